This design comes from an exercise in tuning for a short achievable clock period and few clock cycles on the open sky130 flow, not from production work.
At most, simulation tests tie the RTL to the original design; equivalence was not proved.
Runs are listed by start time; runs that overlapped did not see each other's results, and the first one shown may already differ from the original design.
Not every run is shown, and edits may drop behaviour that the tests do not exercise.
No functional check of the RTL was part of runs 5, 6, 13 and 14.

## flow/run.sh

```bash
#!/bin/bash
# synth_recipe.tcl (not shown) runs the flow's synth.tcl, then flattens the netlist and writes it again
# the make line also repeats each setting of config.mk as NAME=value (left out here)
make -C /OpenROAD-flow-scripts/flow DESIGN_CONFIG=/design/flow/config.mk WORK_HOME=/design/flow/orfs CLKGATE_MAP_FILE= SYNTH_SCRIPT=/design/flow/synth_recipe.tcl finish
```

## flow/config.mk

```make
export PLATFORM = sky130hd
export DESIGN_NAME = fm_codec
export DESIGN_NICKNAME = fm_codec
export VERILOG_FILES = /design/flow/design.v
export SDC_FILE = /design/flow/constraint.sdc
export NUM_CORES = 4
export LEC_CHECK = 0
export CAP_MARGIN = 20
export CORE_MARGIN = 2
export CORE_UTILIZATION = 40
export PLACE_DENSITY = 0.6
export SLEW_MARGIN = 20
```

## flow/constraint.sdc

```tcl
create_clock -name core_clock -period 15.0 [get_ports {clk}]
set_input_delay 3.0000 -clock core_clock [delete_from_list [all_inputs] [get_ports {clk}]]
set_output_delay 3.0000 -clock core_clock [all_outputs]
set_load 0.01 [all_outputs]
```

## flow/design.v

```verilog
module fm_codec (
    input  wire        clk,
    input  wire        rst,
    input  wire        cmd_valid,
    output wire        cmd_ready,
    input  wire [15:0] cmd,
    output wire        rsp_valid,
    input  wire        rsp_ready,
    output wire [1:0]  rsp_type,
    output wire [7:0]  rsp_data
);
    localparam [1:0] RSP_BYTE  = 2'd0;
    localparam [1:0] RSP_END   = 2'd1;
    localparam [1:0] RSP_ERROR = 2'd2;
    localparam [3:0] E_ILLEGAL    = 4'd1;
    localparam [3:0] E_DEM_NOINIT = 4'd2;
    localparam [3:0] E_MOD_SEQ    = 4'd3;
    localparam [3:0] OP_DEM_RESET  = 4'h1;
    localparam [3:0] OP_DEM_FEED   = 4'h2;
    localparam [3:0] OP_DEM_FINISH = 4'h3;
    localparam [3:0] OP_MOD_BEGIN  = 4'h4;
    localparam [3:0] OP_MOD_WORD   = 4'h5;
    localparam [3:0] OP_MOD_END    = 4'h6;
    localparam [3:0] OP_REG_READ   = 4'hA;
    localparam [11:0] SIDE_LEN  = 12'd3125;
    localparam [8:0]  MIN_BLOCK = 9'd256;
    localparam [2:0] ST_IDLE   = 3'd0;   
    localparam [2:0] ST_DECODE = 3'd1;   
    localparam [2:0] ST_CELL   = 3'd2;   
    localparam [2:0] ST_EMIT   = 3'd3;   
    localparam [2:0] ST_PAD    = 3'd4;   
    localparam [2:0] ST_WORD   = 3'd5;   
    localparam [2:0] ST_END    = 3'd6;   
    localparam [2:0] ST_ERR    = 3'd7;   
    reg        dem_init;      
    reg        dem_step2;     
    reg        dem_phase;     
    reg [7:0]  dem_dacc;      
    reg [7:0]  dem_sacc;      
    reg [3:0]  dem_bcnt;      
    reg [11:0] dem_olen;      
    reg        mod_open;      
    reg [8:0]  mod_cnt;       
    reg        err;           
    reg [3:0]  ecode;         
    reg [2:0]  state;
    reg [15:0] cmd_r;
    reg [7:0]  raw;           
    reg [3:0]  cell_left;     
    reg [7:0]  emit_byte;
    reg [11:0] pad_cnt;
    reg [7:0]  pad_byte;
    reg [31:0] out_sr;
    reg [2:0]  out_left;
    reg [3:0]  err_code;
    wire [3:0] op    = cmd_r[15:12];
    wire [2:0] rsv   = cmd_r[11:9];
    wire       f_bit = cmd_r[8];
    wire [7:0] d     = cmd_r[7:0];
    reg legal;
    always @(*) begin
        case (op)
            OP_DEM_RESET:  legal = (rsv == 3'd0) && (d == 8'd0);
            OP_DEM_FEED:   legal = (rsv == 3'd0) && !f_bit;
            OP_DEM_FINISH: legal = (rsv == 3'd0) && !f_bit && (d == 8'd0);
            OP_MOD_BEGIN:  legal = (rsv == 3'd0) && !f_bit && (d == 8'd0);
            OP_MOD_WORD:   legal = (rsv == 3'd0);
            OP_MOD_END:    legal = (rsv == 3'd0) && !f_bit && (d == 8'd0);
            OP_REG_READ:   legal = (rsv == 3'd0) && !f_bit;
            default:       legal = 1'b0;
        endcase
    end
    reg [15:0] fm_word;
    integer i;
    always @(*) begin
        fm_word = 16'd0;
        for (i = 0; i < 8; i = i + 1) begin
            fm_word[15 - 2*i] = d[i];
            fm_word[14 - 2*i] = 1'b1;
        end
        if (f_bit)
            fm_word[12] = 1'b0;
    end
    reg [31:0] reg_val;
    always @(*) begin
        case (d)
            8'h00:   reg_val = {24'd0, dem_bcnt, 1'b0, dem_step2, dem_phase, dem_init};
            8'h01:   reg_val = {24'd0, dem_dacc};
            8'h02:   reg_val = {24'd0, dem_sacc};
            8'h03:   reg_val = {20'd0, dem_olen};
            8'h04:   reg_val = {31'd0, mod_open};
            8'h05:   reg_val = {23'd0, mod_cnt};
            8'h09:   reg_val = {24'd0, ecode, 3'd0, err};
            default: reg_val = 32'd0;    
        endcase
    end
    wire       cell_bit = dem_step2 ? raw[1] : raw[0];
    reg        cs_phase;
    reg [7:0]  cs_dacc;
    reg [7:0]  cs_sacc;
    reg [3:0]  cs_bcnt;
    reg        cs_emit;
    reg [7:0]  cs_byte;
    always @(*) begin
        cs_phase = dem_phase;
        cs_dacc  = dem_dacc;
        cs_sacc  = dem_sacc;
        cs_bcnt  = dem_bcnt;
        if (dem_phase) begin
            cs_dacc = {dem_dacc[6:0], cell_bit};
            cs_bcnt = dem_bcnt + 4'd1;
        end else begin
            cs_sacc = {dem_sacc[6:0], cell_bit};
        end
        if (dem_phase && cs_dacc == 8'h06 && cs_sacc == 8'hFD)
            cs_bcnt = 4'd8;
        if (!dem_phase && cs_sacc == 8'h06 && cs_dacc == 8'hFD) begin
            cs_dacc  = 8'h06;
            cs_sacc  = 8'hFD;
            cs_phase = 1'b1;
            cs_bcnt  = 4'd8;
        end
        cs_emit = (cs_bcnt == 4'd8);
        cs_byte = cs_dacc;
        if (cs_emit)
            cs_bcnt = 4'd0;
        cs_phase = ~cs_phase;
    end
    reg        rsp_valid_c;
    reg [1:0]  rsp_type_c;
    reg [7:0]  rsp_data_c;
    always @(*) begin
        rsp_valid_c = 1'b0;
        rsp_type_c  = RSP_BYTE;
        rsp_data_c  = 8'd0;
        case (state)
            ST_EMIT: begin rsp_valid_c = 1'b1; rsp_data_c = emit_byte;        end
            ST_PAD:  begin rsp_valid_c = 1'b1; rsp_data_c = pad_byte;         end
            ST_WORD: begin rsp_valid_c = 1'b1; rsp_data_c = out_sr[7:0];      end
            ST_END:  begin rsp_valid_c = 1'b1; rsp_type_c = RSP_END;          end
            ST_ERR:  begin rsp_valid_c = 1'b1; rsp_type_c = RSP_ERROR;
                           rsp_data_c = {4'd0, err_code};                     end
            default: ;
        endcase
    end
    assign cmd_ready = (state == ST_IDLE);
    assign rsp_valid = rsp_valid_c;
    assign rsp_type  = rsp_type_c;
    assign rsp_data  = rsp_data_c;
    wire beat = rsp_valid_c && rsp_ready;
    always @(posedge clk) begin
        if (rst) begin
            state     <= ST_IDLE;
            dem_init  <= 1'b0;
            dem_step2 <= 1'b0;
            dem_phase <= 1'b0;
            dem_dacc  <= 8'd0;
            dem_sacc  <= 8'd0;
            dem_bcnt  <= 4'd0;
            dem_olen  <= 12'd0;
            mod_open  <= 1'b0;
            mod_cnt   <= 9'd0;
            err       <= 1'b0;
            ecode     <= 4'd0;
        end else begin
            case (state)
                ST_IDLE: begin
                    if (cmd_valid) begin
                        cmd_r <= cmd;
                        state <= ST_DECODE;
                    end
                end
                ST_DECODE: begin
                    if (!legal) begin
                        err_code <= E_ILLEGAL;
                        state    <= ST_ERR;
                    end else begin
                        case (op)
                            OP_DEM_RESET: begin
                                dem_init  <= 1'b1;
                                dem_step2 <= f_bit;
                                dem_phase <= 1'b0;
                                dem_dacc  <= 8'd0;
                                dem_sacc  <= 8'd0;
                                dem_bcnt  <= 4'd0;
                                dem_olen  <= 12'd0;
                                state     <= ST_END;
                            end
                            OP_DEM_FEED: begin
                                if (!dem_init) begin
                                    err_code <= E_DEM_NOINIT;
                                    state    <= ST_ERR;
                                end else begin
                                    raw       <= d;
                                    cell_left <= dem_step2 ? 4'd4 : 4'd8;
                                    state     <= ST_CELL;
                                end
                            end
                            OP_DEM_FINISH: begin
                                if (!dem_init) begin
                                    err_code <= E_DEM_NOINIT;
                                    state    <= ST_ERR;
                                end else begin
                                    pad_cnt  <= SIDE_LEN - dem_olen;
                                    pad_byte <= 8'h00;
                                    state    <= (dem_olen == SIDE_LEN) ? ST_END : ST_PAD;
                                end
                            end
                            OP_MOD_BEGIN: begin
                                if (mod_open) begin
                                    err_code <= E_MOD_SEQ;
                                    state    <= ST_ERR;
                                end else begin
                                    mod_open <= 1'b1;
                                    mod_cnt  <= 9'd0;
                                    state    <= ST_END;
                                end
                            end
                            OP_MOD_WORD: begin
                                if (!mod_open) begin
                                    err_code <= E_MOD_SEQ;
                                    state    <= ST_ERR;
                                end else begin
                                    out_sr   <= {16'd0, fm_word};
                                    out_left <= 3'd2;
                                    if (mod_cnt < MIN_BLOCK)
                                        mod_cnt <= mod_cnt + 9'd2;
                                    state    <= ST_WORD;
                                end
                            end
                            OP_MOD_END: begin
                                if (!mod_open) begin
                                    err_code <= E_MOD_SEQ;
                                    state    <= ST_ERR;
                                end else begin
                                    mod_open <= 1'b0;
                                    pad_cnt  <= {3'd0, MIN_BLOCK - mod_cnt};
                                    pad_byte <= 8'h55;
                                    state    <= (mod_cnt == MIN_BLOCK) ? ST_END : ST_PAD;
                                end
                            end
                            default: begin   
                                if (d > 8'h09) begin
                                    err_code <= E_ILLEGAL;
                                    state    <= ST_ERR;
                                end else begin
                                    out_sr   <= reg_val;
                                    out_left <= 3'd4;
                                    state    <= ST_WORD;
                                end
                            end
                        endcase
                    end
                end
                ST_CELL: begin
                    dem_phase <= cs_phase;
                    dem_dacc  <= cs_dacc;
                    dem_sacc  <= cs_sacc;
                    dem_bcnt  <= cs_bcnt;
                    raw       <= dem_step2 ? {2'b00, raw[7:2]} : {1'b0, raw[7:1]};
                    cell_left <= cell_left - 4'd1;
                    if (cs_emit && dem_olen != SIDE_LEN) begin
                        dem_olen  <= dem_olen + 12'd1;
                        emit_byte <= cs_byte;
                        state     <= ST_EMIT;
                    end else if (cell_left == 4'd1) begin
                        state <= ST_END;
                    end
                end
                ST_EMIT: begin
                    if (beat)
                        state <= (cell_left == 4'd0) ? ST_END : ST_CELL;
                end
                ST_PAD: begin
                    if (beat) begin
                        pad_cnt <= pad_cnt - 12'd1;
                        if (pad_cnt == 12'd1)
                            state <= ST_END;
                    end
                end
                ST_WORD: begin
                    if (beat) begin
                        out_sr   <= {8'd0, out_sr[31:8]};
                        out_left <= out_left - 3'd1;
                        if (out_left == 3'd1)
                            state <= ST_END;
                    end
                end
                ST_END: begin
                    if (beat)
                        state <= ST_IDLE;
                end
                ST_ERR: begin
                    if (beat) begin
                        if (!err) begin
                            err   <= 1'b1;
                            ecode <= err_code;
                        end
                        state <= ST_IDLE;
                    end
                end
                default: state <= ST_IDLE;
            endcase
        end
    end
endmodule
```

==> impl_metrics.toml, run 1 <==
[sta]
finalClockSkew_ns = 0.0113
tightest_slew_ns = 1.06
finalWorstSetupSlack_ns = 8.78
final-setup-viol-count = 0
clock.fmax_mhz = 161
min_period_over_period = 0.415
final.setup.tns_ns = 0
slew_headroom = 0.292
grt_setup_unrepaired = "no"
hold_viol = 0
drv_slew = 0
fin_crit_ns = 6.22

[placed_design]
place_congestion = 0.903
place_ws_ns = 9.26
post-dp-hpwl_mm = 15.5
io_buffer_count = 31

[floorplanning]
boundaryPins = 32
fp.dieH_microns = 139
initial_core_util = 0.406
rows = 49
fp.dieW_microns = 139
design.core.area_sq_mm = 0.0178
die_area_sq_mm = 0.0192

[synth]
ys_seq_elements = 120
synth_flop_cell = "edfxtp_1"
async_flop_share = 0
synth.avg_cell_area_sq_um = 9.08
synth_cell_type_count = 80
syn_inst = 798
synth_area_leaders = "edfxtp_1 (29%), dfxtp_1 (14%), a21oi_1 (4.6%)"
synth_area_leader_cell = "edfxtp_1"
synth_area_sq_mm = 0.00725
synth.net_count = 833
synth_edf_count = 70
synth_top_area_frac = 0.290
yosys_warnings = 1
ys_seq_area_frac = 0.428

[run]
cap_violations = 0

[final_layout]
antenna_cells = 0
multi_input_area_sq_mm = 0.00382
area_delta_synth_final_pct = 13.7
final-seq-area_sq_mm = 0.00310
drive_gt1_frac = 0.0788
fill_cells = 1688
layout.nets = 834

[critical_path]
cp-end-kind = "output pin"
start_kind = "flop"
crit_required_ns = 12.00
critPathMaxFanout = 17
crit_arrival_ns = 3.22
critPathKind = "reg -> out"
slowest_delay_ns = 0.75
path_common_cell = "a22o_1"
crit_path_cell_trace = "inv_1, nor2_1, a22o_1, a22o_1, clkdlybuf4s50_1"
slowest_stage = "dfxtp_1"

[global_route]
gr-total-overflow = 0
grt_use_total = 0.229
grt_max_degree = 38
grt_pass1_wl_mm = 34.4
grt_pass1_vias = 6133
antenna_found_initial = 0

[cts]
cts.sinks = 120
postCtsHoldBufs = 0
postCtsSetupBuffers = 0
cts_resized = 0
numCtsBuffers = 17
cts_root_buf = "clkbuf_16"
cts_tree = "done"
path_clk_slew_ns = 0.06
clk_path_buf_depth = 2
clk_latency_ns = 0.43
ctsHtreeMaxLevel = 4

[route]
drt-total-wl_mm = 21.9
dr_total_vias = 6372
drt-vias-per-instance = 6.12
dr.pass1.iters = 5
routed-wl-met2_mm = 10.0
top_layer_used = "met4"
drc = 0
wl_met1_mm = 9.79
ant_nets = 0
wl_per_cell_microns = 21.0
route.met3.wl_mm = 1.46
drt_iter0_drc = 912

[min_path]
hp-class = "reg -> reg"

[status]
outcome = "timing/DRC/antenna clean"
## synth_stat cells (9+ instances only)
cell type,count
and3_1,10
nor2_1,58
o21ai_0,57
ha_1,15
clkbuf_1,43
inv_1,26
nand2b_1,11
nor2b_1,11
a22oi_1,14
nand3_1,23
xnor2_1,23
or3_1,9
mux2i_1,30
nand2_1,85
edfxtp_1,70
dfxtp_1,50
a21oi_1,66
nor3_1,28
## kinds of logic after synthesis
logic type | after synthesis | synth area share
compound gates | 223 | 0.199
xor+xnor | 29 | 0.0350
fa+ha+maj | 15 | 0.0259
buf+inv | 80 | 0.0463
flops | 120 | 0.428
mux | 35 | 0.0492
simple gates | 296 | 0.217
## registers in the layout (all words and copies together), names as in the netlist, 8 cells and up
signal     count
dem_olen      12
cmd_r         16
dem_sacc       8
dem_dacc       8
out_sr        16
raw            8
mod_cnt        8
pad_cnt       12
emit_byte      8
## metal layers
layer	vias to the layer above	track usage
li1	2960	-
met3	45	0.0497
met2	252	0.350
met4	0	0.107
met1	3115	0.312
met5	-	0
## final timing paths
| check | startpoint | end | slack, ns | depth (start not counted) |
|---|---|---|---|---|
| worst min-delay path | dem_sacc[7]$_SDFFE_PP0P_ | dem_sacc[7]$_SDFFE_PP0P_ | 0.50 | 2 |
| worst max register to register | dem_step2$_SDFFE_PP0P_ | emit_byte[6]$_DFFE_PP_ | 11.51 | 5 |
| worst max-delay path | state[2]$_SDFFE_PP0P_ | rsp_data[6] | 8.78 | 5 |
| worst min register to register | dem_sacc[7]$_SDFFE_PP0P_ | dem_sacc[7]$_SDFFE_PP0P_ | 0.50 | 2 |
## critical path: cells and delay by family (launching register included)
kind / cells / cell delay (ns)
AO/OA/AOI/OAI: 2 / 0.42
buffers and inverters: 2 / 0.94
flip-flops: 1 / 0.75
AND/OR/NAND/NOR: 1 / 0.68
## cell type report
type / instances / share of cell area
Multi-Input combinational cell: 598 / 0.464
Sequential cell: 120 / 0.377
Inverter: 26 / 0.0118
Clock buffer: 24 / 0.0623
Tap cell: 229 / 0.0348
Timing Repair Buffer: 36 / 0.0422
Clock inverter: 8 / 0.00820
## layout by cell type (no fill, tap or decap), types with 5 or more instances in the layout
master,count
or4_1,5
and3_1,10
o22ai_1,5
mux2i_1,30
inv_1,26
a22o_1,8
nor2_1,58
or3_1,9
dfxtp_1,50
o21ai_1,8
a31oi_1,8
nor2b_1,11
xor2_1,6
nor4_1,5
nand4_1,6
o31ai_1,6
clkdlybuf4s50_1,31
mux2_2,5
buf_4,5
edfxtp_1,70
nand2b_1,11
ha_1,15
nand3_1,23
a21oi_1,65
a22oi_1,14
clkbuf_16,18
nand2_1,85
a211oi_1,7
o21ai_0,57
nor3_1,26
and4_1,6
xnor2_1,23
## metrics by stage
| stage | cells | util | instance area [sq um] | hold slack [ns] |
|---|---|---|---|---|
| 6_report | 1041 | 0.462 | 8240 | 0.497 |
| 5_1_grt | 1041 | 0.462 | 8240 | 0.532 |
| 4_1_cts | 1041 | 0.462 | 8240 | 0.498 |
| 3_5_place_dp | 1009 | 0.429 | 7650 | 0.488 |
| 3_3_place_gp | 1009 | 0.429 | 7650 | 0.476 |
| 2_1_floorplan | 798 | - | 7250 | 0.454 |
Testbench counts, summed over its fixed seeds: cycles 716,066.
Power of run 1 is not shown: the default activity estimate is doubtful for this run.
==> run 2, diff against run 1 <==
==> flow/design.v (replaced) <==
module fm_codec (
    input  wire        clk,
    input  wire        rst,
    input  wire        cmd_valid,
    output wire        cmd_ready,
    input  wire [15:0] cmd,
    output wire        rsp_valid,
    input  wire        rsp_ready,
    output wire [1:0]  rsp_type,
    output wire [7:0]  rsp_data
);
    localparam [1:0] RSP_BYTE  = 2'd0;
    localparam [1:0] RSP_END   = 2'd1;
    localparam [1:0] RSP_ERROR = 2'd2;
    localparam [3:0] E_ILLEGAL    = 4'd1;
    localparam [3:0] E_DEM_NOINIT = 4'd2;
    localparam [3:0] E_MOD_SEQ    = 4'd3;
    localparam [3:0] OP_DEM_RESET  = 4'h1;
    localparam [3:0] OP_DEM_FEED   = 4'h2;
    localparam [3:0] OP_DEM_FINISH = 4'h3;
    localparam [3:0] OP_MOD_BEGIN  = 4'h4;
    localparam [3:0] OP_MOD_WORD   = 4'h5;
    localparam [3:0] OP_MOD_END    = 4'h6;
    localparam [3:0] OP_REG_READ   = 4'hA;
    localparam [11:0] SIDE_LEN  = 12'd3125;
    localparam [8:0]  MIN_BLOCK = 9'd256;
    localparam [15:0] SYNC_PAT  = 16'hAAB6;
    reg        dem_init;      
    reg        dem_step2;     
    reg        dem_phase;     
    reg [15:0] dem_hist;      
    reg [2:0]  dem_bcnt;      
    reg [11:0] dem_olen;      
    reg        mod_open;      
    reg [8:0]  mod_cnt;       
    reg        err;           
    reg [3:0]  ecode;         
    wire [7:0] hist_even = {dem_hist[14], dem_hist[12], dem_hist[10], dem_hist[8],
                            dem_hist[6],  dem_hist[4],  dem_hist[2],  dem_hist[0]};
    wire [7:0] hist_odd  = {dem_hist[15], dem_hist[13], dem_hist[11], dem_hist[9],
                            dem_hist[7],  dem_hist[5],  dem_hist[3],  dem_hist[1]};
    wire [7:0] dem_dacc  = dem_phase ? hist_odd  : hist_even;
    wire [7:0] dem_sacc  = dem_phase ? hist_even : hist_odd;
    reg        cmd_rdy_q;
    reg        cq_v;
    reg [15:0] cq;
    wire [3:0] op    = cq[15:12];
    wire [2:0] rsv   = cq[11:9];
    wire       f_bit = cq[8];
    wire [7:0] d     = cq[7:0];
    reg legal;
    always @(*) begin
        case (op)
            OP_DEM_RESET:  legal = (rsv == 3'd0) && (d == 8'd0);
            OP_DEM_FEED:   legal = (rsv == 3'd0) && !f_bit;
            OP_DEM_FINISH: legal = (rsv == 3'd0) && !f_bit && (d == 8'd0);
            OP_MOD_BEGIN:  legal = (rsv == 3'd0) && !f_bit && (d == 8'd0);
            OP_MOD_WORD:   legal = (rsv == 3'd0);
            OP_MOD_END:    legal = (rsv == 3'd0) && !f_bit && (d == 8'd0);
            OP_REG_READ:   legal = (rsv == 3'd0) && !f_bit;
            default:       legal = 1'b0;
        endcase
    end
    reg [15:0] fm_word;
    integer i;
    always @(*) begin
        fm_word = 16'd0;
        for (i = 0; i < 8; i = i + 1) begin
            fm_word[15 - 2*i] = d[i];
            fm_word[14 - 2*i] = 1'b1;
        end
        if (f_bit)
            fm_word[12] = 1'b0;
    end
    reg [31:0] reg_val;
    always @(*) begin
        case (d[3:0])
            4'h0:    reg_val = {24'd0, 1'b0, dem_bcnt, 1'b0, dem_step2, dem_phase, dem_init};
            4'h1:    reg_val = {24'd0, dem_dacc};
            4'h2:    reg_val = {24'd0, dem_sacc};
            4'h3:    reg_val = {20'd0, dem_olen};
            4'h4:    reg_val = {31'd0, mod_open};
            4'h5:    reg_val = {23'd0, mod_cnt};
            4'h9:    reg_val = {24'd0, ecode, 3'd0, err};
            default: reg_val = 32'd0;    
        endcase
    end
    wire [23:0] x1 = {dem_hist, d[0], d[1], d[2], d[3], d[4], d[5], d[6], d[7]};
    wire [19:0] x2 = {dem_hist, d[1], d[3], d[5], d[7]};
    reg  [7:0] m1;
    reg  [3:0] m2;
    reg  [7:0] eb1 [0:7];    
    reg  [7:0] eb2 [0:3];
    integer k, j;
    always @(*) begin
        for (k = 0; k < 8; k = k + 1) begin
            m1[k] = (x1[7-k +: 16] == SYNC_PAT);
            for (j = 0; j < 8; j = j + 1)
                eb1[k][j] = x1[7-k + 2*j];
        end
        for (k = 0; k < 4; k = k + 1) begin
            m2[k] = (x2[3-k +: 16] == SYNC_PAT);
            for (j = 0; j < 8; j = j + 1)
                eb2[k][j] = x2[3-k + 2*j];
        end
    end
    reg        fd_phase;
    reg [2:0]  fd_bcnt;
    reg [1:0]  fd_n;        
    reg [7:0]  fd_b0, fd_b1;
    reg        any_m;
    reg [2:0]  mpos;        
    reg [3:0]  npos;        
    reg        n_ok;        
    reg [7:0]  nbyte;
    always @(*) begin
        npos = {(3'd7 - dem_bcnt), ~dem_phase};
        if (!dem_step2) begin
            any_m = |m1;
            mpos  = 3'd0;
            for (k = 0; k < 8; k = k + 1)
                if (m1[k]) mpos = k;
            nbyte = eb1[npos[2:0]];
            n_ok  = (npos < 4'd8) && (!any_m || (npos[2:0] < mpos));
        end else begin
            any_m = |m2;
            mpos  = 3'd0;
            for (k = 0; k < 4; k = k + 1)
                if (m2[k]) mpos = k;
            nbyte = eb2[npos[1:0]];
            n_ok  = (npos < 4'd4) && (!any_m || (npos[1:0] < mpos[1:0]));
        end
        if (any_m) begin
            fd_phase = ~mpos[0];
            if (!dem_step2) fd_bcnt = {1'b0, (3'd7 - mpos) >> 1};
            else            fd_bcnt = {1'b0, (3'd3 - mpos) >> 1};
        end else begin
            fd_phase = dem_phase;
            fd_bcnt  = dem_bcnt + (dem_step2 ? 3'd2 : 3'd4);
        end
        fd_n  = {1'b0, n_ok} + {1'b0, any_m};
        fd_b0 = n_ok ? nbyte : 8'h06;
        fd_b1 = 8'h06;
    end
    wire [11:0] olen_p1 = dem_olen + 12'd1;
    wire [11:0] olen_p2 = dem_olen + 12'd2;
    reg  [1:0]  fd_out;     
    reg  [11:0] fd_olen;
    always @(*) begin
        if (dem_olen == SIDE_LEN) begin
            fd_out  = 2'd0;
            fd_olen = dem_olen;
        end else if (fd_n == 2'd2 && olen_p1 != SIDE_LEN) begin
            fd_out  = 2'd2;
            fd_olen = olen_p2;
        end else if (fd_n != 2'd0) begin
            fd_out  = 2'd1;
            fd_olen = olen_p1;
        end else begin
            fd_out  = 2'd0;
            fd_olen = dem_olen;
        end
    end
    reg        x_err;
    reg [31:0] x_data;
    reg [2:0]  x_nb;
    reg [11:0] x_pad;
    reg        x_pb;
    reg [3:0]  x_code;
    always @(*) begin
        x_err  = 1'b0;
        x_code = 4'd0;
        x_data = 32'd0;
        x_nb   = 3'd0;
        x_pad  = 12'd0;
        x_pb   = 1'b0;
        if (!legal) begin
            x_err  = 1'b1;
            x_code = E_ILLEGAL;
        end else begin
            case (op)
                OP_DEM_FEED: begin
                    if (!dem_init) begin
                        x_err  = 1'b1;
                        x_code = E_DEM_NOINIT;
                    end else begin
                        x_data = {16'd0, fd_b1, fd_b0};
                        x_nb   = {1'b0, fd_out};
                    end
                end
                OP_DEM_FINISH: begin
                    if (!dem_init) begin
                        x_err  = 1'b1;
                        x_code = E_DEM_NOINIT;
                    end else begin
                        x_pad = SIDE_LEN - dem_olen;
                    end
                end
                OP_MOD_BEGIN: begin
                    if (mod_open) begin
                        x_err  = 1'b1;
                        x_code = E_MOD_SEQ;
                    end
                end
                OP_MOD_WORD: begin
                    if (!mod_open) begin
                        x_err  = 1'b1;
                        x_code = E_MOD_SEQ;
                    end else begin
                        x_data = {16'd0, fm_word};
                        x_nb   = 3'd2;
                    end
                end
                OP_MOD_END: begin
                    if (!mod_open) begin
                        x_err  = 1'b1;
                        x_code = E_MOD_SEQ;
                    end else begin
                        x_pad = {3'd0, MIN_BLOCK - mod_cnt};
                        x_pb  = 1'b1;
                    end
                end
                OP_REG_READ: begin
                    if (d > 8'h09) begin
                        x_err  = 1'b1;
                        x_code = E_ILLEGAL;
                    end else begin
                        x_data = reg_val;
                        x_nb   = 3'd4;
                    end
                end
                default: ;    
            endcase
        end
        if (x_err)
            x_data = {28'd0, x_code};
    end
    localparam DW = 1 + 32 + 3 + 12 + 1;
    reg [DW-1:0] fifo [0:3];
    reg [1:0]    wp, rp;
    reg [2:0]    fcnt;
    wire [DW-1:0] x_desc = {x_err, x_data, x_nb, x_pad, x_pb};
    reg        a_v;
    reg        a_err;
    reg [31:0] a_data;
    reg [2:0]  a_nb;
    reg [11:0] a_pad;
    reg        a_pb;
    reg        r_v;
    reg [1:0]  r_type;
    reg [7:0]  r_data;
    assign cmd_ready = cmd_rdy_q;
    assign rsp_valid = r_v;
    assign rsp_type  = r_type;
    assign rsp_data  = r_data;
    wire adv    = !r_v || rsp_ready;            
    wire a_last = a_err || (a_nb == 3'd0 && a_pad == 12'd0);
    wire f_ne   = (fcnt != 3'd0);
    wire a_take = !a_v || (adv && a_last);      
    wire pop    = a_take && f_ne;
    wire push   = cq_v;
    wire acc    = cmd_valid && cmd_rdy_q;
    reg [1:0] b_type;
    reg [7:0] b_data;
    always @(*) begin
        if (a_err) begin
            b_type = RSP_ERROR;
            b_data = a_data[7:0];
        end else if (a_nb != 3'd0) begin
            b_type = RSP_BYTE;
            b_data = a_data[7:0];
        end else if (a_pad != 12'd0) begin
            b_type = RSP_BYTE;
            b_data = a_pb ? 8'h55 : 8'h00;
        end else begin
            b_type = RSP_END;
            b_data = 8'h00;
        end
    end
    wire [2:0] fcnt_n = fcnt + {2'd0, push} - {2'd0, pop};
    wire       cq_v_n = acc;
    always @(posedge clk) begin
        cq <= cmd;
        if (push)
            fifo[wp] <= x_desc;
    end
    always @(posedge clk) begin
        if (rst) begin
            cmd_rdy_q <= 1'b1;
            cq_v      <= 1'b0;
            wp        <= 2'd0;
            rp        <= 2'd0;
            fcnt      <= 3'd0;
            a_v       <= 1'b0;
            r_v       <= 1'b0;
            dem_init  <= 1'b0;
            dem_step2 <= 1'b0;
            dem_phase <= 1'b0;
            dem_hist  <= 16'd0;
            dem_bcnt  <= 3'd0;
            dem_olen  <= 12'd0;
            mod_open  <= 1'b0;
            mod_cnt   <= 9'd0;
            err       <= 1'b0;
            ecode     <= 4'd0;
        end else begin
            cq_v      <= cq_v_n;
            fcnt      <= fcnt_n;
            cmd_rdy_q <= ({1'b0, fcnt_n} + {3'd0, cq_v_n}) < 4'd4;
            if (push) wp <= wp + 2'd1;
            if (pop)  rp <= rp + 2'd1;
            if (cq_v) begin
                if (x_err) begin
                    if (!err) begin
                        err   <= 1'b1;
                        ecode <= x_code;
                    end
                end else begin
                    case (op)
                        OP_DEM_RESET: begin
                            dem_init  <= 1'b1;
                            dem_step2 <= f_bit;
                            dem_phase <= 1'b0;
                            dem_hist  <= 16'd0;
                            dem_bcnt  <= 3'd0;
                            dem_olen  <= 12'd0;
                        end
                        OP_DEM_FEED: begin
                            dem_phase <= fd_phase;
                            dem_hist  <= dem_step2 ? x2[15:0] : x1[15:0];
                            dem_bcnt  <= fd_bcnt;
                            dem_olen  <= fd_olen;
                        end
                        OP_MOD_BEGIN: begin
                            mod_open <= 1'b1;
                            mod_cnt  <= 9'd0;
                        end
                        OP_MOD_WORD: begin
                            if (mod_cnt < MIN_BLOCK)
                                mod_cnt <= mod_cnt + 9'd2;
                        end
                        OP_MOD_END: begin
                            mod_open <= 1'b0;
                        end
                        default: ;
                    endcase
                end
            end
            if (a_take) begin
                a_v <= f_ne;
                {a_err, a_data, a_nb, a_pad, a_pb} <= fifo[rp];
            end else if (adv) begin
                if (a_nb != 3'd0) begin
                    a_nb   <= a_nb - 3'd1;
                    a_data <= {8'd0, a_data[31:8]};
                end else if (a_pad != 12'd0) begin
                    a_pad  <= a_pad - 12'd1;
                end
            end
            if (adv) begin
                r_v    <= a_v;
                r_type <= b_type;
                r_data <= b_data;
            end
        end
    end
endmodule
==> impl_metrics.toml, run 2 <==
[synth]
synth_area_leaders = "edfxtp_1 (42%), dfxtp_1 (12%), mux4_2 (6.3%)"
synth_top_area_frac = 0.418
ys_seq_area_frac = 0.537
synth.most_common_cell = "edfxtp_1"
syn_inst = 1116
synth_commonest_cells = "edfxtp_1 (175), nand2_1 (104), nor2_1 (89)"
async_flop_share = 0
synth_area_sq_mm = 0.0126
yosys_warnings = 3
synth_edf_count = 175
synth.net_count = 1158
synth_cell_type_count = 81
synth.avg_cell_area_sq_um = 11.3
synth_flop_cell = "edfxtp_1"
ys_seq_elements = 250
synth_area_leader_cell = "edfxtp_1"

[critical_path]
crit_end = "cmd_rdy_q$_SDFF_PP1_"
critPathKind = "in -> reg"
r2r_cells = 10
cp-end-kind = "flop"
start_kind = "input pin"
crit_arrival_ns = 5.79
crit_required_ns = 15.46
reg2reg_to = "fifo[0][13]$_DFFE_PP_"
r2r_start = "cq[3]$_DFF_P_"
worstSetupStartpoint = "rsp_ready"
critPathMaxFanout = 48
ff2ff_setup_slack_ns = 10.39

[route]
dr_total_vias = 8823
drt-vias-per-instance = 5.76
drc = 0
drt-total-wl_mm = 30.4
wl_per_cell_microns = 19.8
dr.pass1.iters = 5
ant_nets = 0
drt_iter0_drc = 869

[final_layout]
largest_reg_flops = 132
layout.nets = 1158
fill_cells = 2848
antenna_cells = 0
layout_commonest_cell = "edfxtp_1"
drive_gt1_frac = 0.114
layout_common_cells = "edfxtp_1 (175), nand2_1 (104), nor2_1 (89)"
area_delta_synth_final_pct = 11.7
largest_register = "fifo"
final_util = 0.457

[global_route]
grt_pass1_vias = 8544
antenna_found_initial = 0
grt_use_total = 0.185
grt_max_degree = 49
grt_pass1_wl_mm = 48.5
gr-total-overflow = 0

[floorplanning]
die_area_sq_mm = 0.0329
rows = 64
initial_core_util = 0.409
fp.dieH_microns = 181
boundaryPins = 32
design.core.area_sq_mm = 0.0307
fp.dieW_microns = 181

[run]
cap_violations = 0

[sta]
final-setup-viol-count = 0
tightest_slew_ns = 0.998
final.setup.tns_ns = 0
slew_headroom = 0.331
min_period_over_period = 0.355
finalClockSkew_ns = 0.0226
hold_slack_ns = 0.474
clock.fmax_mhz = 188
hold_viol = 0
drv_slew = 0
fin_crit_ns = 5.33
grt_setup_unrepaired = "no"

[status]
outcome = "timing/DRC/antenna clean"

[cts]
cts_root_buf = "clkbuf_16"
postCtsHoldBufs = 0
clk_latency_ns = 0.55
postCtsSetupBuffers = 0
cts_resized = 0
ctsHtreeMaxLevel = 1
path_clk_slew_ns = 0.06
cts.sinks = 250
clk_path_buf_depth = 3
numCtsBuffers = 26
cts_tree = "done"

[placed_design]
place_congestion = 0.901
post-dp-hpwl_mm = 20.4
io_buffer_count = 31

[min_path]
hp-class = "reg -> reg"
-- run 2: worst min-delay path by stage --
stage                               start                    end  slack (ns)  cells after the start
finish              ecode[0]$_SDFFE_PP0P_  ecode[0]$_SDFFE_PP0P_        0.47                      2
global route        ecode[0]$_SDFFE_PP0P_  ecode[0]$_SDFFE_PP0P_        0.51                      2
CTS                 ecode[0]$_SDFFE_PP0P_  ecode[0]$_SDFFE_PP0P_        0.48                      2
detailed placement  ecode[0]$_SDFFE_PP0P_  ecode[0]$_SDFFE_PP0P_        0.46                      2
global placement    ecode[0]$_SDFFE_PP0P_  ecode[0]$_SDFFE_PP0P_        0.46                      2
floorplan           ecode[0]$_SDFFE_PP0P_  ecode[0]$_SDFFE_PP0P_        0.44                      2
-- run 2: stage by stage --
step	instance area [sq um]	setup slack, ns	instances
floorplan	12600	10.06	1116
global placement	13200	9.18	1484
detailed placement	13200	9.15	1484
CTS	14000	9.68	1532
global route	14000	9.49	1532
finish	14000	9.67	1532
-- run 2: kinds of logic after synthesis --
family,Yosys count,synth area share
adders and majority gates,22,0.0225
DFF,250,0.537
muxes,72,0.0944
and+or+nand+nor,393,0.163
AOI/OAI and AO/OA,230,0.121
xor gates and xnor gates,39,0.0272
buffers and inverters,110,0.0347
-- run 2: cell type report --
cell class / count / area [sq um] / area share
Sequential cell: 250 / 6760 / 0.481
Tap cell: 396 / 495 / 0.0353
Multi-Input combinational cell: 756 / 5420 / 0.386
Timing Repair Buffer: 45 / 410 / 0.0292
Clock inverter: 13 / 113 / 0.00802
Inverter: 37 / 139 / 0.00989
Clock buffer: 35 / 714 / 0.0509
-- run 2: layer usage --
metal  GRT usage  vias to the layer above  part of all wire
li1            -                     4207                 -
met1       0.265                     4277              0.46
met2       0.299                      292              0.46
met3      0.0222                       47             0.053
met4      0.0504                        0             0.024
met5           0                        -                 0
-- run 2: worst max-delay path: stages --
cell	delay, ns
clkdlybuf4s50_1	0.40
nor2b_1	0.33
o21ai_4	0.09
buf_4	0.28
o31a_1	0.20
ha_1	0.30
inv_1	0.04
ha_1	0.18
fa_1	0.37
xnor2_1	0.21
xnor2_1	0.14
nor2_1	0.06
a41oi_1	0.16
Testbench counts for the RTL of run 2, summed over its fixed seeds: cycles 139,034.
Power of run 2 is not shown: the default activity estimate is doubtful for this run.
==> run 3, diff against run 2 <==
==> flow/flow/run.sh (new file) <==
#!/bin/bash
set -euo pipefail
bash standard.sh finish SETUP_SLACK_MARGIN=11 > standard.log 2>&1
==> flow/standard.sh (new file) <==
#!/bin/bash
# synth_recipe.tcl (not shown) runs the flow's synth.tcl, then flattens the netlist and writes it again
# the make line also repeats each setting of config.mk as NAME=value (left out here)
make -C /OpenROAD-flow-scripts/flow DESIGN_CONFIG=/design/flow/config.mk WORK_HOME=/design/flow/orfs CLKGATE_MAP_FILE= SYNTH_SCRIPT=/design/flow/synth_recipe.tcl "${@:-finish}"
removed: flow/run.sh
==> impl_metrics.toml, run 3 <==
[global_route]
grt_pass1_vias = 8697
grt_use_total = 0.191
grt_pass1_wl_mm = 49.9
gr-total-overflow = 0
grt_max_degree = 43
antenna_found_initial = 0

[sta]
final-setup-viol-count = 0
clock.fmax_mhz = 224
tightest_slew_ns = 0.879
fin_crit_ns = 4.47
finalWorstSetupSlack_ns = 10.53
grt_setup_unrepaired = "yes"
finalClockSkew_ns = 0.0110
drv_slew = 0
min_period_over_period = 0.298
hold_viol = 0
slew_headroom = 0.413
final.setup.tns_ns = 0

[cts]
clk_latency_ns = 0.55
cts.sinks = 250
numCtsBuffers = 26
ctsHtreeMaxLevel = 1
cts_tree = "done"
clk_path_buf_depth = 3
path_clk_slew_ns = 0.06
cts_root_buf = "clkbuf_16"

[final_layout]
layout.nets = 1168
final-seq-area_sq_mm = 0.00677
layout_common_cells = "edfxtp_1 (175), nand2_1 (103), nor2_1 (87)"
drive_gt1_frac = 0.159
layout_commonest_cell = "edfxtp_1"
area_delta_synth_final_pct = 13.9
largest_register = "fifo"
fin_cells = 1542
largest_reg_flops = 132
multi_input_area_sq_mm = 0.00553
final_util = 0.466
fill_cells = 2865
antenna_cells = 0

[synth]
synth.avg_cell_area_sq_um = 11.3
synth_cell_type_count = 81
yosys_warnings = 3
synth.most_common_cell = "edfxtp_1"
ys_seq_elements = 250
synth_area_leader_cell = "edfxtp_1"
synth_flop_cell = "edfxtp_1"
synth_edf_count = 175
synth_area_leaders = "edfxtp_1 (42%), dfxtp_1 (12%), mux4_2 (6.3%)"
async_flop_share = 0
synth.net_count = 1158
synth_area_sq_mm = 0.0126
synth_top_area_frac = 0.418
ys_seq_area_frac = 0.537
syn_inst = 1116
synth_commonest_cells = "edfxtp_1 (175), nand2_1 (104), nor2_1 (89)"

[route]
ant_nets = 0
drc = 0
drt-total-wl_mm = 31.0
drt_iter0_drc = 800
dr.pass1.iters = 5
dr_total_vias = 8924
wl_per_cell_microns = 20.1
drt-vias-per-instance = 5.79

[floorplanning]
fp.dieH_microns = 181
die_area_sq_mm = 0.0329
rows = 64
fp.dieW_microns = 181
boundaryPins = 32
design.core.area_sq_mm = 0.0307
initial_core_util = 0.409

[placed_design]
place_congestion = 0.907
dp_cells = 1486
post-dp-hpwl_mm = 20.3
place_ws_ns = 9.25
io_buffer_count = 31

[critical_path]
critPathMaxFanout = 2
ff2ff_setup_slack_ns = 11.17
cp-end-kind = "flop"
crit_required_ns = 15.47
crit_arrival_ns = 4.93
start_kind = "input pin"
critPathKind = "in -> reg"

[status]
outcome = "timing/DRC/antenna clean"

[min_path]
hp-class = "reg -> reg"

[run]
cap_violations = 0
-- run 3: cell count changes in the layout (fill, tap and decap cells not counted), sizes merged --
| cell | delta |
|---|---|
| clkinvlp | +2 |
| bufbuf | +2 |
| clkdlybuf4s15 | +1 |
| bufinv | +2 |
| clkbuf | -2 |
| buf | +20 |
| clkinv | -2 |
| clkdlybuf4s50 | -13 |
-- run 3: through the flow --
stage	area, sq um	hold slack, ns
2_1_floorplan	12600	0.437
6_report	14300	0.468
3_5_place_dp	13300	0.460
4_1_cts	14200	0.469
5_1_grt	14300	0.477
3_3_place_gp	13300	0.456
-- run 3: logic make-up (layout without fill, tap and decap cells) --
group	count (synthesis)	count (layout)	share of synthesized area
buf+inv	110	140	0.0347
fa+ha+maj	22	22	0.0225
compound gates	230	230	0.121
flops	250	250	0.537
mux	72	72	0.0944
simple gates	393	393	0.163
xor+xnor	39	39	0.0272
-- run 3: cell type report --
cell class,count,share of cell area
multi-input cells,756,0.386
well taps,396,0.0346
clock inverters,15,0.0126
inverters,37,0.00969
clock buffers,33,0.0493
repair buffers,55,0.0361
flip-flops and latches,250,0.472
-- run 3: worst max-delay path, cell delays in order --
cell and delay [ns]:
buf_6 0.09, nor2b_4 0.14, o21ai_4 0.08, buf_12 0.14, o31a_1 0.11, ha_1 0.27
inv_1 0.04, ha_2 0.17, fa_2 0.35, xnor2_2 0.15, xnor2_1 0.15, nor2_1 0.08
a41oi_1 0.17
-- run 3: path summary, 6_finish.rpt --
path,from,cells after the start,endpoint
hold / removal,ecode[0]$_SDFFE_PP0P_,2,ecode[0]$_SDFFE_PP0P_
setup / recovery,rsp_ready,13,cmd_rdy_q$_SDFF_PP1_
setup reg to reg,a_pad[0]$_DFFE_PP_,14,cmd_rdy_q$_SDFF_PP1_
hold reg to reg,ecode[0]$_SDFFE_PP0P_,2,ecode[0]$_SDFFE_PP0P_
-- run 3: repair_timing --
action,CTS,global route
cloned,2,0
setup buffers,5,1
setup endpoints to repair,92,55
pin swaps,5,6
hold buffers,0,0
gates resized for setup,63,18
-- run 3: per-layer routing --
layer | track usage | wire [microns]
met1 | 0.268 | 14200
met2 | 0.309 | 14400
met3 | 0.0266 | 1460
met4 | 0.0566 | 913
met5 | 0 | 0
Power of run 3 is not shown: the default activity estimate is doubtful for this run.
==> run 4, diff against run 3 <==
==> flow/run.sh (new file) <==
#!/bin/bash
# synth_recipe.tcl (not shown) runs the flow's synth.tcl, then flattens the netlist and writes it again
# the make line also repeats each setting of config.mk as NAME=value (left out here)
make -C /OpenROAD-flow-scripts/flow DESIGN_CONFIG=/design/flow/config.mk WORK_HOME=/design/flow/orfs CLKGATE_MAP_FILE= SYNTH_SCRIPT=/design/flow/synth_recipe.tcl finish
--- a/flow/config.mk
+++ b/flow/config.mk
@@ -5,8 +5,10 @@
 export SDC_FILE = /design/flow/constraint.sdc
 export NUM_CORES = 4
 export LEC_CHECK = 0
-export CAP_MARGIN = 20
+export ABC_CLOCK_PERIOD_IN_PS = 3000
+export CAP_MARGIN = 60
 export CORE_MARGIN = 2
 export CORE_UTILIZATION = 40
 export PLACE_DENSITY = 0.6
-export SLEW_MARGIN = 20
+export SETUP_SLACK_MARGIN = 5
+export SLEW_MARGIN = 60
removed: flow/flow/run.sh
removed: flow/standard.sh
==> impl_metrics.toml, run 4 <==
[status]
outcome = "timing/DRC/antenna clean"

[synth]
synth_area_sq_mm = 0.0126
synth_area_leader_cell = "edfxtp_1"
async_flop_share = 0
synth.avg_cell_area_sq_um = 11.3
ys_seq_elements = 250
yosys_warnings = 3
synth.most_common_cell = "edfxtp_1"
synth_top_area_frac = 0.418
syn_inst = 1116
synth_cell_type_count = 81
synth.net_count = 1158
ys_seq_area_frac = 0.537
synth_commonest_cells = "edfxtp_1 (175), nand2_1 (104), nor2_1 (89)"
synth_flop_cell = "edfxtp_1"
synth_edf_count = 175
synth_area_leaders = "edfxtp_1 (42%), dfxtp_1 (12%), mux4_2 (6.3%)"

[final_layout]
drive_gt1_frac = 0.133
layout_commonest_cell = "edfxtp_1"
multi_input_area_sq_mm = 0.00548
area_delta_synth_final_pct = 13.1
antenna_cells = 0
largest_register = "fifo"
layout.nets = 1161
layout_common_cells = "edfxtp_1 (175), nand2_1 (104), nor2_1 (88)"
fill_cells = 2815
largest_reg_flops = 132
final-seq-area_sq_mm = 0.00677

[placed_design]
place_ws_ns = 9.10
place_congestion = 0.901
post-dp-hpwl_mm = 20.4
io_buffer_count = 31

[global_route]
grt_max_degree = 49
grt_pass1_wl_mm = 48.5
antenna_found_initial = 0
grt_pass1_vias = 8595
gr-total-overflow = 0
grt_use_total = 0.186

[sta]
grt_setup_unrepaired = "no"
hold_viol = 0
final-setup-viol-count = 0
tightest_slew_ns = 0.573
min_period_over_period = 0.358
fin_crit_ns = 5.37
finalWorstSetupSlack_ns = 9.63
clock.fmax_mhz = 186
final.setup.tns_ns = 0
finalClockSkew_ns = 0.0142
slew_headroom = 0.614
drv_slew = 0

[critical_path]
crit_end = "cmd_rdy_q$_SDFF_PP1_"
slowest_stage = "clkdlybuf4s50_1"
crit_required_ns = 15.46
slowest_delay_ns = 0.40
cp-end-kind = "flop"
start_kind = "input pin"
r2r_start = "dem_hist[8]$_SDFFE_PP0P_"
critPathKind = "in -> reg"
crit_path_cell_trace = "clkdlybuf4s50_1, nor2b_1, o21ai_4, buf_4, o31a_1, ha_1, inv_1, ha_1, fa_1, xnor2_1, xnor2_1, nor2_1, a41oi_1"
worst-path-buf-inv = 3
r2r_cells = 15
crit_arrival_ns = 5.83
cp_num_cells = 13
reg2reg_to = "fifo[0][16]$_DFFE_PP_"
critPathMaxFanout = 48
path_delay_family = "adder cells"
ff2ff_setup_slack_ns = 10.74
worstSetupStartpoint = "rsp_ready"

[route]
drc = 0
ant_nets = 0
dr.pass1.iters = 8
drt-vias-per-instance = 5.77
drt-total-wl_mm = 30.4
dr_total_vias = 8862
wl_per_cell_microns = 19.8
drt_iter0_drc = 852

[floorplanning]
die_area_sq_mm = 0.0329
initial_core_util = 0.409
fp.dieW_microns = 181
rows = 64
design.core.area_sq_mm = 0.0307
fp.dieH_microns = 181
boundaryPins = 32

[cts]
cts_resized = 0
postCtsHoldBufs = 0
postCtsSetupBuffers = 0
path_clk_slew_ns = 0.06
ctsHtreeMaxLevel = 1
cts_root_buf = "clkbuf_16"
clk_path_buf_depth = 3
cts.sinks = 250
numCtsBuffers = 26
cts_tree = "done"
clk_latency_ns = 0.54

[run]
cap_violations = 0

[min_path]
hp-class = "reg -> reg"
==> run 4: cell types whose count changed in the layout (fill, tap and decap cells not counted), sizes merged <==
cell / change
clkdlybuf4s50: +13
bufbuf: -2
clkinvlp: -1
clkdlybuf4s15: -1
clkbuf: -1
bufinv: +2
buf: -17
==> run 4: worst min-delay path by stage <==
stage	start	to	slack (ns)	depth (start not counted)
2_1_floorplan	ecode[0]$_SDFFE_PP0P_	ecode[0]$_SDFFE_PP0P_	0.44	2
3_3_place_gp	ecode[0]$_SDFFE_PP0P_	ecode[0]$_SDFFE_PP0P_	0.46	2
3_5_place_dp	ecode[0]$_SDFFE_PP0P_	ecode[0]$_SDFFE_PP0P_	0.47	2
4_1_cts	ecode[0]$_SDFFE_PP0P_	ecode[0]$_SDFFE_PP0P_	0.48	2
5_1_grt	ecode[0]$_SDFFE_PP0P_	ecode[0]$_SDFFE_PP0P_	0.49	2
6_report	ecode[0]$_SDFFE_PP0P_	ecode[0]$_SDFFE_PP0P_	0.47	2
==> run 4: logic make-up (layout without fill, tap and decap cells) <==
| group | after synthesis | after routing | share of synthesized area |
|---|---|---|---|
| flops | 250 | 250 | 0.537 |
| xor+xnor | 39 | 39 | 0.0272 |
| fa+ha+maj | 22 | 22 | 0.0225 |
| buf+inv | 110 | 133 | 0.0347 |
| compound gates | 230 | 230 | 0.121 |
| simple gates | 393 | 393 | 0.163 |
| mux | 72 | 72 | 0.0944 |
==> run 4: through the flow <==
stage                      util  instances  area [sq um]  hold WS [ns]
after global placement    0.430       1484         13200         0.457
after detailed placement  0.432       1487         13300         0.468
after global routing      0.463       1535         14200         0.495
after floorplan               -       1116         12600         0.437
final                     0.463       1535         14200         0.474
after CTS                 0.462       1535         14200         0.476
==> run 4: layout make-up <==
cell class              count  share of cell area
flip-flops and latches    250               0.475
multi-input cells         756               0.385
clock buffers              32              0.0473
well taps                 396              0.0348
repair buffers             48              0.0309
clock inverters            16              0.0164
inverters                  37             0.00976
==> run 4: per-layer routing <==
layer,global-route usage,part of all wire
met5,0,0
met3,0.0252,0.049
met1,0.261,0.45
met2,0.299,0.47
met4,0.0579,0.027
==> run 4: worst reg2reg max path, cell delays in order, from the launching register on <==
cell       delay, ns
dfxtp_1         0.56
nand4bb_1       0.22
nor4_1          0.40
nand4_1         0.18
o22ai_1         0.26
nor2_1          0.07
ha_1            0.28
nor2b_1         0.13
o21ai_0         0.14
nand3_1         0.09
a31oi_1         0.33
nor3_4          0.11
buf_4           0.20
a21oi_1         0.39
a31oi_1         0.16
o21ai_0         0.47
Power of run 4 is not shown: the default activity estimate is doubtful for this run.
==> run 5, diff against run 4 <==
--- a/flow/design.v
+++ b/flow/design.v
@@ -235,12 +235,15 @@
         if (x_err)
             x_data = {28'd0, x_code};
     end
-    localparam DW = 1 + 32 + 3 + 12 + 1;
+    wire x_one = x_err || (x_nb == 3'd0 && x_pad == 12'd0);
+    localparam DW = 1 + 1 + 32 + 3 + 12 + 1;
     reg [DW-1:0] fifo [0:3];
     reg [1:0]    wp, rp;
-    reg [2:0]    fcnt;
-    wire [DW-1:0] x_desc = {x_err, x_data, x_nb, x_pad, x_pb};
+    reg [3:0]    fth;       
+    reg [3:0]    cth;       
+    wire [DW-1:0] x_desc = {x_one, x_err, x_data, x_nb, x_pad, x_pb};
     reg        a_v;
+    reg        a_last;      
     reg        a_err;
     reg [31:0] a_data;
     reg [2:0]  a_nb;
@@ -254,8 +257,7 @@
     assign rsp_type  = r_type;
     assign rsp_data  = r_data;
     wire adv    = !r_v || rsp_ready;            
-    wire a_last = a_err || (a_nb == 3'd0 && a_pad == 12'd0);
-    wire f_ne   = (fcnt != 3'd0);
+    wire f_ne   = fth[0];
     wire a_take = !a_v || (adv && a_last);      
     wire pop    = a_take && f_ne;
     wire push   = cq_v;
@@ -277,8 +279,15 @@
             b_data = 8'h00;
         end
     end
-    wire [2:0] fcnt_n = fcnt + {2'd0, push} - {2'd0, pop};
-    wire       cq_v_n = acc;
+    wire [2:0]  s_nb   = (a_nb != 3'd0) ? a_nb - 3'd1 : a_nb;
+    wire [11:0] s_pad  = (a_nb == 3'd0) ? a_pad - 12'd1 : a_pad;
+    wire        s_last = (a_nb == 3'd0) ? (a_pad == 12'd1)
+                                        : (a_nb == 3'd1 && a_pad == 12'd0);
+    wire [3:0] fth_up = {fth[2:0], 1'b1};
+    wire [3:0] fth_dn = {1'b0, fth[3:1]};
+    wire [3:0] cth_up = {cth[2:0], 1'b1};
+    wire [3:0] cth_dn = {1'b0, cth[3:1]};
+    wire [3:0] cth_n  = (acc && !pop) ? cth_up : (!acc && pop) ? cth_dn : cth;
     always @(posedge clk) begin
         cq <= cmd;
         if (push)
@@ -290,7 +299,8 @@
             cq_v      <= 1'b0;
             wp        <= 2'd0;
             rp        <= 2'd0;
-            fcnt      <= 3'd0;
+            fth       <= 4'd0;
+            cth       <= 4'd0;
             a_v       <= 1'b0;
             r_v       <= 1'b0;
             dem_init  <= 1'b0;
@@ -304,9 +314,13 @@
             err       <= 1'b0;
             ecode     <= 4'd0;
         end else begin
-            cq_v      <= cq_v_n;
-            fcnt      <= fcnt_n;
-            cmd_rdy_q <= ({1'b0, fcnt_n} + {3'd0, cq_v_n}) < 4'd4;
+            cq_v      <= acc;
+            cth       <= cth_n;
+            cmd_rdy_q <= !cth_n[3];
+            if (push && !pop)
+                fth <= fth_up;
+            else if (!push && pop)
+                fth <= fth_dn;
             if (push) wp <= wp + 2'd1;
             if (pop)  rp <= rp + 2'd1;
             if (cq_v) begin
@@ -348,14 +362,13 @@
             end
             if (a_take) begin
                 a_v <= f_ne;
-                {a_err, a_data, a_nb, a_pad, a_pb} <= fifo[rp];
+                {a_last, a_err, a_data, a_nb, a_pad, a_pb} <= fifo[rp];
             end else if (adv) begin
-                if (a_nb != 3'd0) begin
-                    a_nb   <= a_nb - 3'd1;
+                a_last <= s_last;
+                a_nb   <= s_nb;
+                a_pad  <= s_pad;
+                if (a_nb != 3'd0)
                     a_data <= {8'd0, a_data[31:8]};
-                end else if (a_pad != 12'd0) begin
-                    a_pad  <= a_pad - 12'd1;
-                end
             end
             if (adv) begin
                 r_v    <= a_v;
==> flow/flow/run.sh (new file) <==
#!/bin/bash
set -euo pipefail
bash standard.sh finish SETUP_SLACK_MARGIN=12.5 > standard.log 2>&1
==> flow/standard.sh (new file) <==
#!/bin/bash
# synth_recipe.tcl (not shown) runs the flow's synth.tcl, then flattens the netlist and writes it again
# the make line also repeats each setting of config.mk as NAME=value (left out here)
make -C /OpenROAD-flow-scripts/flow DESIGN_CONFIG=/design/flow/config.mk WORK_HOME=/design/flow/orfs CLKGATE_MAP_FILE= SYNTH_SCRIPT=/design/flow/synth_recipe.tcl "${@:-finish}"
==> flow/config.mk (replaced) <==
export PLATFORM = sky130hd
export DESIGN_NAME = fm_codec
export DESIGN_NICKNAME = fm_codec
export VERILOG_FILES = /design/flow/design.v
export SDC_FILE = /design/flow/constraint.sdc
export NUM_CORES = 4
export LEC_CHECK = 0
export CAP_MARGIN = 20
export CORE_MARGIN = 2
export CORE_UTILIZATION = 40
export PLACE_DENSITY = 0.6
export SLEW_MARGIN = 20
removed: flow/run.sh
==> impl_metrics.toml, run 5 <==
[status]
outcome = "timing/DRC/antenna clean"

[route]
drt_iter0_drc = 729
dr.pass1.iters = 5
drt-total-wl_mm = 35.6
wl_per_cell_microns = 21.0
ant_nets = 0
dr_total_vias = 9751
drt-vias-per-instance = 5.76
drc = 0

[synth]
synth_cell_type_count = 79
synth_area_leaders = "edfxtp_1 (42%), dfxtp_1 (12%), mux4_2 (6.1%)"
synth_comb_area_leader = "simple AND/OR/NAND/NOR gates"
ys_seq_area_frac = 0.543
synth_mux_area_frac = 0.0911
synth.avg_cell_area_sq_um = 11.2
synth_commonest_cells = "edfxtp_1 (180), nor2_1 (136), nand2_1 (101)"
synth_area_leader_cell = "edfxtp_1"
synth_edf_count = 180
synth_fa_ha_area_frac = 0.0243
synth.net_count = 1198
synth_xor_area_frac = 0.0258
synth_top_area_frac = 0.419
ys_seq_elements = 260
yosys_warnings = 3
synthSimpleGateAreaFrac = 0.160
synth_compound_area_frac = 0.124
synth_area_sq_mm = 0.0129
synth_flop_cell = "edfxtp_1"
syn_inst = 1153
async_flop_share = 0
synth.most_common_cell = "edfxtp_1"

[critical_path]
slowest_delay_ns = 0.36
start_kind = "flop"
critPathKind = "reg -> out"
worst-path-buf-inv = 1
crit_required_ns = 12.00
crit_path_cell_trace = "buf_2"
cp-end-kind = "output pin"
cp_num_cells = 1
path_delay_family = "flip-flops"
r2r_cells = 13
slowest_stage = "edfxtp_1"
crit_arrival_ns = 1.06
critPathMaxFanout = 1

[final_layout]
largest_register = "fifo"
final_area_sq_mm = 0.0173
drive_gt1_frac = 0.385
layout.nets = 1314
antenna_cells = 0
area_delta_synth_final_pct = 34.3
layout_commonest_cell = "edfxtp_1"
largest_reg_flops = 136
layout_common_cells = "edfxtp_1 (180), nor2_1 (80), nand2_1 (73)"

[sta]
min_period_over_period = 0.271
grt_setup_unrepaired = "yes"
final-setup-viol-count = 0
hold_slack_ns = 0.464
hold_viol = 0
clock.fmax_mhz = 246
tightest_slew_ns = 1.06
slew_headroom = 0.291
final.setup.tns_ns = 0
finalClockSkew_ns = 0.0307
fin_crit_ns = 4.06
drv_slew = 0

[cts]
postCtsHoldBufs = 0
cts.sinks = 260
ctsHtreeMaxLevel = 1
cts_root_buf = "clkbuf_16"
clk_latency_ns = 0.59
cts_tree = "done"
numCtsBuffers = 29
path_clk_slew_ns = 0.06
clk_path_buf_depth = 3

[placed_design]
placed_area_sq_mm = 0.0138
place_congestion = 0.897
post-dp-hpwl_mm = 20.4
io_buffer_count = 31

[floorplanning]
rows = 65
fp.dieH_microns = 184
design.core.area_sq_mm = 0.0316
initial_core_util = 0.408
boundaryPins = 32
die_area_sq_mm = 0.0337
fp.dieW_microns = 184

[global_route]
grt_use_total = 0.210
grt_max_degree = 43
gr-total-overflow = 0
grt_pass1_vias = 9651
grt_pass1_wl_mm = 54.8
antenna_found_initial = 0

[min_path]
hp-class = "reg -> reg"
hold_depth = 0

[run]
cap_violations = 0
[run 5: cell count changes after synthesis, moves of 7 or more]
cell / change
a21oi_1: +25
a22oi_1: +9
inv_1: -7
o21ai_0: -16
nor2b_1: -11
nor2_1: +47
nor3_1: +8
[run 5: stage by stage]
step | std cells | util | setup WS [ns]
after floorplan | 1153 | - | 10.73
after global placement | 1521 | 0.436 | 9.80
after detailed placement | 1521 | 0.436 | 9.79
after CTS | 1674 | 0.523 | 10.90
after global routing | 1694 | 0.547 | 10.88
final | 1694 | 0.547 | 10.94
[run 5: per-layer routing]
metal	part of all wire	up-vias	wire length, microns	GRT usage
met5	0	-	0	0
li1	-	4553	-	-
met1	0.42	4756	14900	0.273
met4	0.034	0	1210	0.0787
met2	0.49	344	17300	0.352
met3	0.060	98	2120	0.0345
[run 5: final cells by class]
cell class                      instances  area, sq um
Timing Repair Buffer                  154         1680
Sequential cell                       260         7070
Multi-Input combinational cell        795         6880
Tap cell                              402          503
Clock inverter                         20          324
Clock buffer                           34          744
Inverter                               29          114
Fill cell                            2560        14300
[run 5: what timing repair did]
action / CTS / global route
pin swaps: 49 / 69
endpoints found under the hold margin: 0 / 0
setup endpoints to repair: 304 / 288
resized for setup: 335 / 151
setup buffers: 81 / 20
gates cloned: 18 / 0
[run 5: worst register-to-register path, delay by kind of cell (launching register included)]
| family | cells | cell delay (ns) |
|---|---|---|
| compound gates | 6 | 1.09 |
| simple gates | 6 | 1.85 |
| flops | 1 | 0.34 |
| fa+ha+maj | 1 | 0.21 |
[run 5: cells by family (layout without fill, tap and decap cells)]
group / count (synthesis) / after routing
AO/OA/AOI/OAI: 241 / 245
multiplexers: 71 / 71
adder cells (fa/ha/maj): 25 / 25
flip-flops: 260 / 260
buffers and inverters: 106 / 237
XOR/XNOR: 38 / 38
AND/OR/NAND/NOR: 412 / 416
[run 5: worst paths after layout]
kind                                                 end                startpoint  slack, ns
worst min-delay path             r_type[1]$_SDFFCE_PP1P_           a_err$_DFFE_PP_       0.46
worst max-delay path                         rsp_type[1]   r_type[1]$_SDFFCE_PP1P_      10.94
worst min register to register   r_type[1]$_SDFFCE_PP1P_           a_err$_DFFE_PP_       0.46
worst max register to register  dem_olen[9]$_SDFFE_PP0P_  dem_hist[7]$_SDFFE_PP0P_      11.48
Power of run 5 is not shown: the default activity estimate is doubtful for this run.
==> run 6, diff against run 5 <==
==> flow/flow/run.sh (replaced) <==
#!/bin/bash
set -euo pipefail
bash standard.sh finish SETUP_SLACK_MARGIN=11 > standard.log 2>&1
==> impl_metrics.toml, run 6 <==
[route]
drc = 0
dr_total_vias = 8936
drt_iter0_drc = 638
drt-vias-per-instance = 5.64
drt-total-wl_mm = 30.0
ant_nets = 0
wl_per_cell_microns = 18.9
dr.pass1.iters = 5

[synth]
async_flop_share = 0
ys_seq_area_frac = 0.543
yosys_warnings = 3
synth_area_sq_mm = 0.0129
synth_area_leaders = "edfxtp_1 (42%), dfxtp_1 (12%), mux4_2 (6.1%)"
synth.net_count = 1198
synth.avg_cell_area_sq_um = 11.2
synth_area_leader_cell = "edfxtp_1"
synth_cell_type_count = 79
syn_inst = 1153
synth_commonest_cells = "edfxtp_1 (180), nor2_1 (136), nand2_1 (101)"
synth_edf_count = 180
synth_flop_cell = "edfxtp_1"
synth_top_area_frac = 0.419
synth.most_common_cell = "edfxtp_1"
ys_seq_elements = 260

[floorplanning]
rows = 65
design.core.area_sq_mm = 0.0316
boundaryPins = 32
initial_core_util = 0.408
fp.dieH_microns = 184
fp.dieW_microns = 184
die_area_sq_mm = 0.0337

[cts]
cts.sinks = 260
cts_root_buf = "clkbuf_16"
clk_latency_ns = 0.56
ctsHtreeMaxLevel = 1
numCtsBuffers = 28
path_clk_slew_ns = 0.06
clk_path_buf_depth = 3
cts_tree = "done"

[critical_path]
critPathKind = "reg -> out"
cp-end-kind = "output pin"
r2r_start = "dem_hist[7]$_SDFFE_PP0P_"
ff2ff_setup_slack_ns = 11.20
path_delay_family = "flip-flops"
slowest_stage = "edfxtp_1"
worst-path-buf-inv = 1
crit_path_cell_trace = "buf_2"
crit_required_ns = 12.00
r2r_cells = 13
start_kind = "flop"
crit_arrival_ns = 1.05
reg2reg_to = "fifo[0][49]$_DFFE_PP_"
critPathMaxFanout = 1
slowest_delay_ns = 0.36

[min_path]
hp-class = "reg -> reg"
hold_depth = 0
hp-start = "a_err$_DFFE_PP_"
hold_path_end = "r_type[1]$_SDFFCE_PP1P_"

[final_layout]
fill_cells = 2847
largest_reg_flops = 136
antenna_cells = 0
layout.nets = 1207
area_delta_synth_final_pct = 14.4
drive_gt1_frac = 0.168
multi_input_area_sq_mm = 0.00571
layout_common_cells = "edfxtp_1 (180), nor2_1 (132), nand2_1 (98)"
fin_cells = 1584
largest_register = "fifo"
layout_commonest_cell = "edfxtp_1"
final-seq-area_sq_mm = 0.00702

[run]
cap_violations = 0

[sta]
fin_crit_ns = 4.05
grt_setup_unrepaired = "yes"
hold_slack_ns = 0.487
finalClockSkew_ns = 0.0131
final-setup-viol-count = 0
final.setup.tns_ns = 0
slew_headroom = 0.310
finalWorstSetupSlack_ns = 10.95
tightest_slew_ns = 1.03
hold_viol = 0
min_period_over_period = 0.270
clock.fmax_mhz = 247
drv_slew = 0

[global_route]
grt_pass1_wl_mm = 48.5
grt_max_degree = 53
grt_use_total = 0.180
grt_pass1_vias = 8806
gr-total-overflow = 0
antenna_found_initial = 0

[placed_design]
place_congestion = 0.883
dp_cells = 1524
post-dp-hpwl_mm = 19.6
io_buffer_count = 31
place_ws_ns = 9.65

[status]
outcome = "timing/DRC/antenna clean"
run 6: routing by layer:
metal	GRT usage	wire, microns
met5	0	0
met4	0.0486	663
met3	0.0261	1390
met2	0.297	14100
met1	0.250	13900
run 6: through the flow:
| step | utilization | cell area, sq um |
|---|---|---|
| floorplan | - | 13000 |
| global placement | 0.431 | 13600 |
| detailed placement | 0.431 | 13600 |
| CTS | 0.465 | 14700 |
| global route | 0.466 | 14800 |
| finish | 0.466 | 14800 |
run 6: kinds of logic after synthesis:
kind of cell | count (synthesis) | share of synthesized area
adder cells (fa/ha/maj) | 25 | 0.0243
AO/OA/AOI/OAI | 241 | 0.124
multiplexers | 71 | 0.0911
buffers and inverters | 106 | 0.0317
AND/OR/NAND/NOR | 412 | 0.160
flip-flops | 260 | 0.543
XOR/XNOR | 38 | 0.0258
run 6: worst max-delay path by stage:
stage | slack, ns | depth (start not counted) | endpoint | start
after floorplan | 10.72 | 8 | cmd_rdy_q$_SDFF_PP1_ | rsp_ready
after global placement | 9.71 | 6 | a_data[15]$_SDFFCE_PP0P_ | rsp_ready
after detailed placement | 9.65 | 6 | a_data[15]$_SDFFCE_PP0P_ | rsp_ready
after CTS | 10.91 | 1 | rsp_data[2] | r_data[2]$_DFFE_PP_
after global routing | 10.89 | 1 | rsp_data[4] | r_data[4]$_DFFE_PP_
final | 10.95 | 1 | rsp_type[1] | r_type[1]$_SDFFCE_PP1P_
run 6: what timing repair did:
item	in CTS	in global routing
setup buffers	5	3
setup endpoints to repair	121	49
hold buffers	0	0
resized for setup	78	12
gates cloned	2	0
pin swaps	0	3
run 6: layout make-up:
class	count	share of cell area
inverters	29	0.00755
multi-input cells	789	0.387
repair buffers	54	0.0297
clock inverters	17	0.0170
clock buffers	33	0.0488
flip-flops and latches	260	0.476
well taps	402	0.0341
Power of run 6 is not shown: the default activity estimate is doubtful for this run.
==> run 7, diff against run 6 <==
--- a/flow/design.v
+++ b/flow/design.v
@@ -249,16 +249,20 @@
     reg [2:0]  a_nb;
     reg [11:0] a_pad;
     reg        a_pb;
-    reg        r_v;
+    reg        r_v;         
     reg [1:0]  r_type;
     reg [7:0]  r_data;
+    reg        q_v;         
+    reg [1:0]  q_type;
+    reg [7:0]  q_data;
     assign cmd_ready = cmd_rdy_q;
     assign rsp_valid = r_v;
     assign rsp_type  = r_type;
     assign rsp_data  = r_data;
     wire adv    = !r_v || rsp_ready;            
+    wire prod   = !q_v;                         
     wire f_ne   = fth[0];
-    wire a_take = !a_v || (adv && a_last);      
+    wire a_take = !a_v || (prod && a_last);     
     wire pop    = a_take && f_ne;
     wire push   = cq_v;
     wire acc    = cmd_valid && cmd_rdy_q;
@@ -279,15 +283,17 @@
             b_data = 8'h00;
         end
     end
+    wire b_v = a_v && prod;
     wire [2:0]  s_nb   = (a_nb != 3'd0) ? a_nb - 3'd1 : a_nb;
     wire [11:0] s_pad  = (a_nb == 3'd0) ? a_pad - 12'd1 : a_pad;
     wire        s_last = (a_nb == 3'd0) ? (a_pad == 12'd1)
                                         : (a_nb == 3'd1 && a_pad == 12'd0);
     wire [3:0] fth_up = {fth[2:0], 1'b1};
     wire [3:0] fth_dn = {1'b0, fth[3:1]};
-    wire [3:0] cth_up = {cth[2:0], 1'b1};
-    wire [3:0] cth_dn = {1'b0, cth[3:1]};
-    wire [3:0] cth_n  = (acc && !pop) ? cth_up : (!acc && pop) ? cth_dn : cth;
+    wire rdy_acc   = pop ? !cth[3] : !cth[2];
+    wire rdy_noacc = pop ? 1'b1    : !cth[3];
+    wire [3:0] cth_acc   = pop ? cth : {cth[2:0], 1'b1};
+    wire [3:0] cth_noacc = pop ? {1'b0, cth[3:1]} : cth;
     always @(posedge clk) begin
         cq <= cmd;
         if (push)
@@ -303,6 +309,7 @@
             cth       <= 4'd0;
             a_v       <= 1'b0;
             r_v       <= 1'b0;
+            q_v       <= 1'b0;
             dem_init  <= 1'b0;
             dem_step2 <= 1'b0;
             dem_phase <= 1'b0;
@@ -315,8 +322,8 @@
             ecode     <= 4'd0;
         end else begin
             cq_v      <= acc;
-            cth       <= cth_n;
-            cmd_rdy_q <= !cth_n[3];
+            cth       <= acc ? cth_acc : cth_noacc;
+            cmd_rdy_q <= acc ? rdy_acc : rdy_noacc;
             if (push && !pop)
                 fth <= fth_up;
             else if (!push && pop)
@@ -363,7 +370,7 @@
             if (a_take) begin
                 a_v <= f_ne;
                 {a_last, a_err, a_data, a_nb, a_pad, a_pb} <= fifo[rp];
-            end else if (adv) begin
+            end else if (prod) begin
                 a_last <= s_last;
                 a_nb   <= s_nb;
                 a_pad  <= s_pad;
@@ -371,9 +378,16 @@
                     a_data <= {8'd0, a_data[31:8]};
             end
             if (adv) begin
-                r_v    <= a_v;
-                r_type <= b_type;
-                r_data <= b_data;
+                r_v    <= q_v ? 1'b1   : b_v;
+                r_type <= q_v ? q_type : b_type;
+                r_data <= q_v ? q_data : b_data;
+                q_v    <= 1'b0;
+            end else if (!q_v) begin
+                q_v    <= b_v;
+            end
+            if (!q_v) begin
+                q_type <= b_type;
+                q_data <= b_data;
             end
         end
     end
==> flow/flow/run.sh (replaced) <==
#!/bin/bash
set -euo pipefail
bash standard.sh finish SETUP_SLACK_MARGIN=12.5 > standard.log 2>&1
==> impl_metrics.toml, run 7 <==
[status]
outcome = "timing/DRC/antenna clean"

[final_layout]
drive_gt1_frac = 0.334
largest_register = "fifo"
area_delta_synth_final_pct = 30.7
final-seq-area_sq_mm = 0.00740
largest_reg_flops = 136
fill_cells = 2861
layout_common_cells = "edfxtp_1 (190), nand2_1 (122), nor2_1 (75)"
layout_commonest_cell = "edfxtp_1"
multi_input_area_sq_mm = 0.00681
layout.nets = 1353
antenna_cells = 0

[cts]
clk_path_buf_depth = 3
path_clk_slew_ns = 0.07
numCtsBuffers = 29
cts.sinks = 271
ctsHtreeMaxLevel = 1
cts_tree = "done"
clk_latency_ns = 0.57
cts_root_buf = "clkbuf_16"

[placed_design]
place_congestion = 0.907
post-dp-hpwl_mm = 21.3
io_buffer_count = 31

[synth]
synth.avg_cell_area_sq_um = 11.2
synth.most_common_cell = "edfxtp_1"
synth_edf_count = 190
synth_area_sq_mm = 0.0135
syn_inst = 1212
synth.net_count = 1254
synth_cell_type_count = 86
synth_flop_cell = "edfxtp_1"
synth_commonest_cells = "edfxtp_1 (190), nor2_1 (131), nand2_1 (127)"
yosys_warnings = 3
async_flop_share = 0
synth_area_leader_cell = "edfxtp_1"
synth_area_leaders = "edfxtp_1 (42%), dfxtp_1 (12%), mux4_2 (6.0%)"
ys_seq_elements = 271
synth_top_area_frac = 0.422
ys_seq_area_frac = 0.542

[critical_path]
ff2ff_setup_slack_ns = 11.52
critPathMaxFanout = 1
crit_required_ns = 12.00
slowest_delay_ns = 0.37
crit_end = "rsp_data[1]"
r2r_cells = 14
cp_num_cells = 1
start_kind = "flop"
worst-path-buf-inv = 1
cp-end-kind = "output pin"
r2r_start = "cq[3]$_DFF_P_"
path_delay_family = "flip-flops"
worstSetupStartpoint = "r_data[1]$_DFFE_PP_"
reg2reg_to = "dem_olen[11]$_SDFFE_PP0P_"
crit_path_cell_trace = "buf_2"
critPathKind = "reg -> out"
crit_arrival_ns = 1.08
slowest_stage = "edfxtp_1"

[route]
drt-vias-per-instance = 5.72
drt_iter0_drc = 859
dr_total_vias = 10192
wl_per_cell_microns = 20.6
drt-total-wl_mm = 36.7
ant_nets = 0
drc = 0
dr.pass1.iters = 6

[floorplanning]
fp.dieW_microns = 188
design.core.area_sq_mm = 0.0334
fp.dieH_microns = 188
die_area_sq_mm = 0.0353
initial_core_util = 0.405
boundaryPins = 32
rows = 67

[global_route]
gr-total-overflow = 0
grt_pass1_wl_mm = 57.1
grt_use_total = 0.204
grt_max_degree = 52
grt_pass1_vias = 9901
antenna_found_initial = 1

[sta]
drv_slew = 0
final-setup-viol-count = 0
clock.fmax_mhz = 245
fin_crit_ns = 4.08
hold_viol = 0
tightest_slew_ns = 0.915
finalClockSkew_ns = 0.0196
final.setup.tns_ns = 0
slew_headroom = 0.389
min_period_over_period = 0.272
grt_setup_unrepaired = "yes"

[run]
cap_violations = 0

[min_path]
hp-class = "reg -> reg"
run 7: logic make-up after synthesis:
kind of cell             count (synthesis)  share of synthesized area
adder cells (fa/ha/maj)                 22                     0.0204
buffers and inverters                  118                     0.0366
AND/OR/NAND/NOR                        442                      0.170
AO/OA/AOI/OAI                          248                      0.119
XOR/XNOR                                36                     0.0233
flip-flops                             271                      0.542
multiplexers                            75                     0.0893
run 7: worst min-delay path, delay by kind of cell, from the launching register on:
| family | cells | cell delay (ns) |
|---|---|---|
| DFF | 1 | 0.32 |
| buffers and inverters | 1 | 0.07 |
| AOI/OAI and AO/OA | 1 | 0.05 |
run 7: area by class of cell:
class                      count  area share
clock inverter                15     0.00715
sequential                   271       0.419
clock buffer                  39      0.0455
tap                          448      0.0317
inverter                      30     0.00729
multi-input combinational    824       0.385
timing repair buffer         155       0.104
run 7: repair_timing:
action | in CTS | in global routing
setup buffers | 70 | 21
endpoints found under the setup margin | 293 | 283
resized for setup | 340 | 118
hold buffers | 0 | 0
gates cloned | 14 | 1
pin swaps | 78 | 41
run 7: how the worst min path moves through the flow:
stage,from,endpoint,slack (ns),cells past startpoint
4_1_cts,cth[1]$_SDFFE_PP0P_,cth[1]$_SDFFE_PP0P_,0.48,2
5_1_grt,cth[0]$_SDFFE_PP0P_,cth[0]$_SDFFE_PP0P_,0.51,2
2_1_floorplan,cth[0]$_SDFFE_PP0P_,cth[0]$_SDFFE_PP0P_,0.44,2
3_5_place_dp,cth[0]$_SDFFE_PP0P_,cth[0]$_SDFFE_PP0P_,0.47,2
6_report,cth[0]$_SDFFE_PP0P_,cth[0]$_SDFFE_PP0P_,0.49,2
3_3_place_gp,cth[0]$_SDFFE_PP0P_,cth[0]$_SDFFE_PP0P_,0.46,2
run 7: stage by stage:
stage | hold WS, ns | util | instances | instance area (sq um) | setup WS [ns]
3_5_place_dp | 0.468 | 0.429 | 1622 | 14300 | 10.41
2_1_floorplan | 0.445 | - | 1212 | 13700 | 11.03
5_1_grt | 0.513 | 0.530 | 1782 | 17700 | 10.88
4_1_cts | 0.481 | 0.508 | 1760 | 17000 | 10.89
6_report | 0.486 | 0.530 | 1782 | 17700 | 10.92
3_3_place_gp | 0.460 | 0.429 | 1622 | 14300 | 10.42
run 7: metal layers:
layer  up-vias  share of wire  GRT usage
li1       4717              -          -
met1      5009           0.43      0.281
met2       383           0.48      0.334
met3        83          0.062     0.0294
met4         0          0.030     0.0660
met5         -              0          0
Testbench counts for the RTL of run 7, summed over its fixed seeds: cycles 139,034.
Power of run 7 is not shown: the default activity estimate is doubtful for this run.
==> run 8, diff against run 7 <==
==> flow/run.sh (new file) <==
#!/bin/bash
# synth_recipe.tcl (not shown) runs the flow's synth.tcl, then flattens the netlist and writes it again
# the make line also repeats each setting of config.mk as NAME=value (left out here)
make -C /OpenROAD-flow-scripts/flow DESIGN_CONFIG=/design/flow/config.mk WORK_HOME=/design/flow/orfs CLKGATE_MAP_FILE= SYNTH_SCRIPT=/design/flow/synth_recipe.tcl finish
removed: flow/flow/run.sh
removed: flow/standard.sh
==> impl_metrics.toml, run 8 <==
[floorplanning]
rows = 67
die_area_sq_mm = 0.0353
design.core.area_sq_mm = 0.0334
boundaryPins = 32
initial_core_util = 0.405
fp.dieW_microns = 188
fp.dieH_microns = 188

[cts]
numCtsBuffers = 30
cts_tree = "done"
ctsHtreeMaxLevel = 1
postCtsSetupBuffers = 0
clk_latency_ns = 0.58
cts.sinks = 271
path_clk_slew_ns = 0.06
cts_resized = 0
cts_root_buf = "clkbuf_16"
clk_path_buf_depth = 3
postCtsHoldBufs = 0

[global_route]
grt_pass1_vias = 9037
grt_max_degree = 54
grt_use_total = 0.178
antenna_found_initial = 0
grt_pass1_wl_mm = 50.7
gr-total-overflow = 0

[sta]
min_period_over_period = 0.299
grt_setup_unrepaired = "no"
clock.fmax_mhz = 223
finalClockSkew_ns = 0.0198
fin_crit_ns = 4.49
drv_slew = 0
hold_viol = 0
tightest_slew_ns = 0.882
final.setup.tns_ns = 0
slew_headroom = 0.411
final-setup-viol-count = 0

[min_path]
hold_depth = 2
hp-class = "reg -> reg"

[synth]
synth.net_count = 1254
async_flop_share = 0
synth.avg_cell_area_sq_um = 11.2
ys_seq_elements = 271
synth_commonest_cells = "edfxtp_1 (190), nor2_1 (131), nand2_1 (127)"
synth_edf_count = 190
synth_cell_type_count = 86
yosys_warnings = 3
synth_area_leader_cell = "edfxtp_1"
syn_inst = 1212
synth_flop_cell = "edfxtp_1"
ys_seq_area_frac = 0.542
synth_top_area_frac = 0.422
synth_area_sq_mm = 0.0135
synth.most_common_cell = "edfxtp_1"
synth_area_leaders = "edfxtp_1 (42%), dfxtp_1 (12%), mux4_2 (6.0%)"

[critical_path]
crit_path_cell_trace = "clkdlybuf4s50_1"
crit_required_ns = 12.00
slowest_delay_ns = 0.55
critPathMaxFanout = 3
cp_num_cells = 1
critPathKind = "reg -> out"
crit_arrival_ns = 1.49
worst-path-buf-inv = 1
cp-end-kind = "output pin"
slowest_stage = "clkdlybuf4s50_1"
path_delay_family = "buffers and inverters"
start_kind = "flop"
r2r_cells = 14

[final_layout]
fill_cells = 3134
drive_gt1_frac = 0.107
largest_register = "fifo"
largest_reg_flops = 136
final_util = 0.455
layout_commonest_cell = "edfxtp_1"
layout_common_cells = "edfxtp_1 (190), nor2_1 (131), nand2_1 (127)"
final_area_sq_mm = 0.0152
fin_cells = 1678
area_delta_synth_final_pct = 12.3
antenna_cells = 0
layout.nets = 1248

[placed_design]
io_buffer_count = 31
post-dp-hpwl_mm = 20.7
dp_cells = 1622
place_congestion = 0.893
placed_area_sq_mm = 0.0142

[route]
ant_nets = 0
drc = 0
dr.pass1.iters = 6
dr_total_vias = 9452
drt-total-wl_mm = 31.5
wl_per_cell_microns = 18.7
drt-vias-per-instance = 5.63
drt_iter0_drc = 790

[status]
outcome = "timing/DRC/antenna clean"

[run]
cap_violations = 0
-- run 8: cell counts after synthesis --
No cell type changed its count.
-- run 8: through the flow --
step	hold WS [ns]	setup slack, ns
6_report	0.477	10.51
5_1_grt	0.511	10.30
4_1_cts	0.479	10.21
3_5_place_dp	0.470	9.64
3_3_place_gp	0.460	9.64
2_1_floorplan	0.447	10.13
-- run 8: worst paths after layout --
kind,startpoint,to,slack (ns)
setup / recovery,cmd_rdy_q$_SDFF_PP1_,cmd_ready,10.51
hold / removal,cth[0]$_SDFFE_PP0P_,cth[0]$_SDFFE_PP0P_,0.48
setup reg to reg,cq[2]$_DFF_P_,fifo[0][49]$_DFFE_PP_,10.60
hold reg to reg,cth[0]$_SDFFE_PP0P_,cth[0]$_SDFFE_PP0P_,0.48
-- run 8: kinds of logic after synthesis --
group	synth area share
AND/OR/NAND/NOR	0.170
buffers and inverters	0.0366
adder cells (fa/ha/maj)	0.0204
multiplexers	0.0893
XOR/XNOR	0.0233
flip-flops	0.542
AO/OA/AOI/OAI	0.119
-- run 8: tightest hold or removal path, cell delays in order, from the launching register on --
cell and delay (ns):
dfxtp_1 0.31, inv_1 0.05, a221oi_1 0.06
-- run 8: area by class of cell --
| cell class | instances | area, sq um | area share |
|---|---|---|---|
| multi-input cells | 823 | 5710 | 0.376 |
| clock buffers | 43 | 845 | 0.0557 |
| flip-flops and latches | 271 | 7330 | 0.483 |
| repair buffers | 50 | 448 | 0.0295 |
| inverters | 30 | 113 | 0.00742 |
| well taps | 448 | 561 | 0.0369 |
| clock inverters | 13 | 169 | 0.0111 |
-- run 8: routing by layer --
| metal | track usage | wire [microns] |
|---|---|---|
| met5 | 0 | 0 |
| met4 | 0.0457 | 762 |
| met3 | 0.0256 | 1710 |
| met2 | 0.293 | 14800 |
| met1 | 0.249 | 14200 |
Power of run 8 is not shown: the default activity estimate is doubtful for this run.
==> run 9, diff against run 8 <==
==> flow/flow/run.sh (new file) <==
#!/bin/bash
set -euo pipefail
bash standard.sh finish SETUP_SLACK_MARGIN=12.5 > standard.log 2>&1
==> flow/standard.sh (new file) <==
#!/bin/bash
# synth_recipe.tcl (not shown) runs the flow's synth.tcl, then flattens the netlist and writes it again
# the make line also repeats each setting of config.mk as NAME=value (left out here)
make -C /OpenROAD-flow-scripts/flow DESIGN_CONFIG=/design/flow/config.mk WORK_HOME=/design/flow/orfs CLKGATE_MAP_FILE= SYNTH_SCRIPT=/design/flow/synth_recipe.tcl "${@:-finish}"
--- a/flow/config.mk
+++ b/flow/config.mk
@@ -7,6 +7,6 @@
 export LEC_CHECK = 0
 export CAP_MARGIN = 20
 export CORE_MARGIN = 2
-export CORE_UTILIZATION = 40
-export PLACE_DENSITY = 0.6
+export CORE_UTILIZATION = 65
+export PLACE_DENSITY = 0.8
 export SLEW_MARGIN = 20
removed: flow/run.sh
==> impl_metrics.toml, run 9 <==
[synth]
synthSimpleGateAreaFrac = 0.170
async_flop_share = 0
synth_area_leaders = "edfxtp_1 (42%), dfxtp_1 (12%), mux4_2 (6.0%)"
synth_area_leader_cell = "edfxtp_1"
synth_cell_type_count = 86
synth.avg_cell_area_sq_um = 11.2
synth_xor_area_frac = 0.0233
synth_comb_area_leader = "simple AND/OR/NAND/NOR gates"
yosys_warnings = 3
synth_flop_cell = "edfxtp_1"
ys_seq_area_frac = 0.542
synth_edf_count = 190
synth_fa_ha_area_frac = 0.0204
synth_compound_area_frac = 0.119
ys_seq_elements = 271
synth_commonest_cells = "edfxtp_1 (190), nor2_1 (131), nand2_1 (127)"
syn_inst = 1212
synth_mux_area_frac = 0.0893
synth.net_count = 1254
synth_area_sq_mm = 0.0135
synth_top_area_frac = 0.422
synth.most_common_cell = "edfxtp_1"

[cts]
clk_path_buf_depth = 3
cts_tree = "done"
cts_root_buf = "clkbuf_16"
path_clk_slew_ns = 0.07
cts.sinks = 271
clk_latency_ns = 0.57
numCtsBuffers = 28
ctsHtreeMaxLevel = 1

[placed_design]
io_buffer_count = 31
post-dp-hpwl_mm = 20.4
place_congestion = 0.928

[sta]
drv_slew = 0
final.setup.tns_ns = 0
final-setup-viol-count = 0
fin_crit_ns = 4.06
clock.fmax_mhz = 246
slew_headroom = 0.484
min_period_over_period = 0.271
hold_viol = 0
grt_setup_unrepaired = "yes"
finalClockSkew_ns = 0.0156
tightest_slew_ns = 0.763

[run]
cap_violations = 0

[status]
outcome = "timing/DRC/antenna clean"

[final_layout]
largest_reg_flops = 136
layout_common_cells = "edfxtp_1 (190), nand2_1 (120), nor2_1 (84)"
drive_gt1_frac = 0.329
layout.nets = 1355
fill_cells = 910
antenna_cells = 0
largest_register = "fifo"
layout_commonest_cell = "edfxtp_1"
area_delta_synth_final_pct = 29.2

[critical_path]
worst-path-buf-inv = 1
crit_required_ns = 12.00
cp-end-kind = "output pin"
r2r_cells = 16
crit_path_cell_trace = "buf_2"
path_delay_family = "flip-flops"
cp_num_cells = 1
crit_arrival_ns = 1.06
critPathMaxFanout = 1
slowest_delay_ns = 0.36
start_kind = "flop"
critPathKind = "reg -> out"
slowest_stage = "edfxtp_1"

[global_route]
antenna_found_initial = 0
grt-busiest-layer = "met2"
grtUsageMet3 = 0.0528
grt_use_total = 0.366
gr-total-overflow = 0
grt_pass1_wl_mm = 61.3
grt_pass1_vias = 10484
grtUsageMet2 = 0.626
grt_max_degree = 52
gr-usage-met1 = 0.471

[floorplanning]
fp.dieH_microns = 148
design.core.area_sq_mm = 0.0203
boundaryPins = 32
fp.dieW_microns = 148
rows = 52
initial_core_util = 0.666
die_area_sq_mm = 0.0220

[min_path]
hp-class = "reg -> reg"
hold_depth = 2

[route]
ant_nets = 0
wl_per_cell_microns = 27.6
drt-vias-per-instance = 7.17
dr.pass1.iters = 8
drt-total-wl_mm = 44.3
drc = 0
dr_total_vias = 11505
drt_iter0_drc = 2065
[run 9: cell count changes in the layout (fill, tap and decap cells not counted), sizes merged]
cell	change
bufbuf	+2
clkbuf	-10
and2	+1
inv	+1
bufinv	+4
buf	+136
clkinvlp	+1
clkdlybuf4s50	-30
[run 9: what timing repair did]
item,4_1_cts,5_1_grt
gates resized for setup,318,125
pin swaps,71,40
gates cloned,12,0
endpoints found under the setup margin,287,236
setup buffers,65,31
hold buffers,0,0
[run 9: cell families after synthesis]
| family | count (synthesis) |
|---|---|
| AO/OA/AOI/OAI | 248 |
| AND/OR/NAND/NOR | 442 |
| adder cells (fa/ha/maj) | 22 |
| buffers and inverters | 118 |
| flip-flops | 271 |
| XOR/XNOR | 36 |
| multiplexers | 75 |
[run 9: final cells by class]
type | count | area (sq um) | share of cell area
Clock buffer | 33 | 761 | 0.0436
Clock inverter | 19 | 282 | 0.0161
Inverter | 30 | 129 | 0.00738
Multi-Input combinational cell | 824 | 6740 | 0.386
Sequential cell | 271 | 7410 | 0.424
Tap cell | 270 | 338 | 0.0194
Timing Repair Buffer | 158 | 1800 | 0.103
[run 9: per-layer routing]
metal / up-vias / routed length [microns]
met5: - / 0
met4: 0 / 3220
met3: 281 / 4990
met2: 1038 / 21300
met1: 5474 / 14800
li1: 4712 / -
[run 9: path summary, 6_finish.rpt]
kind | endpoint | slack [ns] | from
max | rsp_type[1] | 10.94 | r_type[1]$_DFFE_PP_
min | cth[0]$_SDFFE_PP0P_ | 0.53 | cth[1]$_SDFFE_PP0P_
max reg2reg | fifo[0][19]$_DFFE_PP_ | 11.38 | dem_hist[9]$_SDFFE_PP0P_
min reg2reg | cth[0]$_SDFFE_PP0P_ | 0.53 | cth[1]$_SDFFE_PP0P_
[run 9: per-stage QoR]
stage	worst slack (ns)	hold WS (ns)	area [sq um]	cells	utilization
final	10.94	0.527	17500	1605	0.860
after global routing	10.90	0.544	17500	1605	0.860
after CTS	10.92	0.490	16700	1574	0.821
after detailed placement	10.41	0.472	14100	1445	0.694
after global placement	10.46	0.458	14100	1445	0.694
after floorplan	11.03	0.445	13700	1212	-
Power of run 9 is not shown: the default activity estimate is doubtful for this run.
==> run 10, diff against run 9 <==
==> flow/flow/run.sh (replaced) <==
#!/bin/bash
set -euo pipefail
bash standard.sh finish SETUP_SLACK_MARGIN=13.5 > standard.log 2>&1
--- a/flow/config.mk
+++ b/flow/config.mk
@@ -7,6 +7,6 @@
 export LEC_CHECK = 0
 export CAP_MARGIN = 20
 export CORE_MARGIN = 2
-export CORE_UTILIZATION = 65
-export PLACE_DENSITY = 0.8
+export CORE_UTILIZATION = 40
+export PLACE_DENSITY = 0.6
 export SLEW_MARGIN = 20
==> impl_metrics.toml, run 10 <==
[critical_path]
crit_path_cell_trace = "buf_2"
path_delay_family = "flip-flops"
critPathMaxFanout = 1
cp-end-kind = "output pin"
ff2ff_setup_slack_ns = 11.46
crit_arrival_ns = 1.07
crit_required_ns = 12.00
start_kind = "flop"
slowest_delay_ns = 0.36
critPathKind = "reg -> out"
worst-path-buf-inv = 1
slowest_stage = "edfxtp_1"

[final_layout]
final_area_sq_mm = 0.0186
drive_gt1_frac = 0.411
layout_commonest_cell = "edfxtp_1"
antenna_cells = 0
largest_reg_flops = 136
largest_register = "fifo"
area_delta_synth_final_pct = 37.6
layout.nets = 1391
layout_common_cells = "edfxtp_1 (190), nand2_1 (102), buf_4 (77)"

[cts]
cts.sinks = 271
cts_tree = "done"
cts_root_buf = "clkbuf_16"
ctsHtreeMaxLevel = 1
clk_latency_ns = 0.57
path_clk_slew_ns = 0.06
numCtsBuffers = 29
clk_path_buf_depth = 3

[global_route]
grt_pass1_vias = 10127
antenna_found_initial = 0
grt-busiest-layer = "met2"
grt_use_total = 0.218
grtUsageMet2 = 0.365
grtUsageMet3 = 0.0343
gr-usage-met1 = 0.285
grt_max_degree = 52
grt_pass1_wl_mm = 59.9
gr-total-overflow = 0

[status]
outcome = "timing/DRC/antenna clean"

[sta]
fin_crit_ns = 4.07
grt_setup_unrepaired = "yes"
final-setup-viol-count = 0
hold_viol = 0
slew_headroom = 0.515
drv_slew = 0
tightest_slew_ns = 0.728
final.setup.tns_ns = 0
min_period_over_period = 0.271
clock.fmax_mhz = 246
finalClockSkew_ns = 0.0181

[synth]
synth_mux_area_frac = 0.0893
synth_compound_area_frac = 0.119
synth_commonest_cells = "edfxtp_1 (190), nor2_1 (131), nand2_1 (127)"
synth_fa_ha_area_frac = 0.0204
synth.most_common_cell = "edfxtp_1"
synth_edf_count = 190
synth_top_area_frac = 0.422
synth_xor_area_frac = 0.0233
synth_area_sq_mm = 0.0135
synth.net_count = 1254
synth_area_leaders = "edfxtp_1 (42%), dfxtp_1 (12%), mux4_2 (6.0%)"
synthSimpleGateAreaFrac = 0.170
ys_seq_elements = 271
async_flop_share = 0
ys_seq_area_frac = 0.542
synth_area_leader_cell = "edfxtp_1"
syn_inst = 1212
synth_flop_cell = "edfxtp_1"
synth_comb_area_leader = "simple AND/OR/NAND/NOR gates"
synth_cell_type_count = 86
synth.avg_cell_area_sq_um = 11.2
yosys_warnings = 3

[placed_design]
post-dp-hpwl_mm = 21.5
placed_area_sq_mm = 0.0146
io_buffer_count = 31
place_congestion = 0.901

[min_path]
hp-class = "reg -> reg"

[floorplanning]
design.core.area_sq_mm = 0.0334
initial_core_util = 0.405
fp.dieH_microns = 188
rows = 67
boundaryPins = 32
die_area_sq_mm = 0.0353
fp.dieW_microns = 188

[route]
dr.pass1.iters = 7
drc = 0
dr_total_vias = 10628
wl_per_cell_microns = 21.9
drt-total-wl_mm = 39.8
ant_nets = 0
drt_iter0_drc = 1160
drt-vias-per-instance = 5.84

[run]
cap_violations = 0
## run 10: worst paths after layout
check	start	to	cells past startpoint
setup reg to reg	cq[2]$_DFF_P_	dem_olen[11]$_SDFFE_PP0P_	17
hold reg to reg	cth[1]$_SDFFE_PP0P_	cth[0]$_SDFFE_PP0P_	2
hold / removal	cth[1]$_SDFFE_PP0P_	cth[0]$_SDFFE_PP0P_	2
setup / recovery	r_data[7]$_DFFE_PP_	rsp_data[7]	1
## run 10: metrics by stage
stage,hold WS (ns),std cells,utilization,setup slack [ns]
2_1_floorplan,0.445,1212,-,11.03
3_3_place_gp,0.458,1614,0.438,10.39
3_5_place_dp,0.476,1614,0.438,10.37
4_1_cts,0.482,1781,0.529,10.92
5_1_grt,0.505,1820,0.557,10.89
6_report,0.482,1820,0.557,10.93
## run 10: cell families after synthesis
group	Yosys count
DFF	271
xor gates and xnor gates	36
buffers and inverters	118
and+or+nand+nor	442
adders and majority gates	22
muxes	75
AOI/OAI and AO/OA	248
## run 10: what timing repair did
| action | 4_1_cts | 5_1_grt |
|---|---|---|
| gates resized for setup | 379 | 157 |
| hold buffers | 0 | 0 |
| hold endpoints to repair | 0 | 0 |
| setup endpoints to repair | 471 | 335 |
| pin swaps | 112 | 48 |
| setup buffers | 92 | 38 |
| cloned | 21 | 1 |
## run 10: final cells by class
| class | instances | area [sq um] |
|---|---|---|
| inverters | 30 | 136 |
| well taps | 448 | 561 |
| repair buffers | 188 | 2210 |
| multi-input cells | 829 | 7330 |
| flip-flops and latches | 271 | 7430 |
| fillers | 2776 | 14800 |
| clock inverters | 17 | 173 |
| clock buffers | 37 | 756 |
## run 10: per-layer routing
layer | vias up | share of wire
li1 | 4811 | -
met1 | 5218 | 0.40
met2 | 486 | 0.48
met3 | 113 | 0.067
met4 | 0 | 0.046
met5 | - | 0
## run 10: tightest hold or removal path, cell delays in order (launching register included)
cell and delay [ns]:
dfxtp_1 0.32, inv_1 0.07, a221oi_2 0.05
Power of run 10 is not shown: the default activity estimate is doubtful for this run.
==> run 11, diff against run 10 <==
--- a/flow/design.v
+++ b/flow/design.v
@@ -162,17 +162,15 @@
         end
     end
     reg        x_err;
-    reg [31:0] x_data;
+    reg [15:0] x_data;
     reg [2:0]  x_nb;
-    reg [11:0] x_pad;
     reg        x_pb;
     reg [3:0]  x_code;
     always @(*) begin
         x_err  = 1'b0;
         x_code = 4'd0;
-        x_data = 32'd0;
+        x_data = 16'd0;
         x_nb   = 3'd0;
-        x_pad  = 12'd0;
         x_pb   = 1'b0;
         if (!legal) begin
             x_err  = 1'b1;
@@ -184,7 +182,7 @@
                         x_err  = 1'b1;
                         x_code = E_DEM_NOINIT;
                     end else begin
-                        x_data = {16'd0, fd_b1, fd_b0};
+                        x_data = {(fd_out == 2'd2) ? fd_b1 : 8'd0, (fd_out != 2'd0) ? fd_b0 : 8'd0};
                         x_nb   = {1'b0, fd_out};
                     end
                 end
@@ -193,7 +191,7 @@
                         x_err  = 1'b1;
                         x_code = E_DEM_NOINIT;
                     end else begin
-                        x_pad = SIDE_LEN - dem_olen;
+                        x_data = {4'd0, SIDE_LEN - dem_olen};
                     end
                 end
                 OP_MOD_BEGIN: begin
@@ -207,7 +205,7 @@
                         x_err  = 1'b1;
                         x_code = E_MOD_SEQ;
                     end else begin
-                        x_data = {16'd0, fm_word};
+                        x_data = fm_word;
                         x_nb   = 3'd2;
                     end
                 end
@@ -216,7 +214,7 @@
                         x_err  = 1'b1;
                         x_code = E_MOD_SEQ;
                     end else begin
-                        x_pad = {3'd0, MIN_BLOCK - mod_cnt};
+                        x_data = {7'd0, MIN_BLOCK - mod_cnt};
                         x_pb  = 1'b1;
                     end
                 end
@@ -225,7 +223,7 @@
                         x_err  = 1'b1;
                         x_code = E_ILLEGAL;
                     end else begin
-                        x_data = reg_val;
+                        x_data = reg_val[15:0];    
                         x_nb   = 3'd4;
                     end
                 end
@@ -233,21 +231,21 @@
             endcase
         end
         if (x_err)
-            x_data = {28'd0, x_code};
+            x_data = {12'd0, x_code};
     end
-    wire x_one = x_err || (x_nb == 3'd0 && x_pad == 12'd0);
-    localparam DW = 1 + 1 + 32 + 3 + 12 + 1;
+    wire x_one = x_err || (x_nb == 3'd0 && x_data[11:0] == 12'd0);
+    localparam DW = 1 + 1 + 16 + 3 + 1;
     reg [DW-1:0] fifo [0:3];
     reg [1:0]    wp, rp;
     reg [3:0]    fth;       
     reg [3:0]    cth;       
-    wire [DW-1:0] x_desc = {x_one, x_err, x_data, x_nb, x_pad, x_pb};
+    wire [DW-1:0] x_desc = {x_one, x_err, x_data, x_nb, x_pb};
     reg        a_v;
     reg        a_last;      
     reg        a_err;
-    reg [31:0] a_data;
+    reg [15:0] a_data;      
     reg [2:0]  a_nb;
-    reg [11:0] a_pad;
+    wire [11:0] a_pad = a_data[11:0];
     reg        a_pb;
     reg        r_v;         
     reg [1:0]  r_type;
@@ -285,9 +283,8 @@
     end
     wire b_v = a_v && prod;
     wire [2:0]  s_nb   = (a_nb != 3'd0) ? a_nb - 3'd1 : a_nb;
-    wire [11:0] s_pad  = (a_nb == 3'd0) ? a_pad - 12'd1 : a_pad;
-    wire        s_last = (a_nb == 3'd0) ? (a_pad == 12'd1)
-                                        : (a_nb == 3'd1 && a_pad == 12'd0);
+    wire [15:0] s_data = (a_nb != 3'd0) ? {8'd0, a_data[15:8]} : {4'd0, a_pad - 12'd1};
+    wire        s_last = (a_nb != 3'd0) ? (a_nb == 3'd1) : (a_pad == 12'd1);
     wire [3:0] fth_up = {fth[2:0], 1'b1};
     wire [3:0] fth_dn = {1'b0, fth[3:1]};
     wire rdy_acc   = pop ? !cth[3] : !cth[2];
@@ -369,13 +366,11 @@
             end
             if (a_take) begin
                 a_v <= f_ne;
-                {a_last, a_err, a_data, a_nb, a_pad, a_pb} <= fifo[rp];
+                {a_last, a_err, a_data, a_nb, a_pb} <= fifo[rp];
             end else if (prod) begin
                 a_last <= s_last;
                 a_nb   <= s_nb;
-                a_pad  <= s_pad;
-                if (a_nb != 3'd0)
-                    a_data <= {8'd0, a_data[31:8]};
+                a_data <= s_data;
             end
             if (adv) begin
                 r_v    <= q_v ? 1'b1   : b_v;
==> flow/flow/run.sh (replaced) <==
#!/bin/bash
set -euo pipefail
bash standard.sh finish SETUP_SLACK_MARGIN=12.5 > standard.log 2>&1
==> impl_metrics.toml, run 11 <==
[status]
outcome = "timing/DRC/antenna clean"

[critical_path]
critPathKind = "reg -> out"
worstSetupStartpoint = "r_data[5]$_DFFE_PP_"
r2r_start = "cq[1]$_DFF_P_"
cp-end-kind = "output pin"
crit_arrival_ns = 1.02
worst-path-buf-inv = 1
crit_required_ns = 12.00
slowest_stage = "edfxtp_1"
critPathMaxFanout = 1
path_delay_family = "flip-flops"
crit_path_cell_trace = "buf_2"
start_kind = "flop"
slowest_delay_ns = 0.36

[final_layout]
layout.nets = 1258
largest_register = "fifo"
area_delta_synth_final_pct = 30.3
largest_reg_flops = 88
final-seq-area_sq_mm = 0.00560
fill_cells = 2535
antenna_cells = 0
layout_common_cells = "edfxtp_1 (130), nand2_1 (104), o21ai_0 (70)"
multi_input_area_sq_mm = 0.00672
layout_commonest_cell = "edfxtp_1"
drive_gt1_frac = 0.341

[route]
drt-vias-per-instance = 5.99
dr.pass1.iters = 6
dr_total_vias = 9693
ant_nets = 0
wl_per_cell_microns = 21.1
drt-total-wl_mm = 34.1
drc = 0
drt_iter0_drc = 904

[floorplanning]
initial_core_util = 0.406
fp.dieH_microns = 175
boundaryPins = 32
fp.dieW_microns = 175
die_area_sq_mm = 0.0305
design.core.area_sq_mm = 0.0287
rows = 62

[sta]
tightest_slew_ns = 0.761
hold_viol = 0
finalClockSkew_ns = 0.0203
grt_setup_unrepaired = "yes"
final.setup.tns_ns = 0
drv_slew = 0
min_period_over_period = 0.268
slew_headroom = 0.490
final-setup-viol-count = 0
clock.fmax_mhz = 249
fin_crit_ns = 4.02

[global_route]
antenna_found_initial = 0
grt_pass1_wl_mm = 52.5
grt_pass1_vias = 9192
grt_use_total = 0.215
gr-total-overflow = 0
grt_max_degree = 42

[synth]
synth_area_leader_cell = "edfxtp_1"
synth_flop_cell = "edfxtp_1"
yosys_warnings = 3
syn_inst = 1147
ys_seq_area_frac = 0.474
synth_edf_count = 130
synth.net_count = 1189
synth_top_area_frac = 0.335
synth.most_common_cell = "edfxtp_1"
async_flop_share = 0
synth_area_sq_mm = 0.0117
synth_cell_type_count = 88
synth_area_leaders = "edfxtp_1 (33%), dfxtp_1 (14%), mux4_2 (5.2%)"
synth_commonest_cells = "edfxtp_1 (130), nand2_1 (117), nor2_1 (100)"
ys_seq_elements = 211
synth.avg_cell_area_sq_um = 10.2

[cts]
postCtsHoldBufs = 0
cts_root_buf = "clkbuf_16"
ctsHtreeMaxLevel = 1
cts_tree = "done"
numCtsBuffers = 24
clk_path_buf_depth = 3
clk_latency_ns = 0.53
cts.sinks = 211
path_clk_slew_ns = 0.06

[placed_design]
place_congestion = 0.913
io_buffer_count = 31
post-dp-hpwl_mm = 20.4

[min_path]
hp-class = "reg -> reg"
hp-start = "cth[2]$_SDFFE_PP0P_"

[run]
cap_violations = 0
[run 11: cell count changes after synthesis, sizes merged, moves of 19 or more]
cell / previous run / this run
a21oi: 83 / 53
edfxtp: 190 / 130
mux2: 4 / 23
mux2i: 35 / 16
nor2: 131 / 100
o21ai: 56 / 82
[run 11: final timing paths]
| path | end | slack, ns | depth (start not counted) |
|---|---|---|---|
| setup / recovery | rsp_data[5] | 10.98 | 1 |
| hold / removal | cth[2]$_SDFFE_PP0P_ | 0.52 | 2 |
| setup reg to reg | dem_olen[8]$_SDFFE_PP0P_ | 11.56 | 13 |
| hold reg to reg | cth[2]$_SDFFE_PP0P_ | 0.52 | 2 |
[run 11: area by class of cell]
type / count / share of cell area
clock inverter: 16 / 0.0110
sequential: 211 / 0.369
clock buffer: 28 / 0.0412
timing repair buffer: 133 / 0.0965
tap: 384 / 0.0316
multi-input combinational: 818 / 0.442
inverter: 28 / 0.00922
[run 11: repair_timing]
| item | 4_1_cts | 5_1_grt |
|---|---|---|
| pin swaps | 34 | 29 |
| setup endpoints to repair | 213 | 203 |
| endpoints found under the hold margin | 0 | 0 |
| gates cloned | 9 | 0 |
| setup buffers | 61 | 16 |
| resized for setup | 290 | 118 |
[run 11: cells by family after synthesis]
family | count (synthesis) | share of synthesized area
simple gates | 420 | 0.190
compound gates | 278 | 0.159
flops | 211 | 0.474
buf+inv | 119 | 0.0420
mux | 66 | 0.0884
xor+xnor | 31 | 0.0233
fa+ha+maj | 22 | 0.0236
[run 11: worst register-to-register path: stages, from the launching register on]
cell	delay, ns
dfxtp_4	0.35
buf_12	0.13
nand4b_1	0.24
nor4bb_4	0.34
buf_4	0.17
a211oi_4	0.06
ha_1	0.23
a211oi_2	0.19
o211ai_1	0.17
buf_4	0.19
a211oi_4	0.32
mux2_4	0.37
or4_4	0.48
a21oi_2	0.12
[run 11: through the flow]
step | hold WS, ns | cell area [sq um] | cells | util | setup WS (ns)
after floorplan | 0.450 | 12000 | 1147 | - | 11.13
after global placement | 0.471 | 12400 | 1487 | 0.434 | 10.37
after detailed placement | 0.474 | 12500 | 1488 | 0.434 | 10.36
after CTS | 0.491 | 14500 | 1602 | 0.506 | 10.95
after global routing | 0.529 | 15200 | 1618 | 0.529 | 10.92
final | 0.517 | 15200 | 1618 | 0.529 | 10.98
[run 11: layer usage]
layer,part of all wire,track usage,vias up
met2,0.48,0.354,417
met4,0.042,0.0802,0
met3,0.063,0.0294,94
li1,-,-,4447
met5,0,0,-
met1,0.41,0.291,4735
Testbench counts for the RTL of run 11, summed over its fixed seeds: cycles 139,034.
Power of run 11 is not shown: the default activity estimate is doubtful for this run.
==> run 12, diff against run 11 <==
==> flow/flow/run.sh (replaced) <==
#!/bin/bash
set -euo pipefail
bash standard.sh finish SETUP_SLACK_MARGIN=12.5 "BUFFER_PORTS_ARGS=-buffer_cell sky130_fd_sc_hd__buf_6" > standard.log 2>&1
==> impl_metrics.toml, run 12 <==
[synth]
synth_flop_cell = "edfxtp_1"
async_flop_share = 0
syn_inst = 1147
synth.most_common_cell = "edfxtp_1"
synth_area_leader_cell = "edfxtp_1"
synth_top_area_frac = 0.335
ys_seq_elements = 211
synth_cell_type_count = 88
synth_commonest_cells = "edfxtp_1 (130), nand2_1 (117), nor2_1 (100)"
ys_seq_area_frac = 0.474
synth.net_count = 1189
synth.avg_cell_area_sq_um = 10.2
synth_area_leaders = "edfxtp_1 (33%), dfxtp_1 (14%), mux4_2 (5.2%)"
synth_area_sq_mm = 0.0117
synth_edf_count = 130
yosys_warnings = 3

[floorplanning]
boundaryPins = 32
rows = 62
fp.dieH_microns = 175
die_area_sq_mm = 0.0305
fp.dieW_microns = 175
design.core.area_sq_mm = 0.0287
initial_core_util = 0.406

[final_layout]
area_delta_synth_final_pct = 27.9
fin_cells = 1598
multi_input_area_sq_mm = 0.00665
layout.nets = 1239
final-seq-area_sq_mm = 0.00559
largest_reg_flops = 88
drive_gt1_frac = 0.321
fill_cells = 2501
antenna_cells = 0
final_util = 0.520
largest_register = "fifo"
layout_common_cells = "edfxtp_1 (130), nand2_1 (107), o21ai_0 (68)"
layout_commonest_cell = "edfxtp_1"

[critical_path]
worstSetupStartpoint = "r_data[6]$_DFFE_PP_"
path_delay_family = "flip-flops"
critPathMaxFanout = 1
crit_path_cell_trace = "buf_6"
slowest_delay_ns = 0.38
r2r_cells = 13
slowest_stage = "edfxtp_1"
ff2ff_setup_slack_ns = 11.67
worst-path-buf-inv = 1
reg2reg_to = "dem_olen[6]$_SDFFE_PP0P_"
crit_arrival_ns = 1.03
crit_required_ns = 12.00
r2r_start = "dem_hist[1]$_SDFFE_PP0P_"
start_kind = "flop"
critPathKind = "reg -> out"
cp-end-kind = "output pin"

[cts]
clk_path_buf_depth = 3
ctsHtreeMaxLevel = 1
numCtsBuffers = 23
postCtsHoldBufs = 0
clk_latency_ns = 0.54
cts_root_buf = "clkbuf_16"
path_clk_slew_ns = 0.06
cts.sinks = 211
cts_tree = "done"

[global_route]
grt_use_total = 0.214
grt_pass1_vias = 9060
grt_max_degree = 42
gr-total-overflow = 0
grt_pass1_wl_mm = 51.4
antenna_found_initial = 0

[route]
drt_iter0_drc = 890
drt-total-wl_mm = 33.4
drc = 0
ant_nets = 0
wl_per_cell_microns = 20.9
dr_total_vias = 9440
dr.pass1.iters = 6
drt-vias-per-instance = 5.91

[sta]
slew_headroom = 0.298
grt_setup_unrepaired = "yes"
hold_viol = 0
finalWorstSetupSlack_ns = 10.97
min_period_over_period = 0.269
final-setup-viol-count = 0
final.setup.tns_ns = 0
clock.fmax_mhz = 248
drv_slew = 0
fin_crit_ns = 4.03
tightest_slew_ns = 1.05
finalClockSkew_ns = 0.0241

[min_path]
hp-class = "reg -> reg"
hold_path_end = "cth[2]$_SDFFE_PP0P_"
hp-start = "cth[2]$_SDFFE_PP0P_"
hold_depth = 2

[placed_design]
post-dp-hpwl_mm = 20.5
place_congestion = 0.883
io_buffer_count = 31
dp_cells = 1482
place_ws_ns = 10.62

[status]
outcome = "timing/DRC/antenna clean"

[run]
cap_violations = 0
run 12: final cells by class:
type,count,share of cell area
inverter,28,0.00940
sequential,211,0.375
clock inverter,14,0.00931
tap,384,0.0322
timing repair buffer,115,0.0886
multi-input combinational,818,0.446
clock buffer,28,0.0398
run 12: cells by family after synthesis:
group	after synthesis	synth area share
AND/OR/NAND/NOR	420	0.190
AO/OA/AOI/OAI	278	0.159
flip-flops	211	0.474
buffers and inverters	119	0.0420
multiplexers	66	0.0884
XOR/XNOR	31	0.0233
adder cells (fa/ha/maj)	22	0.0236
run 12: per-layer routing:
layer	up-vias	global-route usage	share of wire
li1	4399	-	-
met1	4597	0.270	0.41
met2	346	0.363	0.48
met3	98	0.0302	0.053
met4	0	0.0976	0.050
met5	-	0	0
run 12: timing repair:
item / CTS / global route
pin swaps: 28 / 26
setup buffers: 44 / 21
resized for setup: 153 / 97
cloned: 9 / 0
endpoints found under the setup margin: 215 / 199
run 12: worst max-delay path by stage:
stage	end	depth (start not counted)
2_1_floorplan	a_nb[0]$_DFFE_PP_	2
3_3_place_gp	a_nb[0]$_DFFE_PP_	3
3_5_place_dp	a_nb[1]$_DFFE_PP_	3
4_1_cts	rsp_data[3]	1
5_1_grt	rsp_data[7]	1
6_report	rsp_data[6]	1
run 12: metrics by stage:
stage | hold slack [ns] | area, sq um
after detailed placement | 0.469 | 12500
after CTS | 0.494 | 14300
final | 0.500 | 14900
after global placement | 0.469 | 12500
after floorplan | 0.450 | 12000
after global routing | 0.516 | 14900
Power of run 12 is not shown: the default activity estimate is doubtful for this run.
==> run 13, diff against run 12 <==
--- a/flow/design.v
+++ b/flow/design.v
@@ -250,6 +250,8 @@
     reg        r_v;         
     reg [1:0]  r_type;
     reg [7:0]  r_data;
+    reg [1:0]  h_type;      
+    reg [7:0]  h_data;      
     reg        q_v;         
     reg [1:0]  q_type;
     reg [7:0]  q_data;
@@ -282,6 +284,8 @@
         end
     end
     wire b_v = a_v && prod;
+    wire [1:0] n_type = !adv ? h_type : q_v ? q_type : b_type;
+    wire [7:0] n_data = !adv ? h_data : q_v ? q_data : b_data;
     wire [2:0]  s_nb   = (a_nb != 3'd0) ? a_nb - 3'd1 : a_nb;
     wire [15:0] s_data = (a_nb != 3'd0) ? {8'd0, a_data[15:8]} : {4'd0, a_pad - 12'd1};
     wire        s_last = (a_nb != 3'd0) ? (a_nb == 3'd1) : (a_pad == 12'd1);
@@ -306,6 +310,8 @@
             cth       <= 4'd0;
             a_v       <= 1'b0;
             r_v       <= 1'b0;
+            r_type    <= RSP_BYTE;
+            r_data    <= 8'd0;
             q_v       <= 1'b0;
             dem_init  <= 1'b0;
             dem_step2 <= 1'b0;
@@ -374,12 +380,14 @@
             end
             if (adv) begin
                 r_v    <= q_v ? 1'b1   : b_v;
-                r_type <= q_v ? q_type : b_type;
-                r_data <= q_v ? q_data : b_data;
                 q_v    <= 1'b0;
             end else if (!q_v) begin
                 q_v    <= b_v;
             end
+            r_type <= n_type;
+            r_data <= n_data;
+            h_type <= n_type;
+            h_data <= n_data;
             if (!q_v) begin
                 q_type <= b_type;
                 q_data <= b_data;
==> impl_metrics.toml, run 13 <==
[final_layout]
drive_gt1_frac = 0.374
layout_common_cells = "edfxtp_1 (130), nand2_1 (95), buf_4 (85)"
multi_input_area_sq_mm = 0.00663
largest_register = "fifo"
antenna_cells = 0
fill_cells = 2342
layout_commonest_cell = "edfxtp_1"
largest_reg_flops = 88
final-seq-area_sq_mm = 0.00583
area_delta_synth_final_pct = 37.1
layout.nets = 1302

[synth]
synth_area_leaders = "edfxtp_1 (33%), dfxtp_1 (16%), mux4_2 (4.2%)"
synth_flop_cell = "edfxtp_1"
synth_commonest_cells = "edfxtp_1 (130), nand2_1 (109), nor2_1 (94)"
syn_inst = 1134
synth.most_common_cell = "edfxtp_1"
ys_seq_area_frac = 0.490
ys_seq_elements = 221
synth_area_sq_mm = 0.0117
synth_cell_type_count = 83
async_flop_share = 0
synth_edf_count = 130
synth_area_leader_cell = "edfxtp_1"
yosys_warnings = 3
synth.avg_cell_area_sq_um = 10.3
synth.net_count = 1176
synth_top_area_frac = 0.334

[critical_path]
r2r_start = "dem_hist[9]$_SDFFE_PP0P_"
critPathKind = "reg -> out"
slowest_delay_ns = 0.34
crit_path_cell_trace = "buf_6"
path_delay_family = "flip-flops"
crit_arrival_ns = 0.99
ff2ff_setup_slack_ns = 11.64
cp-end-kind = "output pin"
critPathMaxFanout = 2
reg2reg_to = "fifo[1][21]$_DFFE_PP_"
start_kind = "flop"
r2r_cells = 14
crit_required_ns = 12.00
slowest_stage = "dfxtp_4"
worst-path-buf-inv = 1

[sta]
final.setup.tns_ns = 0
clock.fmax_mhz = 251
fin_crit_ns = 3.99
min_period_over_period = 0.266
finalWorstSetupSlack_ns = 11.01
hold_slack_ns = 0.490
grt_setup_unrepaired = "yes"
finalClockSkew_ns = 0.0310
tightest_slew_ns = 0.778
hold_viol = 0
final-setup-viol-count = 0
drv_slew = 0
slew_headroom = 0.478

[route]
ant_nets = 0
wl_per_cell_microns = 21.3
drc = 0
drt-total-wl_mm = 35.4
top_layer_used = "met4"
drt_iter0_drc = 934
route.met3.wl_mm = 2.67
routed-wl-met2_mm = 16.4
drt-vias-per-instance = 5.96
dr.pass1.iters = 6
dr_total_vias = 9921
wl_met1_mm = 14.7

[status]
outcome = "timing/DRC/antenna clean"

[min_path]
hold_depth = 2
hold_path_end = "cth[2]$_SDFFE_PP0P_"
hp-start = "cth[2]$_SDFFE_PP0P_"
hp-class = "reg -> reg"

[global_route]
grt_max_degree = 36
grt_pass1_vias = 9214
grt_use_total = 0.220
antenna_found_initial = 0
gr-total-overflow = 0
grt_pass1_wl_mm = 52.6

[floorplanning]
initial_core_util = 0.407
rows = 62
fp.dieW_microns = 175
design.core.area_sq_mm = 0.0287
fp.dieH_microns = 175
die_area_sq_mm = 0.0306
boundaryPins = 32

[cts]
clk_path_buf_depth = 3
path_clk_slew_ns = 0.06
numCtsBuffers = 26
cts_root_buf = "clkbuf_16"
clk_latency_ns = 0.55
cts_tree = "done"
cts.sinks = 221
ctsHtreeMaxLevel = 1

[placed_design]
place_ws_ns = 10.53
post-dp-hpwl_mm = 20.7
io_buffer_count = 31
place_congestion = 0.948

[run]
cap_violations = 0
==> run 13: stage by stage <==
stage | area (sq um) | instances | utilization
2_1_floorplan | 12200 | 1134 | -
3_3_place_gp | 12600 | 1477 | 0.439
3_5_place_dp | 12600 | 1477 | 0.439
4_1_cts | 15000 | 1602 | 0.522
5_1_grt | 16000 | 1664 | 0.558
6_report | 16000 | 1664 | 0.558
==> run 13: routing by layer <==
metal | track usage | up-vias
met5 | 0 | -
met4 | 0.101 | 0
met3 | 0.0405 | 108
met2 | 0.347 | 458
met1 | 0.293 | 4863
li1 | - | 4492
==> run 13: kinds of logic (layout without fill, tap and decap cells) <==
group                      count (synthesis)  count (layout)  share of synthesized area
AOI/OAI and AO/OA                        240             240                      0.131
buffers and inverters                    117             260                     0.0423
adders and majority gates                 22              22                     0.0236
and+or+nand+nor                          420             423                      0.193
xor gates and xnor gates                  36              36                     0.0270
muxes                                     78              78                     0.0932
DFF                                      221             221                      0.490
==> run 13: how the worst max path moves through the flow <==
stage	from	cells past startpoint	slack, ns	endpoint
floorplan	rst	2	11.13	a_nb[0]$_DFFE_PP_
finish	cmd_rdy_q$_SDFF_PP1_	1	11.01	cmd_ready
detailed placement	rst	4	10.53	dem_olen[6]$_SDFFE_PP0P_
CTS	cmd_rdy_q$_SDFF_PP1_	1	10.99	cmd_ready
global route	cmd_rdy_q$_SDFF_PP1_	1	10.98	cmd_ready
global placement	rst	4	10.54	dem_olen[6]$_SDFFE_PP0P_
==> run 13: area by class of cell <==
cell class	instances	share of cell area
clock buffers	32	0.0420
clock inverters	16	0.0144
inverters	32	0.00937
multi-input cells	799	0.414
flip-flops and latches	221	0.364
well taps	384	0.0300
repair buffers	176	0.121
repair inverters	4	0.00578
==> run 13: timing repair <==
action	CTS	global route
pin swaps	75	54
hold endpoints to repair	0	0
cloned	15	1
setup buffers	62	61
hold buffers	0	0
gates resized for setup	158	122
endpoints found under the setup margin	235	223
==> run 13: worst reg2reg max path, stage by stage (launching register included) <==
cell and delay [ns]:
dfxtp_4 0.37, and4bb_2 0.37, nand2_4 0.08, nor4_4 0.32, nor3_2 0.11, ha_1 0.28, o21ai_1 0.06, and3_1 0.18
a311oi_2 0.29, nand4_1 0.17, buf_6 0.17, nand2_8 0.11, o22ai_4 0.11, nor4_2 0.30, a41o_1 0.28
Power of run 13 is not shown: the default activity estimate is doubtful for this run.
==> run 14, diff against run 13 <==
==> flow/flow/run.sh (replaced) <==
#!/bin/bash
set -euo pipefail
bash standard.sh finish SETUP_SLACK_MARGIN=12.5 > standard.log 2>&1
==> impl_metrics.toml, run 14 <==
[status]
outcome = "timing/DRC/antenna clean"

[final_layout]
antenna_cells = 0
largest_register = "fifo"
layout.nets = 1285
multi_input_area_sq_mm = 0.00663
drive_gt1_frac = 0.363
layout_common_cells = "edfxtp_1 (130), nand2_1 (99), buf_4 (73)"
fill_cells = 2445
area_delta_synth_final_pct = 35.2
layout_commonest_cell = "edfxtp_1"
largest_reg_flops = 88
final-seq-area_sq_mm = 0.00581

[sta]
slew_headroom = 0.408
min_period_over_period = 0.267
final-setup-viol-count = 0
tightest_slew_ns = 0.883
clock.fmax_mhz = 249
final.setup.tns_ns = 0
fin_crit_ns = 4.01
hold_viol = 0
finalClockSkew_ns = 0.0138
grt_setup_unrepaired = "yes"
drv_slew = 0

[critical_path]
path_delay_family = "flip-flops"
crit_arrival_ns = 1.01
slowest_stage = "dfxtp_4"
crit_path_cell_trace = "buf_6"
slowest_delay_ns = 0.35
start_kind = "flop"
worst-path-buf-inv = 1
critPathMaxFanout = 2
crit_required_ns = 12.00
cp-end-kind = "output pin"
ff2ff_setup_slack_ns = 11.55
critPathKind = "reg -> out"

[synth]
synth_commonest_cells = "edfxtp_1 (130), nand2_1 (109), nor2_1 (94)"
synth.avg_cell_area_sq_um = 10.3
synth_edf_count = 130
synth_top_area_frac = 0.334
synth_area_sq_mm = 0.0117
synth_area_leaders = "edfxtp_1 (33%), dfxtp_1 (16%), mux4_2 (4.2%)"
ys_seq_area_frac = 0.490
synth_area_leader_cell = "edfxtp_1"
synth.most_common_cell = "edfxtp_1"
async_flop_share = 0
synth_flop_cell = "edfxtp_1"
yosys_warnings = 3
synth_cell_type_count = 83
ys_seq_elements = 221
synth.net_count = 1176
syn_inst = 1134

[min_path]
hp-class = "reg -> reg"

[route]
drt_iter0_drc = 1069
dr.pass1.iters = 8
drt-total-wl_mm = 35.0
drt-vias-per-instance = 5.91
dr_total_vias = 9730
wl_per_cell_microns = 21.3
ant_nets = 0
drc = 0

[cts]
numCtsBuffers = 25
clk_path_buf_depth = 3
cts.sinks = 221
cts_tree = "done"
clk_latency_ns = 0.55
cts_root_buf = "clkbuf_16"
path_clk_slew_ns = 0.06
postCtsHoldBufs = 0
ctsHtreeMaxLevel = 1

[global_route]
gr-total-overflow = 0
grt_max_degree = 36
grt_use_total = 0.222
grt_pass1_vias = 9243
antenna_found_initial = 0
grt_pass1_wl_mm = 53.4

[placed_design]
place_congestion = 0.918
post-dp-hpwl_mm = 20.7
io_buffer_count = 31

[floorplanning]
initial_core_util = 0.407
fp.dieW_microns = 175
die_area_sq_mm = 0.0306
design.core.area_sq_mm = 0.0287
boundaryPins = 32
fp.dieH_microns = 175
rows = 62

[run]
cap_violations = 0
## run 14: repair_timing
item                                    in CTS  in global routing
cloned                                      15                  1
pin swaps                                   42                 39
resized for setup                          309                107
setup buffers                               60                 47
endpoints found under the setup margin     219                223
## run 14: path summary, 6_finish.rpt
path                       start                        to  cells past startpoint
max             r_v$_SDFFE_PP0N_                 rsp_valid                      1
min          cth[2]$_SDFFE_PP0P_       cth[2]$_SDFFE_PP0P_                      2
max reg2reg        cq[2]$_DFF_P_  dem_olen[6]$_SDFFE_PP0P_                     13
min reg2reg  cth[2]$_SDFFE_PP0P_       cth[2]$_SDFFE_PP0P_                      2
## run 14: cell type report
type,count,area share
inverter,32,0.00926
tap,384,0.0304
clock buffer,27,0.0401
clock inverter,19,0.0145
timing repair inverter,4,0.00412
multi-input combinational,799,0.420
timing repair buffer,160,0.114
sequential,221,0.368
## run 14: logic make-up after synthesis
| group | count (synthesis) | synth area share |
|---|---|---|
| mux | 78 | 0.0932 |
| flops | 221 | 0.490 |
| compound gates | 240 | 0.131 |
| fa+ha+maj | 22 | 0.0236 |
| buf+inv | 117 | 0.0423 |
| simple gates | 420 | 0.193 |
| xor+xnor | 36 | 0.0270 |
## run 14: routing by layer
layer / global-route usage / vias up / share of wire
met5: 0 / - / 0
li1: - / 4474 / -
met3: 0.0352 / 122 / 0.071
met4: 0.0806 / 0 / 0.043
met2: 0.371 / 459 / 0.48
met1: 0.293 / 4675 / 0.41
## run 14: through the flow
stage	hold slack (ns)	cells	area [sq um]	util	worst slack (ns)
floorplan	0.451	1134	12200	-	11.13
global placement	0.468	1477	12500	0.437	10.24
detailed placement	0.474	1477	12500	0.437	10.23
CTS	0.482	1598	15000	0.522	10.97
global route	0.518	1646	15800	0.551	10.96
finish	0.490	1646	15800	0.551	10.99
Power of run 14 is not shown: the default activity estimate is doubtful for this run.
==> run 15, diff against run 14 <==
--- a/flow/design.v
+++ b/flow/design.v
@@ -248,6 +248,7 @@
     wire [11:0] a_pad = a_data[11:0];
     reg        a_pb;
     reg        r_v;         
+    reg        r_e;         
     reg [1:0]  r_type;
     reg [7:0]  r_data;
     reg [1:0]  h_type;      
@@ -259,13 +260,13 @@
     assign rsp_valid = r_v;
     assign rsp_type  = r_type;
     assign rsp_data  = r_data;
-    wire adv    = !r_v || rsp_ready;            
+    wire adv    = r_e || rsp_ready;            
     wire prod   = !q_v;                         
     wire f_ne   = fth[0];
     wire a_take = !a_v || (prod && a_last);     
     wire pop    = a_take && f_ne;
     wire push   = cq_v;
-    wire acc    = cmd_valid && cmd_rdy_q;
+    wire acc    = cmd_valid && !cth[3];         
     reg [1:0] b_type;
     reg [7:0] b_data;
     always @(*) begin
@@ -310,6 +311,7 @@
             cth       <= 4'd0;
             a_v       <= 1'b0;
             r_v       <= 1'b0;
+            r_e       <= 1'b1;
             r_type    <= RSP_BYTE;
             r_data    <= 8'd0;
             q_v       <= 1'b0;
@@ -380,6 +382,7 @@
             end
             if (adv) begin
                 r_v    <= q_v ? 1'b1   : b_v;
+                r_e    <= !(q_v || b_v);
                 q_v    <= 1'b0;
             end else if (!q_v) begin
                 q_v    <= b_v;
==> flow/flow/run.sh (replaced) <==
#!/bin/bash
set -euo pipefail
bash standard.sh finish SETUP_SLACK_MARGIN=12.5 "BUFFER_PORTS_ARGS=-buffer_cell sky130_fd_sc_hd__buf_6" > standard.log 2>&1
==> impl_metrics.toml, run 15 <==
[status]
outcome = "timing/DRC/antenna clean"

[critical_path]
crit_arrival_ns = 0.97
slowest_delay_ns = 0.32
path_delay_family = "flip-flops"
worst-path-buf-inv = 1
cp_num_cells = 1
slowest_stage = "dfxtp_2"
crit_end = "rsp_valid"
cp-end-kind = "output pin"
critPathMaxFanout = 2
r2r_start = "dem_hist[4]$_SDFFE_PP0P_"
r2r_cells = 13
worstSetupStartpoint = "r_v$_SDFFE_PP0N_"
reg2reg_to = "fifo[1][21]$_DFFE_PP_"
ff2ff_setup_slack_ns = 11.34
crit_path_cell_trace = "buf_6"
start_kind = "flop"
critPathKind = "reg -> out"
crit_required_ns = 12.00

[cts]
postCtsHoldBufs = 0
clk_latency_ns = 0.54
ctsHtreeMaxLevel = 1
clk_path_buf_depth = 3
path_clk_slew_ns = 0.06
numCtsBuffers = 25
cts_root_buf = "clkbuf_16"
cts.sinks = 222
cts_tree = "done"

[sta]
hold_viol = 0
drv_slew = 0
final-setup-viol-count = 0
slew_headroom = 0.506
final.setup.tns_ns = 0
min_period_over_period = 0.265
clock.fmax_mhz = 252
tightest_slew_ns = 0.735
fin_crit_ns = 3.97
grt_setup_unrepaired = "yes"
finalClockSkew_ns = 0.0171

[final_layout]
drive_gt1_frac = 0.341
area_delta_synth_final_pct = 30.2
layout.nets = 1288
layout_common_cells = "edfxtp_1 (130), nand2_1 (96), nor2_1 (84)"
antenna_cells = 0
layout_commonest_cell = "edfxtp_1"
fill_cells = 2495
largest_reg_flops = 88
largest_register = "fifo"

[floorplanning]
fp.dieH_microns = 176
rows = 62
design.core.area_sq_mm = 0.0289
initial_core_util = 0.408
boundaryPins = 32
die_area_sq_mm = 0.0308
fp.dieW_microns = 176

[placed_design]
place_congestion = 0.864
post-dp-hpwl_mm = 20.7
io_buffer_count = 31

[synth]
synth_flop_cell = "edfxtp_1"
synth_area_sq_mm = 0.0118
synth.avg_cell_area_sq_um = 10.1
synth_edf_count = 130
synth_commonest_cells = "edfxtp_1 (130), nor2_1 (129), nand2_1 (109)"
syn_inst = 1160
synth_area_leaders = "edfxtp_1 (33%), dfxtp_1 (16%), mux4_2 (4.6%)"
synth.net_count = 1202
yosys_warnings = 3
ys_seq_elements = 222
synth_area_leader_cell = "edfxtp_1"
synth.most_common_cell = "edfxtp_1"
synth_top_area_frac = 0.332
synth_cell_type_count = 88
ys_seq_area_frac = 0.488
async_flop_share = 0

[global_route]
grt_use_total = 0.220
grt-busiest-layer = "met2"
gr-usage-met1 = 0.291
grt_pass1_wl_mm = 53.1
grtUsageMet3 = 0.0297
grt_pass1_vias = 9094
antenna_found_initial = 0
grtUsageMet2 = 0.371
grt_max_degree = 37
gr-total-overflow = 0

[min_path]
hold_depth = 2
hp-class = "reg -> reg"

[route]
dr_total_vias = 9606
wl_per_cell_microns = 20.8
drt_iter0_drc = 847
drt-vias-per-instance = 5.83
dr.pass1.iters = 6
drt-total-wl_mm = 34.2
drc = 0
ant_nets = 0

[run]
cap_violations = 0
==> run 15: timing repair <==
item,in CTS,in global routing
resized for setup,150,108
gates cloned,14,1
pin swaps,78,55
endpoints found under the hold margin,0,0
setup buffers,47,28
setup endpoints to repair,236,224
==> run 15: routing by layer <==
layer	wire (microns)	share of wire
met5	0	0
met3	2090	0.061
met4	1190	0.035
met2	16800	0.49
met1	14200	0.41
==> run 15: logic make-up (layout without fill, tap and decap cells) <==
logic type	count (synthesis)	after routing	share of synthesized area
compound gates	257	257	0.143
mux	60	60	0.0784
xor+xnor	38	38	0.0283
buf+inv	106	206	0.0370
simple gates	455	459	0.201
fa+ha+maj	22	22	0.0234
flops	222	222	0.488
==> run 15: area by class of cell <==
| cell class | instances | area [sq um] | area share |
|---|---|---|---|
| Clock buffer | 37 | 728 | 0.0475 |
| Clock inverter | 8 | 85.1 | 0.00555 |
| Inverter | 32 | 153 | 0.00996 |
| Multi-Input combinational cell | 836 | 6560 | 0.428 |
| Sequential cell | 222 | 5830 | 0.381 |
| Tap cell | 384 | 480 | 0.0313 |
| Timing Repair Buffer | 126 | 1430 | 0.0931 |
| Timing Repair inverter | 3 | 62.6 | 0.00408 |
==> run 15: worst min path at each step <==
stage                              from                  end  slack (ns)
detailed placement     r_v$_SDFFE_PP0N_     r_v$_SDFFE_PP0N_        0.47
global route        cth[0]$_SDFFE_PP0P_  cth[0]$_SDFFE_PP0P_        0.50
floorplan           cth[0]$_SDFFE_PP0P_  cth[0]$_SDFFE_PP0P_        0.43
global placement    cth[0]$_SDFFE_PP0P_  cth[0]$_SDFFE_PP0P_        0.45
CTS                 cth[0]$_SDFFE_PP0P_  cth[0]$_SDFFE_PP0P_        0.48
finish              cth[0]$_SDFFE_PP0P_  cth[0]$_SDFFE_PP0P_        0.48
==> run 15: metrics by stage <==
stage / hold WS (ns) / utilization / setup slack [ns] / cell area, sq um / std cells
2_1_floorplan: 0.432 / - / 10.97 / 12200 / 1160
3_3_place_gp: 0.451 / 0.439 / 10.58 / 12700 / 1513
3_5_place_dp: 0.471 / 0.439 / 10.55 / 12700 / 1513
4_1_cts: 0.480 / 0.509 / 11.00 / 14700 / 1619
5_1_grt: 0.500 / 0.531 / 10.99 / 15300 / 1648
6_report: 0.476 / 0.531 / 11.03 / 15300 / 1648
Testbench counts for the RTL of run 15, summed over its fixed seeds: cycles 139,034.
Power of run 15 is not shown: the default activity estimate is doubtful for this run.
==> run 16, diff against run 15 <==
==> flow/flow/run.sh (replaced) <==
#!/bin/bash
set -euo pipefail
bash standard.sh finish SETUP_SLACK_MARGIN=12.5 > standard.log 2>&1
==> impl_metrics.toml, run 16 <==
[floorplanning]
rows = 62
fp.dieH_microns = 176
fp.dieW_microns = 176
initial_core_util = 0.408
die_area_sq_mm = 0.0308
design.core.area_sq_mm = 0.0289
boundaryPins = 32

[critical_path]
slowest_stage = "dfxtp_2"
cp-end-kind = "output pin"
crit_arrival_ns = 0.96
r2r_start = "dem_hist[3]$_SDFFE_PP0P_"
r2r_cells = 12
cp_num_cells = 1
worstSetupStartpoint = "r_data[6]$_SDFF_PP0_"
path_delay_family = "flip-flops"
slowest_delay_ns = 0.32
crit_required_ns = 12.00
critPathKind = "reg -> out"
crit_path_cell_trace = "buf_6"
worst-path-buf-inv = 1
critPathMaxFanout = 1
start_kind = "flop"

[route]
route.met3.wl_mm = 2.20
wl_met1_mm = 14.0
drt-total-wl_mm = 34.2
top_layer_used = "met4"
drc = 0
routed-wl-met2_mm = 17.0
ant_nets = 0
drt-vias-per-instance = 5.86
wl_per_cell_microns = 21.0
dr_total_vias = 9543
dr.pass1.iters = 6
drt_iter0_drc = 859

[sta]
fin_crit_ns = 3.96
min_period_over_period = 0.264
final.setup.tns_ns = 0
drv_slew = 0
slew_headroom = 0.528
hold_viol = 0
finalClockSkew_ns = 0.0285
grt_setup_unrepaired = "yes"
clock.fmax_mhz = 252
tightest_slew_ns = 0.707
hold_slack_ns = 0.481
final-setup-viol-count = 0

[global_route]
grt_max_degree = 37
antenna_found_initial = 0
gr-total-overflow = 0
grt_use_total = 0.218
grt_pass1_vias = 9311
grt_pass1_wl_mm = 53.1

[final_layout]
largest_register = "fifo"
largest_reg_flops = 88
layout_commonest_cell = "edfxtp_1"
fill_cells = 2511
final-seq-area_sq_mm = 0.00582
area_delta_synth_final_pct = 28.9
layout.nets = 1268
antenna_cells = 0
fin_cells = 1628
drive_gt1_frac = 0.318
multi_input_area_sq_mm = 0.00650
layout_common_cells = "edfxtp_1 (130), nand2_1 (100), nor2_1 (76)"
final_area_sq_mm = 0.0152

[placed_design]
io_buffer_count = 31
dp_cells = 1515
place_congestion = 0.888
post-dp-hpwl_mm = 20.6
placed_area_sq_mm = 0.0126

[synth]
synth_area_sq_mm = 0.0118
synth_area_leader_cell = "edfxtp_1"
synth_cell_type_count = 88
synth_top_area_frac = 0.332
synth.most_common_cell = "edfxtp_1"
yosys_warnings = 3
synth_flop_cell = "edfxtp_1"
syn_inst = 1160
synth_edf_count = 130
synth_commonest_cells = "edfxtp_1 (130), nor2_1 (129), nand2_1 (109)"
synth.net_count = 1202
ys_seq_elements = 222
async_flop_share = 0
synth_area_leaders = "edfxtp_1 (33%), dfxtp_1 (16%), mux4_2 (4.6%)"
ys_seq_area_frac = 0.488
synth.avg_cell_area_sq_um = 10.1

[cts]
cts_root_buf = "clkbuf_16"
path_clk_slew_ns = 0.06
cts_tree = "done"
postCtsHoldBufs = 0
cts.sinks = 222
clk_path_buf_depth = 3
numCtsBuffers = 24
clk_latency_ns = 0.55
ctsHtreeMaxLevel = 1

[min_path]
hold_depth = 2
hp-start = "cth[0]$_SDFFE_PP0P_"
hp-class = "reg -> reg"

[run]
cap_violations = 0

[status]
outcome = "timing/DRC/antenna clean"
[run 16: cell families after synthesis]
group | share of synthesized area
AOI/OAI and AO/OA | 0.143
buffers and inverters | 0.0370
DFF | 0.488
adders and majority gates | 0.0234
xor gates and xnor gates | 0.0283
and+or+nand+nor | 0.201
muxes | 0.0784
[run 16: area by class of cell]
| class | count | share of cell area |
|---|---|---|
| multi-input cells | 834 | 0.429 |
| inverters | 32 | 0.00990 |
| repair buffers | 109 | 0.0895 |
| repair inverters | 3 | 0.00412 |
| flip-flops and latches | 222 | 0.384 |
| clock inverters | 15 | 0.0117 |
| well taps | 384 | 0.0317 |
| clock buffers | 29 | 0.0408 |
[run 16: per-stage QoR]
stage / setup WS (ns) / util
3_3_place_gp: 10.44 / 0.438
2_1_floorplan: 10.97 / -
4_1_cts: 11.02 / 0.507
5_1_grt: 11.01 / 0.526
3_5_place_dp: 10.43 / 0.438
6_report: 11.04 / 0.526
[run 16: per-layer routing]
layer / track usage / vias up
met5: 0 / -
met4: 0.0651 / 0
met3: 0.0409 / 80
met2: 0.377 / 346
met1: 0.278 / 4676
li1: - / 4441
[run 16: worst paths after layout]
kind,to,slack [ns]
worst max register to register,fifo[0][21]$_DFFE_PP_,11.40
worst max-delay path,rsp_data[6],11.04
worst min-delay path,cth[0]$_SDFFE_PP0P_,0.48
worst min register to register,cth[0]$_SDFFE_PP0P_,0.48
[run 16: repair_timing]
item                                    4_1_cts  5_1_grt
gates cloned                                 13        1
gates resized for setup                     282       98
hold endpoints to repair                      0        0
pin swaps                                    63       20
setup buffers                                42       13
endpoints found under the setup margin      237      229
Power of run 16 is not shown: the default activity estimate is doubtful for this run.

[separate check: timing with driven ports]
The results above use ideal ports. As a check the final layouts listed here were re-extracted and re-timed, cells and wires unchanged. Step 1 (the two cells are an assumption about what drives the block):
set clk [get_ports {clk}]
set_driving_cell -lib_cell sky130_fd_sc_hd__clkbuf_16 $clk
set_driving_cell -lib_cell sky130_fd_sc_hd__buf_2 [delete_from_list [all_inputs] $clk]
Step 2 times the ports against the registers' clock, not the clock port: input delays grow and output delays shrink by t, the midpoint of the rising clock arrivals with the driver on. Slacks: no drivers / after step 1 / after step 2; pairs: no drivers / after step 1.
| run | t (ns) | setup slack, ns | worst register clock-pin slew, ns |
|---|---|---|---|
| run 1 | 0.465 | 8.776 / 8.732 / 9.196 | 0.06 / 0.06 |
| run 2 | 0.583 | 9.669 / 9.687 / 9.104 | 0.07 / 0.07 |
| run 3 | 0.593 | 10.533 / 10.551 / 9.958 | 0.07 / 0.07 |
| run 4 | 0.584 | 9.630 / 9.647 / 9.063 | 0.07 / 0.07 |
| run 5 | 0.619 | 10.937 / 10.890 / 10.487 | 0.07 / 0.07 |
| run 6 | 0.601 | 10.947 / 10.898 / 10.487 | 0.07 / 0.07 |
| run 7 | 0.610 | 10.924 / 10.872 / 10.871 | 0.07 / 0.07 |
| run 8 | 0.615 | 10.510 / 10.461 / 10.005 | 0.07 / 0.07 |
| run 9 | 0.609 | 10.936 / 10.890 / 10.843 | 0.07 / 0.07 |
| run 10 | 0.613 | 10.933 / 10.882 / 10.820 | 0.07 / 0.07 |
| run 11 | 0.574 | 10.978 / 10.928 / 10.987 | 0.06 / 0.06 |
| run 12 | 0.577 | 10.966 / 10.919 / 10.661 | 0.06 / 0.06 |
| run 13 | 0.585 | 11.013 / 10.966 / 10.481 | 0.07 / 0.07 |
| run 14 | 0.595 | 10.991 / 10.942 / 10.783 | 0.07 / 0.07 |
| run 15 | 0.583 | 11.030 / 10.982 / 10.691 | 0.07 / 0.07 |
| run 16 | 0.583 | 11.039 / 10.991 / 10.844 | 0.07 / 0.07 |
After both steps setup and hold are still met in every run listed. For run 3, which loses most, drivers alone change the setup slack by +0.018 ns; drivers and shift together by -0.575 ns.
